Source: an optimization exercise on an open RTL-to-GDS flow (aim: a short achievable clock period and few clock cycles). Production flows keep margins and buffers that such runs may drop.
Only simulation tests tie the RTL to the original design; equivalence was not proved.
Order is by start time. A run may have started before the one above it ended, and the first run may already hold edits.
Some runs may be left out. An edit can pass the tests and still lose a function that they never use.
Power figures rest on the tool's default switching activity, not on a simulated workload.

### flow/config.mk
export PLATFORM = sky130hd
export DESIGN_NAME = obc_unit
export DESIGN_NICKNAME = obc_unit
export VERILOG_FILES = /design/flow/design.v
export SDC_FILE = /design/flow/constraint.sdc
export NUM_CORES = 4
export LEC_CHECK = 0
export CAP_MARGIN = 20
export CORE_MARGIN = 2
export CORE_UTILIZATION = 40
export SLEW_MARGIN = 20
### flow/run.sh
#!/bin/bash
# synth_recipe.tcl (not shown) runs the flow's synth.tcl, then flattens the netlist and writes it again
# the make line also repeats each setting of config.mk as NAME=value (left out here)
make -C /OpenROAD-flow-scripts/flow DESIGN_CONFIG=/design/flow/config.mk WORK_HOME=/design/flow/orfs CLKGATE_MAP_FILE= SYNTH_SCRIPT=/design/flow/synth_recipe.tcl finish
### flow/design.v
module obc_crc_step (
    input  wire [15:0] acc,
    input  wire [7:0]  b,
    output wire [15:0] acc_next
);
    wire [15:0] s1 = {acc[7:0], acc[15:8]};
    wire [15:0] s2 = s1 ^ {8'h00, b};
    wire [15:0] s3 = s2 ^ {12'h000, s2[7:4]};
    wire [15:0] s4 = s3 ^ {s3[3:0], 12'h000};
    wire [15:0] s5 = s4 ^ {3'b000, s4[7:0], 5'b00000};
    assign acc_next = s5;
endmodule
module obc_xxtea_mx (
    input  wire [31:0] y,
    input  wire [31:0] z,
    input  wire [31:0] sum,
    input  wire [31:0] key,
    output wire [31:0] mx
);
    wire [31:0] t1 = (z >> 5) ^ (y << 2);
    wire [31:0] t2 = (y >> 3) ^ (z << 4);
    wire [31:0] t3 = sum ^ y;
    wire [31:0] t4 = key ^ z;
    assign mx = (t1 + t2) ^ (t3 + t4);
endmodule
module obc_cache_sel #(
    parameter CAPACITY = 8,
    parameter CUTOFF   = 8096
) (
    input  wire [16*CAPACITY-1:0] ids,
    input  wire [8*CAPACITY-1:0]  strs,
    input  wire [32*CAPACITY-1:0] ticks,
    input  wire [15:0]            in_id,
    input  wire [7:0]             in_str,
    input  wire [31:0]            in_tick,
    output reg                    found,      
    output reg  [2:0]             slot,
    output reg                    wr_en,      
    output reg                    wr_id       
);
    wire [31:0] thr = in_tick - CUTOFF;
    reg [CAPACITY-1:0] match;
    reg [CAPACITY-1:0] stale;
    integer i;
    always @(*) begin
        for (i = 0; i < CAPACITY; i = i + 1) begin
            match[i] = (ids[16*i +: 16] == in_id);
            stale[i] = (ticks[32*i +: 32] < thr);
        end
    end
    reg       m_any, s_any;
    reg [2:0] m_idx, s_idx;
    always @(*) begin
        m_any = 1'b0;
        m_idx = 3'd0;
        s_any = 1'b0;
        s_idx = 3'd0;
        for (i = CAPACITY - 1; i >= 0; i = i - 1) begin
            if (match[i]) begin
                m_any = 1'b1;
                m_idx = i[2:0];
            end
            if (stale[i]) begin
                s_any = 1'b1;
                s_idx = i[2:0];
            end
        end
    end
    always @(*) begin
        if (m_any) begin
            found = 1'b1;
            slot  = m_idx;
            wr_en = (strs[8*m_idx +: 8] >= in_str) || stale[m_idx];
            wr_id = 1'b0;
        end else if (s_any) begin
            found = 1'b1;
            slot  = s_idx;
            wr_en = 1'b1;
            wr_id = 1'b1;
        end else begin
            found = 1'b0;
            slot  = 3'd0;
            wr_en = 1'b0;
            wr_id = 1'b0;
        end
    end
endmodule
module obc_unit (
    input  wire        clk,
    input  wire        rst,
    input  wire        cmd_valid,
    output wire        cmd_ready,
    input  wire [63:0] cmd,
    output reg         resp_valid,
    output reg  [63:0] resp
);
    localparam CAPACITY = 8;
    localparam CUTOFF   = 8096;
    localparam [7:0] PROTO_PROX_REPORT     = 8'd69;
    localparam [7:0] PROTO_PROX_REPORT_EXT = 8'd70;
    localparam [7:0] PROX_STRENGTH         = 8'd3;
    localparam [7:0] OP_NOP    = 8'h00;
    localparam [7:0] OP_PUTB   = 8'h01;
    localparam [7:0] OP_GETB   = 8'h02;
    localparam [7:0] OP_CRC    = 8'h10;
    localparam [7:0] OP_CHK    = 8'h11;
    localparam [7:0] OP_NORM   = 8'h20;
    localparam [7:0] OP_DEC    = 8'h30;
    localparam [7:0] OP_DISP   = 8'h40;
    localparam [7:0] OP_UPSERT = 8'h50;
    localparam [7:0] OP_RDSLOT = 8'h51;
    localparam [7:0] OP_RXPKT  = 8'h60;
    localparam [7:0] ST_OK          = 8'h00;
    localparam [7:0] ST_CRC_FAIL    = 8'h01;
    localparam [7:0] ST_CACHE_FULL  = 8'h02;
    localparam [7:0] ST_ERR_OPCODE  = 8'h80;
    localparam [7:0] ST_ERR_OPERAND = 8'h81;
    localparam [31:0] DELTA    = 32'h9E3779B9;
    localparam [31:0] SUM_INIT = 32'hBE1E08BB;    
    localparam [31:0] KEY0     = 32'h4F70656E;
    localparam [31:0] KEY1     = 32'h42656163;
    localparam [31:0] KEY2     = 32'h6F6E2D4B;
    localparam [31:0] KEY3     = 32'h65793031;
    localparam [2:0] S_IDLE = 3'd0;
    localparam [2:0] S_DEC  = 3'd1;    
    localparam [2:0] S_WB   = 3'd2;    
    localparam [2:0] S_CRC  = 3'd3;    
    localparam [2:0] S_FIN  = 3'd4;    
    localparam [1:0] M_CRC = 2'd0;
    localparam [1:0] M_CHK = 2'd1;
    localparam [1:0] M_DEC = 2'd2;
    localparam [1:0] M_RX  = 2'd3;
    reg [7:0]  pkt [0:15];
    reg [15:0] c_id   [0:CAPACITY-1];
    reg [7:0]  c_str  [0:CAPACITY-1];
    reg [31:0] c_tick [0:CAPACITY-1];
    reg [2:0]  state;
    reg [1:0]  mode;
    reg [31:0] tick_r;       
    reg [31:0] v [0:3];      
    reg [31:0] sum;
    reg [4:0]  round;
    reg [1:0]  p;
    reg [15:0] crc_acc;
    reg [4:0]  crc_idx;
    reg [4:0]  crc_len;
    assign cmd_ready = (state == S_IDLE);
    wire [7:0]  op  = cmd[63:56];
    wire [7:0]  fa  = cmd[55:48];
    wire [15:0] fh  = cmd[47:32];
    wire [31:0] ft  = cmd[31:0];
    wire a_zero = (fa == 8'd0);
    wire h_zero = (fh == 16'd0);
    wire t_zero = (ft == 32'd0);
    reg known;
    reg operand_ok;
    always @(*) begin
        known      = 1'b1;
        operand_ok = 1'b0;
        case (op)
            OP_NOP:    operand_ok = a_zero && h_zero && t_zero;
            OP_PUTB:   operand_ok = (fh < 16'd16) && t_zero;
            OP_GETB:   operand_ok = a_zero && (fh < 16'd16) && t_zero;
            OP_CRC:    operand_ok = (fa <= 8'd16) && h_zero && t_zero;
            OP_CHK:    operand_ok = a_zero && h_zero && t_zero;
            OP_NORM:   operand_ok = a_zero && h_zero && t_zero;
            OP_DEC:    operand_ok = a_zero && h_zero && t_zero;
            OP_DISP:   operand_ok = a_zero && h_zero && t_zero;
            OP_UPSERT: operand_ok = 1'b1;
            OP_RDSLOT: operand_ok = a_zero && (fh < CAPACITY) && t_zero;
            OP_RXPKT:  operand_ok = a_zero && h_zero;
            default:   known = 1'b0;
        endcase
    end
    wire accept = cmd_valid && cmd_ready;
    wire [15:0] oid     = {pkt[1], pkt[2]};
    wire [7:0]  proto   = pkt[0];
    wire [7:0]  rawstr  = pkt[4];
    wire [15:0] carried = {pkt[14], pkt[15]};
    wire [7:0]  trk_str = (proto == PROTO_PROX_REPORT || proto == PROTO_PROX_REPORT_EXT)
                          ? PROX_STRENGTH : rawstr;
    reg  [16*CAPACITY-1:0] ids_flat;
    reg  [8*CAPACITY-1:0]  strs_flat;
    reg  [32*CAPACITY-1:0] ticks_flat;
    integer k;
    always @(*) begin
        for (k = 0; k < CAPACITY; k = k + 1) begin
            ids_flat[16*k +: 16]   = c_id[k];
            strs_flat[8*k +: 8]    = c_str[k];
            ticks_flat[32*k +: 32] = c_tick[k];
        end
    end
    wire        in_fin = (state == S_FIN);
    wire [15:0] u_id   = in_fin ? oid     : fh;
    wire [7:0]  u_str  = in_fin ? trk_str : fa;
    wire [31:0] u_tick = in_fin ? tick_r  : ft;
    wire       u_found;
    wire [2:0] u_slot;
    wire       u_wr_en;
    wire       u_wr_id;
    obc_cache_sel #(.CAPACITY(CAPACITY), .CUTOFF(CUTOFF)) u_cache_sel (
        .ids(ids_flat), .strs(strs_flat), .ticks(ticks_flat),
        .in_id(u_id), .in_str(u_str), .in_tick(u_tick),
        .found(u_found), .slot(u_slot), .wr_en(u_wr_en), .wr_id(u_wr_id)
    );
    wire [15:0] crc_next;
    obc_crc_step u_crc_step (.acc(crc_acc), .b(pkt[crc_idx[3:0]]), .acc_next(crc_next));
    wire [1:0]  e     = sum[3:2];
    wire [31:0] y_in  = v[p + 2'd1];
    wire [31:0] z_in  = v[p - 2'd1];
    reg  [31:0] key_sel;
    always @(*) begin
        case (p ^ e)
            2'd0:    key_sel = KEY0;
            2'd1:    key_sel = KEY1;
            2'd2:    key_sel = KEY2;
            default: key_sel = KEY3;
        endcase
    end
    wire [31:0] mx;
    obc_xxtea_mx u_mx (.y(y_in), .z(z_in), .sum(sum), .key(key_sel), .mx(mx));
    wire [31:0] v_new = v[p] - mx;
    integer i;
    always @(posedge clk) begin
        if (rst) begin
            state      <= S_IDLE;
            mode       <= M_CRC;
            resp_valid <= 1'b0;
            resp       <= 64'd0;
            tick_r     <= 32'd0;
            sum        <= 32'd0;
            round      <= 5'd0;
            p          <= 2'd0;
            crc_acc    <= 16'd0;
            crc_idx    <= 5'd0;
            crc_len    <= 5'd0;
            for (i = 0; i < 4; i = i + 1)
                v[i] <= 32'd0;
            for (i = 0; i < 16; i = i + 1)
                pkt[i] <= 8'd0;
            for (i = 0; i < CAPACITY; i = i + 1) begin
                c_id[i]   <= 16'd0;
                c_str[i]  <= 8'd0;
                c_tick[i] <= 32'd0;
            end
        end else begin
            resp_valid <= 1'b0;
            case (state)
                S_IDLE: begin
                    if (accept) begin
                        if (!known) begin
                            resp_valid <= 1'b1;
                            resp       <= {ST_ERR_OPCODE, 56'd0};
                        end else if (!operand_ok) begin
                            resp_valid <= 1'b1;
                            resp       <= {ST_ERR_OPERAND, 56'd0};
                        end else begin
                            case (op)
                                OP_NOP: begin
                                    resp_valid <= 1'b1;
                                    resp       <= {ST_OK, 56'd0};
                                end
                                OP_PUTB: begin
                                    pkt[fh[3:0]] <= fa;
                                    resp_valid   <= 1'b1;
                                    resp         <= {ST_OK, 56'd0};
                                end
                                OP_GETB: begin
                                    resp_valid <= 1'b1;
                                    resp       <= {ST_OK, pkt[fh[3:0]], 48'd0};
                                end
                                OP_CRC: begin
                                    mode    <= M_CRC;
                                    crc_acc <= 16'hFFFF;
                                    crc_idx <= 5'd0;
                                    crc_len <= fa[4:0];
                                    state   <= S_CRC;
                                end
                                OP_CHK: begin
                                    mode    <= M_CHK;
                                    crc_acc <= 16'hFFFF;
                                    crc_idx <= 5'd0;
                                    crc_len <= 5'd14;
                                    state   <= S_CRC;
                                end
                                OP_NORM: begin
                                    for (i = 0; i < 16; i = i + 1)
                                        pkt[i] <= pkt[i ^ 3];
                                    resp_valid <= 1'b1;
                                    resp       <= {ST_OK, 56'd0};
                                end
                                OP_DEC: begin
                                    mode <= M_DEC;
                                    for (i = 0; i < 4; i = i + 1)
                                        v[i] <= {pkt[4*i+3], pkt[4*i+2], pkt[4*i+1], pkt[4*i]};
                                    sum   <= SUM_INIT;
                                    round <= 5'd0;
                                    p     <= 2'd3;
                                    state <= S_DEC;
                                end
                                OP_DISP: begin
                                    resp_valid <= 1'b1;
                                    resp       <= {ST_OK, trk_str, oid, 24'd0, proto};
                                end
                                OP_UPSERT: begin
                                    resp_valid <= 1'b1;
                                    if (u_found) begin
                                        resp <= {ST_OK, 8'd0, 16'd0, 29'd0, u_slot};
                                        if (u_wr_en) begin
                                            c_str[u_slot]  <= fa;
                                            c_tick[u_slot] <= ft;
                                            if (u_wr_id)
                                                c_id[u_slot] <= fh;
                                        end
                                    end else begin
                                        resp <= {ST_CACHE_FULL, 56'd0};
                                    end
                                end
                                OP_RDSLOT: begin
                                    resp_valid <= 1'b1;
                                    resp       <= {ST_OK, c_str[fh[2:0]], c_id[fh[2:0]], c_tick[fh[2:0]]};
                                end
                                OP_RXPKT: begin
                                    mode   <= M_RX;
                                    tick_r <= ft;
                                    for (i = 0; i < 4; i = i + 1)
                                        v[i] <= {pkt[4*i], pkt[4*i+1], pkt[4*i+2], pkt[4*i+3]};
                                    sum   <= SUM_INIT;
                                    round <= 5'd0;
                                    p     <= 2'd3;
                                    state <= S_DEC;
                                end
                                default: ;
                            endcase
                        end
                    end
                end
                S_DEC: begin
                    v[p] <= v_new;
                    p    <= p - 2'd1;
                    if (p == 2'd0) begin
                        sum   <= sum - DELTA;
                        round <= round + 5'd1;
                        if (round == 5'd18)
                            state <= S_WB;
                    end
                end
                S_WB: begin
                    if (mode == M_RX) begin
                        for (i = 0; i < 4; i = i + 1) begin
                            pkt[4*i]   <= v[i][31:24];
                            pkt[4*i+1] <= v[i][23:16];
                            pkt[4*i+2] <= v[i][15:8];
                            pkt[4*i+3] <= v[i][7:0];
                        end
                        crc_acc <= 16'hFFFF;
                        crc_idx <= 5'd0;
                        crc_len <= 5'd14;
                        state   <= S_CRC;
                    end else begin
                        for (i = 0; i < 4; i = i + 1) begin
                            pkt[4*i]   <= v[i][7:0];
                            pkt[4*i+1] <= v[i][15:8];
                            pkt[4*i+2] <= v[i][23:16];
                            pkt[4*i+3] <= v[i][31:24];
                        end
                        resp_valid <= 1'b1;
                        resp       <= {ST_OK, 56'd0};
                        state      <= S_IDLE;
                    end
                end
                S_CRC: begin
                    if (crc_idx == crc_len) begin
                        if (mode == M_CRC) begin
                            resp_valid <= 1'b1;
                            resp       <= {ST_OK, 8'd0, crc_acc, 32'd0};
                            state      <= S_IDLE;
                        end else begin
                            state <= S_FIN;
                        end
                    end else begin
                        crc_acc <= crc_next;
                        crc_idx <= crc_idx + 5'd1;
                    end
                end
                S_FIN: begin
                    resp_valid <= 1'b1;
                    state      <= S_IDLE;
                    if (crc_acc != carried) begin
                        resp <= {ST_CRC_FAIL, 8'd0, crc_acc, 16'd0, carried};
                    end else if (mode == M_CHK) begin
                        resp <= {ST_OK, 8'd0, crc_acc, 16'd0, carried};
                    end else if (u_found) begin
                        resp <= {ST_OK, trk_str, oid, 29'd0, u_slot};
                        if (u_wr_en) begin
                            c_str[u_slot]  <= trk_str;
                            c_tick[u_slot] <= tick_r;
                            if (u_wr_id)
                                c_id[u_slot] <= oid;
                        end
                    end else begin
                        resp <= {ST_CACHE_FULL, trk_str, oid, 32'd0};
                    end
                end
                default: state <= S_IDLE;
            endcase
        end
    end
endmodule
### flow/constraint.sdc
create_clock -name core_clock -period 10.0 [get_ports {clk}]
set_input_delay 2.0000 -clock core_clock [delete_from_list [all_inputs] [get_ports {clk}]]
set_output_delay 2.0000 -clock core_clock [all_outputs]
set_load 0.01 [all_outputs]
==> impl_metrics.ini, run 1 <==
[layout]
nets = 6528
regArea_um2 = 24510
nFillCells = 14210
multi_input_area_um2 = 35120
final_cell_mix = nor2_1, edfxtp_1, nand2_1
drive_above_1_share_pct = 13.53
layout_commonest_cell = nor2_1
fin_cells = 8269
syn_to_final_growth_pct = 12.61

[setup_path]
path_cells = clkdlybuf4s50_1 > mux2i_1 > ha_1 > nor4_1 > or2_1 > nor3_1 > xor2_1 > mux2i_1 > buf_4 > ha_1 > and3_1 > nand4_1 > a221oi_1 > o32ai_1 > a311oi_1 > a211oi_1 > o31ai_1 > and4_1 > nor3b_2 > or4b_4 > buf_4 > mux2i_2 > nor2_1
arrival_ns = 9.95
startpoint_type = input port
endpoint_kind = flop
r2r_cells = 29
max_stage_delay_ns = 0.77
cp.required_ns = 10.50
path_max_fanout = 27
reg2reg_slack_ns = 0.77
cpMaxStageDelayCell = a221oi_1
path_class = input port to flop
timing.rr.end = c_tick[5][4]
timing.rr.start = state[0]

[sta]
finalSetupViolations = 0
fin_crit_sh_pct = 94.56
setup_tns_ns = 0
drv_slew = 0
holdWs_ns = 0.4595
hold_viol = 0
worst_clock_skew_ns = 0.08487
clock.fmax_mhz = 105.8
slew_headroom_pct = 17.04
tightest_slew_ns = 1.233
rsz0062_at_grt = false
min_period_ns = 9.456

[drt]
via_per_inst = 6.485
ant_nets = 0
drc = 0
post_drt_wl_per_cell_um = 30.46
drtPass1Iterations = 8
via_count = 53630
routed_wl_mm = 251.9
drt_iter0_drc = 7413

[place]
hpwl_mm = 184.9
io_buffer_count = 127
placed_cells = 8072
place_congestion = 1.000

[synthesis]
syn_inst = 6063
synthFlopType = edfxtp_1
yosysWarnings = 2
synth_cell_types = 113
synth_top_area_share_pct = 34.40
ys_seq_area_share_pct = 39.88
synth.largest_area_cell = edfxtp_1
async_flop_share_pct = 0
ys_seq_elements = 872
synth_area_leaders = edfxtp_1, mux4_2, ha_1
synth_edf_count = 704
synth.avg_cell_area_um2 = 10.14
synth_area_um2 = 61450

[worst_hold_path]
min_to = resp[57]
worstHoldPathCells = 2
hp-start = resp[57]
hp-class = flop to flop

[global_routing]
top_usage_layer = met2
use_met3_pct = 6.900
antenna_found_initial = 11
grt_max_degree = 124
grt_overflow = 0
grt_pass1_vias = 50800
grt_pass1_wl_mm = 362.2
grt_util_met2_pct = 48.32
use_met1_pct = 41.80
grt_use_total_pct = 31.36

[cts]
h-tree-depth = 3
clock_sinks = 872
clk_latency_ns = 0.78
cts_tree = built
clk_path_buf_depth = 3
hold_buffers = 0
ctsResizeCount = 0
cts_setup_buffers = 0
clkTransAtPathRegs_ns = 0.06
root_buffer = clkbuf_16
cts_made_buffers = 103

[outcome]
status = finished clean

[power]
peakVddDrop_mv = 0.1405
p_per_area_nw_per_um2 = 143.2
p_leak_uw = 0.02591

[flow_run]
drv_cap = 0

[floorplan]
fp-row-count = 143
ios = 133
fp.coreArea_um2 = 152300
die_w_um = 395.9
die-area_um2 = 156800
initial_utilization_pct = 40.36
die_y_um = 395.9
## logic make-up after synthesis
logic type                 synth area share (%)
and+or+nand+nor                           15.26
AOI/OAI and AO/OA                         14.73
DFF                                       39.88
buffers and inverters                     3.231
muxes                                     14.11
xor gates and xnor gates                  6.296
adders and majority gates                 6.497
other                                  0.006103
## layout make-up
class	count	area share, %
clock buffer	136	4.021
multi-input combinational	4701	50.75
tap	2030	3.670
antenna	2	0.007232
timing repair buffer	355	4.556
inverter	114	0.6184
sequential	872	35.42
clock inverter	59	0.9529
## how the worst max path moves through the flow
stage	from	end	slack, ns
2_1_floorplan	cmd[34]	c_str[3][0]	1.26
5_1_grt	cmd[5]	c_tick[5][4]	0.21
4_1_cts	cmd[5]	c_tick[5][4]	0.73
3_5_place_dp	cmd[5]	c_tick[5][4]	-0.07
3_3_place_gp	cmd[5]	c_tick[3][4]	-0.08
6_report	cmd[6]	c_tick[5][4]	0.54
## per-layer routing
| layer | part of all wire [%] | vias up |
|---|---|---|
| met5 | 0.030 | - |
| met4 | 5.6 | 12 |
| li1 | - | 22930 |
| met3 | 11 | 676 |
| met2 | 44 | 3441 |
| met1 | 39 | 26570 |
## sequential cells by signal, indices dropped and copies added, names as in the netlist, 32 cells and up, named ones only
| signal | flops |
|---|---|
| c_id | 128 |
| c_str | 64 |
| c_tick | 256 |
| pkt | 128 |
| resp | 59 |
| sum | 32 |
| tick_r | 32 |
| v | 128 |
## report_power, final
group / internal (uW) / switching, uW / leakage [uW]
Clock: 2210 / 1700 / 0.00165
Combinational: 689 / 1120 / 0.0156
Sequential: 4030 / 166 / 0.00863
Total: 6930 / 2990 / 0.0259
## Yosys cell counts, types with 36 or more instances
library cell  instances
nor3_1              150
a22oi_1             102
dfxtp_1             168
o21ai_0             308
a21oi_1             347
nor2_1              794
xor2_1              186
xnor2_1             248
nor4_1               54
inv_1               111
clkbuf_1            259
o22ai_1              42
a21o_1              119
buf_1                70
edfxtp_1            704
mux4_2              302
nand3_1             110
mux2i_1             107
ha_1                311
nand2_1             697
mux2i_2              36
nand2b_1             48
a211oi_1             65
nand4_1              59
## per-stage QoR
step	util [%]	power, uW	setup slack, ns	instance area (um^2)
2_1_floorplan	-	5306	1.264	61460
3_3_place_gp	43.18	6005	-0.07914	65750
3_5_place_dp	43.18	6014	-0.07251	65750
4_1_cts	45.44	9880	0.7268	69190
5_1_grt	45.44	10180	0.2085	69200
6_report	45.45	9913	0.5439	69200
## critical path: cells and delay by family
family	cells	cell delay, ns
fa+ha+maj	2	0.46
simple gates	9	2.47
compound gates	5	2.05
mux	3	1.24
buf+inv	3	1.49
xor+xnor	1	0.16
Testbench counts, summed over its fixed seeds: cycles 42,632.
==> run 2, diff against run 1 <==
==> flow/design.v (replaced) <==
module obc_crc_step (
    input  wire [15:0] acc,
    input  wire [7:0]  b,
    output wire [15:0] acc_next
);
    wire [15:0] s1 = {acc[7:0], acc[15:8]};
    wire [15:0] s2 = s1 ^ {8'h00, b};
    wire [15:0] s3 = s2 ^ {12'h000, s2[7:4]};
    wire [15:0] s4 = s3 ^ {s3[3:0], 12'h000};
    wire [15:0] s5 = s4 ^ {3'b000, s4[7:0], 5'b00000};
    assign acc_next = s5;
endmodule
module obc_crc14 (
    input  wire [111:0] d,
    output wire [15:0]  c
);
    assign c[0] = (d[0] ^ d[2] ^ d[3] ^ d[4] ^ d[5] ^ d[6] ^ d[8] ^ d[10] ^ d[16] ^ d[23] ^ d[24] ^ d[25] ^ d[26] ^ d[28] ^ d[30] ^ d[32] ^ d[34] ^ d[35] ^ d[37] ^ d[40] ^ d[41] ^ d[42] ^ d[43] ^ d[46] ^ d[48] ^ d[50] ^ d[55] ^ d[56] ^ d[57] ^ d[59] ^ d[60] ^ d[63] ^ d[66] ^ d[72] ^ d[73] ^ d[75] ^ d[82] ^ d[83] ^ d[84] ^ d[91] ^ d[92] ^ d[94] ^ d[96] ^ d[99] ^ d[100] ^ d[104] ^ d[108]);
    assign c[1] = ~(d[1] ^ d[3] ^ d[4] ^ d[5] ^ d[6] ^ d[7] ^ d[8] ^ d[9] ^ d[11] ^ d[17] ^ d[25] ^ d[26] ^ d[27] ^ d[29] ^ d[31] ^ d[33] ^ d[35] ^ d[36] ^ d[38] ^ d[40] ^ d[41] ^ d[42] ^ d[43] ^ d[44] ^ d[47] ^ d[48] ^ d[49] ^ d[51] ^ d[57] ^ d[58] ^ d[60] ^ d[61] ^ d[67] ^ d[73] ^ d[74] ^ d[76] ^ d[83] ^ d[84] ^ d[85] ^ d[92] ^ d[93] ^ d[95] ^ d[97] ^ d[100] ^ d[101] ^ d[105] ^ d[109]);
    assign c[2] = (d[2] ^ d[4] ^ d[5] ^ d[6] ^ d[7] ^ d[9] ^ d[10] ^ d[12] ^ d[16] ^ d[18] ^ d[26] ^ d[27] ^ d[28] ^ d[30] ^ d[32] ^ d[34] ^ d[36] ^ d[37] ^ d[39] ^ d[41] ^ d[42] ^ d[43] ^ d[44] ^ d[45] ^ d[49] ^ d[50] ^ d[52] ^ d[58] ^ d[59] ^ d[61] ^ d[62] ^ d[68] ^ d[74] ^ d[75] ^ d[77] ^ d[80] ^ d[84] ^ d[85] ^ d[86] ^ d[93] ^ d[94] ^ d[98] ^ d[101] ^ d[102] ^ d[106] ^ d[110]);
    assign c[3] = ~(d[3] ^ d[5] ^ d[6] ^ d[7] ^ d[10] ^ d[11] ^ d[13] ^ d[17] ^ d[19] ^ d[24] ^ d[27] ^ d[28] ^ d[29] ^ d[31] ^ d[33] ^ d[35] ^ d[37] ^ d[38] ^ d[42] ^ d[43] ^ d[44] ^ d[45] ^ d[46] ^ d[50] ^ d[51] ^ d[53] ^ d[59] ^ d[60] ^ d[62] ^ d[63] ^ d[69] ^ d[75] ^ d[76] ^ d[78] ^ d[81] ^ d[85] ^ d[86] ^ d[87] ^ d[94] ^ d[95] ^ d[99] ^ d[102] ^ d[103] ^ d[107] ^ d[111]);
    assign c[4] = (d[4] ^ d[6] ^ d[7] ^ d[11] ^ d[12] ^ d[14] ^ d[16] ^ d[18] ^ d[20] ^ d[25] ^ d[28] ^ d[29] ^ d[30] ^ d[34] ^ d[36] ^ d[38] ^ d[39] ^ d[43] ^ d[44] ^ d[45] ^ d[46] ^ d[47] ^ d[48] ^ d[51] ^ d[52] ^ d[54] ^ d[60] ^ d[61] ^ d[63] ^ d[70] ^ d[72] ^ d[76] ^ d[77] ^ d[79] ^ d[80] ^ d[82] ^ d[86] ^ d[87] ^ d[88] ^ d[95] ^ d[96] ^ d[100] ^ d[103] ^ d[108]);
    assign c[5] = ~(d[0] ^ d[2] ^ d[3] ^ d[4] ^ d[6] ^ d[7] ^ d[8] ^ d[10] ^ d[12] ^ d[13] ^ d[15] ^ d[16] ^ d[17] ^ d[19] ^ d[21] ^ d[23] ^ d[25] ^ d[28] ^ d[29] ^ d[31] ^ d[34] ^ d[39] ^ d[40] ^ d[41] ^ d[42] ^ d[43] ^ d[44] ^ d[45] ^ d[47] ^ d[49] ^ d[50] ^ d[52] ^ d[53] ^ d[56] ^ d[57] ^ d[59] ^ d[60] ^ d[61] ^ d[62] ^ d[63] ^ d[64] ^ d[66] ^ d[71] ^ d[75] ^ d[77] ^ d[78] ^ d[80] ^ d[81] ^ d[82] ^ d[84] ^ d[87] ^ d[88] ^ d[89] ^ d[91] ^ d[92] ^ d[94] ^ d[96] ^ d[97] ^ d[99] ^ d[100] ^ d[101] ^ d[104] ^ d[108] ^ d[109]);
    assign c[6] = ~(d[0] ^ d[1] ^ d[3] ^ d[4] ^ d[5] ^ d[7] ^ d[8] ^ d[9] ^ d[11] ^ d[13] ^ d[14] ^ d[16] ^ d[17] ^ d[18] ^ d[20] ^ d[22] ^ d[24] ^ d[26] ^ d[29] ^ d[30] ^ d[32] ^ d[35] ^ d[41] ^ d[42] ^ d[43] ^ d[44] ^ d[45] ^ d[46] ^ d[48] ^ d[50] ^ d[51] ^ d[53] ^ d[54] ^ d[56] ^ d[57] ^ d[58] ^ d[60] ^ d[61] ^ d[62] ^ d[63] ^ d[65] ^ d[67] ^ d[72] ^ d[76] ^ d[78] ^ d[79] ^ d[81] ^ d[82] ^ d[83] ^ d[85] ^ d[89] ^ d[90] ^ d[92] ^ d[93] ^ d[95] ^ d[97] ^ d[98] ^ d[100] ^ d[101] ^ d[102] ^ d[105] ^ d[109] ^ d[110]);
    assign c[7] = (d[1] ^ d[2] ^ d[4] ^ d[5] ^ d[6] ^ d[9] ^ d[10] ^ d[12] ^ d[14] ^ d[15] ^ d[17] ^ d[18] ^ d[19] ^ d[21] ^ d[23] ^ d[25] ^ d[27] ^ d[30] ^ d[31] ^ d[33] ^ d[36] ^ d[42] ^ d[43] ^ d[44] ^ d[45] ^ d[46] ^ d[47] ^ d[48] ^ d[49] ^ d[51] ^ d[52] ^ d[54] ^ d[55] ^ d[57] ^ d[58] ^ d[59] ^ d[61] ^ d[62] ^ d[63] ^ d[64] ^ d[66] ^ d[68] ^ d[73] ^ d[77] ^ d[79] ^ d[80] ^ d[82] ^ d[83] ^ d[84] ^ d[86] ^ d[90] ^ d[91] ^ d[93] ^ d[94] ^ d[98] ^ d[99] ^ d[101] ^ d[102] ^ d[103] ^ d[106] ^ d[110] ^ d[111]);
    assign c[8] = ~(d[0] ^ d[2] ^ d[3] ^ d[5] ^ d[6] ^ d[7] ^ d[8] ^ d[10] ^ d[11] ^ d[13] ^ d[15] ^ d[16] ^ d[18] ^ d[19] ^ d[20] ^ d[22] ^ d[26] ^ d[28] ^ d[31] ^ d[32] ^ d[34] ^ d[37] ^ d[40] ^ d[43] ^ d[44] ^ d[45] ^ d[46] ^ d[47] ^ d[48] ^ d[49] ^ d[50] ^ d[52] ^ d[53] ^ d[55] ^ d[58] ^ d[59] ^ d[60] ^ d[62] ^ d[63] ^ d[64] ^ d[65] ^ d[67] ^ d[69] ^ d[74] ^ d[78] ^ d[81] ^ d[83] ^ d[84] ^ d[85] ^ d[87] ^ d[88] ^ d[91] ^ d[92] ^ d[94] ^ d[95] ^ d[96] ^ d[99] ^ d[100] ^ d[102] ^ d[103] ^ d[107] ^ d[111]);
    assign c[9] = (d[0] ^ d[1] ^ d[3] ^ d[4] ^ d[6] ^ d[7] ^ d[9] ^ d[11] ^ d[12] ^ d[14] ^ d[16] ^ d[17] ^ d[19] ^ d[20] ^ d[21] ^ d[23] ^ d[27] ^ d[29] ^ d[32] ^ d[33] ^ d[35] ^ d[38] ^ d[40] ^ d[41] ^ d[44] ^ d[45] ^ d[46] ^ d[47] ^ d[48] ^ d[49] ^ d[50] ^ d[51] ^ d[53] ^ d[54] ^ d[59] ^ d[60] ^ d[61] ^ d[63] ^ d[65] ^ d[66] ^ d[68] ^ d[70] ^ d[72] ^ d[75] ^ d[79] ^ d[80] ^ d[82] ^ d[84] ^ d[85] ^ d[86] ^ d[88] ^ d[89] ^ d[92] ^ d[93] ^ d[95] ^ d[96] ^ d[97] ^ d[100] ^ d[101] ^ d[103] ^ d[108]);
    assign c[10] = (d[1] ^ d[2] ^ d[4] ^ d[5] ^ d[7] ^ d[8] ^ d[10] ^ d[12] ^ d[13] ^ d[15] ^ d[17] ^ d[18] ^ d[20] ^ d[21] ^ d[22] ^ d[28] ^ d[30] ^ d[32] ^ d[33] ^ d[34] ^ d[36] ^ d[39] ^ d[41] ^ d[42] ^ d[45] ^ d[46] ^ d[47] ^ d[48] ^ d[49] ^ d[50] ^ d[51] ^ d[52] ^ d[54] ^ d[55] ^ d[60] ^ d[61] ^ d[62] ^ d[64] ^ d[66] ^ d[67] ^ d[69] ^ d[71] ^ d[73] ^ d[76] ^ d[80] ^ d[81] ^ d[83] ^ d[85] ^ d[86] ^ d[87] ^ d[88] ^ d[89] ^ d[90] ^ d[93] ^ d[94] ^ d[97] ^ d[98] ^ d[101] ^ d[102] ^ d[109]);
    assign c[11] = ~(d[0] ^ d[2] ^ d[3] ^ d[5] ^ d[6] ^ d[9] ^ d[11] ^ d[13] ^ d[14] ^ d[18] ^ d[19] ^ d[21] ^ d[22] ^ d[23] ^ d[24] ^ d[29] ^ d[31] ^ d[32] ^ d[33] ^ d[34] ^ d[35] ^ d[37] ^ d[40] ^ d[42] ^ d[43] ^ d[46] ^ d[47] ^ d[49] ^ d[50] ^ d[51] ^ d[52] ^ d[53] ^ d[55] ^ d[56] ^ d[61] ^ d[62] ^ d[63] ^ d[65] ^ d[67] ^ d[68] ^ d[70] ^ d[72] ^ d[74] ^ d[77] ^ d[81] ^ d[82] ^ d[84] ^ d[86] ^ d[87] ^ d[89] ^ d[90] ^ d[91] ^ d[94] ^ d[95] ^ d[98] ^ d[99] ^ d[102] ^ d[103] ^ d[110]);
    assign c[12] = (d[0] ^ d[1] ^ d[2] ^ d[5] ^ d[7] ^ d[12] ^ d[14] ^ d[15] ^ d[19] ^ d[20] ^ d[22] ^ d[24] ^ d[26] ^ d[28] ^ d[33] ^ d[36] ^ d[37] ^ d[38] ^ d[42] ^ d[44] ^ d[46] ^ d[47] ^ d[51] ^ d[52] ^ d[53] ^ d[54] ^ d[55] ^ d[56] ^ d[59] ^ d[60] ^ d[62] ^ d[68] ^ d[69] ^ d[71] ^ d[78] ^ d[80] ^ d[84] ^ d[85] ^ d[87] ^ d[88] ^ d[90] ^ d[94] ^ d[95] ^ d[96] ^ d[103] ^ d[104] ^ d[108] ^ d[111]);
    assign c[13] = ~(d[0] ^ d[1] ^ d[2] ^ d[3] ^ d[6] ^ d[13] ^ d[15] ^ d[20] ^ d[21] ^ d[23] ^ d[25] ^ d[27] ^ d[29] ^ d[32] ^ d[34] ^ d[37] ^ d[38] ^ d[39] ^ d[40] ^ d[43] ^ d[45] ^ d[47] ^ d[52] ^ d[53] ^ d[54] ^ d[55] ^ d[56] ^ d[57] ^ d[60] ^ d[61] ^ d[63] ^ d[69] ^ d[70] ^ d[72] ^ d[79] ^ d[80] ^ d[81] ^ d[85] ^ d[86] ^ d[88] ^ d[89] ^ d[91] ^ d[95] ^ d[96] ^ d[97] ^ d[105] ^ d[109]);
    assign c[14] = (d[0] ^ d[1] ^ d[2] ^ d[3] ^ d[4] ^ d[7] ^ d[8] ^ d[14] ^ d[21] ^ d[22] ^ d[24] ^ d[26] ^ d[28] ^ d[30] ^ d[32] ^ d[33] ^ d[35] ^ d[38] ^ d[39] ^ d[40] ^ d[41] ^ d[44] ^ d[46] ^ d[48] ^ d[53] ^ d[54] ^ d[55] ^ d[57] ^ d[58] ^ d[61] ^ d[62] ^ d[64] ^ d[70] ^ d[71] ^ d[73] ^ d[80] ^ d[81] ^ d[82] ^ d[86] ^ d[87] ^ d[89] ^ d[90] ^ d[92] ^ d[97] ^ d[98] ^ d[106] ^ d[110]);
    assign c[15] = ~(d[1] ^ d[2] ^ d[3] ^ d[4] ^ d[5] ^ d[9] ^ d[15] ^ d[22] ^ d[23] ^ d[24] ^ d[25] ^ d[27] ^ d[29] ^ d[31] ^ d[33] ^ d[34] ^ d[36] ^ d[39] ^ d[40] ^ d[41] ^ d[42] ^ d[45] ^ d[47] ^ d[49] ^ d[54] ^ d[55] ^ d[56] ^ d[58] ^ d[59] ^ d[62] ^ d[63] ^ d[65] ^ d[71] ^ d[72] ^ d[74] ^ d[81] ^ d[82] ^ d[83] ^ d[87] ^ d[90] ^ d[91] ^ d[93] ^ d[98] ^ d[99] ^ d[107] ^ d[111]);
endmodule
module obc_xxtea_mx (
    input  wire [31:0] y,
    input  wire [31:0] z,
    input  wire [31:0] sum,
    input  wire [31:0] key,
    output wire [31:0] mx
);
    wire [31:0] t1 = (z >> 5) ^ (y << 2);
    wire [31:0] t2 = (y >> 3) ^ (z << 4);
    wire [31:0] t3 = sum ^ y;
    wire [31:0] t4 = key ^ z;
    assign mx = (t1 + t2) ^ (t3 + t4);
endmodule
module obc_xxtea_eng #(
    parameter HALF = 1             
) (
    input  wire         clk,
    input  wire         rst,
    input  wire         start,
    input  wire         start_rx,      
    input  wire [127:0] pkt_in,        
    input  wire [31:0]  tick_in,
    input  wire         release_eng,
    output reg          busy,
    output reg          done,          
    output reg          fin,           
    output reg          mode_rx,
    output wire [127:0] res_pkt,       
    output reg  [15:0]  crc_c,         
    output reg  [15:0]  crc_k,         
    output reg          crc_ok,
    output reg  [15:0]  oid,
    output reg  [7:0]   str,
    output reg  [31:0]  tick,
    output reg  [31:0]  thr
);
    localparam [31:0] DELTA    = 32'h9E3779B9;
    localparam [31:0] SUM_INIT = 32'hBE1E08BB;
    localparam [31:0] KEY0     = 32'h4F70656E;
    localparam [31:0] KEY1     = 32'h42656163;
    localparam [31:0] KEY2     = 32'h6F6E2D4B;
    localparam [31:0] KEY3     = 32'h65793031;
    function [31:0] key_of(input [1:0] i);
        case (i)
            2'd0:    key_of = KEY0;
            2'd1:    key_of = KEY1;
            2'd2:    key_of = KEY2;
            default: key_of = KEY3;
        endcase
    endfunction
    reg [31:0] r0, r1, r2, r3;
    reg [31:0] sum, key;
    reg [1:0]  p;
    reg [6:0]  cnt;
    reg        run, ph, fixst;
    reg [31:0] a1, a2;
    wire [31:0] w_in [0:3];
    genvar g;
    generate
        for (g = 0; g < 4; g = g + 1) begin : g_in
            assign w_in[g] = start_rx ?
                {pkt_in[32*g +: 8], pkt_in[32*g+8 +: 8], pkt_in[32*g+16 +: 8], pkt_in[32*g+24 +: 8]} :
                pkt_in[32*g +: 32];
        end
    endgenerate
    wire [31:0] t1 = (r1 >> 5) ^ (r3 << 2);
    wire [31:0] t2 = (r3 >> 3) ^ (r1 << 4);
    wire [31:0] t3 = sum ^ r3;
    wire [31:0] t4 = key ^ r1;
    wire [31:0] nv = HALF ? r0 - (a1 ^ a2) : r0 - ((t1 + t2) ^ (t3 + t4));
    wire [1:0]  p_nx   = p - 2'd1;
    wire [31:0] sum_nx = (p == 2'd0) ? sum - DELTA : sum;
    wire [31:0] v_out [0:3];
    assign v_out[0] = r3;
    assign v_out[1] = r2;
    assign v_out[2] = r1;
    assign v_out[3] = r0;
    generate
        for (g = 0; g < 4; g = g + 1) begin : g_out
            assign res_pkt[32*g +: 32] = mode_rx ?
                {v_out[g][7:0], v_out[g][15:8], v_out[g][23:16], v_out[g][31:24]} :
                v_out[g];
        end
    endgenerate
    wire [15:0] c14;
    obc_crc14 u_crc14 (.d(res_pkt[111:0]), .c(c14));
    wire [7:0]  proto = res_pkt[7:0];
    wire [15:0] k_w   = {res_pkt[119:112], res_pkt[127:120]};
    always @(posedge clk) begin
        if (rst) begin
            busy  <= 1'b0;
            done  <= 1'b0;
            fin   <= 1'b0;
            run   <= 1'b0;
            fixst <= 1'b0;
            ph    <= 1'b0;
        end else begin
            fin <= 1'b0;
            if (start) begin
                busy    <= 1'b1;
                done    <= 1'b0;
                run     <= 1'b1;
                fixst   <= 1'b0;
                ph      <= HALF ? 1'b0 : 1'b1;
                mode_rx <= start_rx;
                r0      <= w_in[3];
                r1      <= w_in[2];
                r2      <= w_in[1];
                r3      <= w_in[0];
                sum     <= SUM_INIT;
                key     <= key_of(2'd3 ^ SUM_INIT[3:2]);
                p       <= 2'd3;
                cnt     <= 7'd0;
                tick    <= tick_in;
                thr     <= tick_in - 32'd8096;
            end else begin
                if (run) begin
                    ph <= HALF ? ~ph : 1'b1;
                    if (HALF && !ph) begin
                        a1 <= t1 + t2;
                        a2 <= t3 + t4;
                    end else begin
                        r0  <= r1;
                        r1  <= r2;
                        r2  <= r3;
                        r3  <= nv;
                        p   <= p_nx;
                        sum <= sum_nx;
                        key <= key_of(p_nx ^ sum_nx[3:2]);
                        cnt <= cnt + 7'd1;
                        if (cnt == 7'd75) begin
                            run   <= 1'b0;
                            fixst <= 1'b1;
                        end
                    end
                end
                if (fixst) begin
                    fixst  <= 1'b0;
                    done   <= 1'b1;
                    fin    <= 1'b1;
                    crc_c  <= c14;
                    crc_k  <= k_w;
                    crc_ok <= (c14 == k_w);
                    oid    <= {res_pkt[15:8], res_pkt[23:16]};
                    str    <= (proto == 8'd69 || proto == 8'd70) ? 8'd3 : res_pkt[39:32];
                end
                if (release_eng) begin
                    busy <= 1'b0;
                    done <= 1'b0;
                end
            end
        end
    end
endmodule
module obc_cache_sel #(
    parameter CAPACITY = 8
) (
    input  wire [16*CAPACITY-1:0] ids,
    input  wire [8*CAPACITY-1:0]  strs,
    input  wire [32*CAPACITY-1:0] ticks,
    input  wire [15:0]            in_id,
    input  wire [7:0]             in_str,
    input  wire [31:0]            thr,
    output reg                    found,      
    output reg  [2:0]             slot,
    output reg                    wr_en,      
    output reg                    wr_id       
);
    reg [CAPACITY-1:0] match;
    reg [CAPACITY-1:0] stale;
    reg [CAPACITY-1:0] geq;
    integer i;
    always @(*) begin
        for (i = 0; i < CAPACITY; i = i + 1) begin
            match[i] = (ids[16*i +: 16] == in_id);
            stale[i] = (ticks[32*i +: 32] < thr);
            geq[i]   = (strs[8*i +: 8] >= in_str);
        end
    end
    reg       m_any, s_any, m_wr;
    reg [2:0] m_idx, s_idx;
    always @(*) begin
        m_any = 1'b0;
        m_idx = 3'd0;
        m_wr  = 1'b0;
        s_any = 1'b0;
        s_idx = 3'd0;
        for (i = CAPACITY - 1; i >= 0; i = i - 1) begin
            if (match[i]) begin
                m_any = 1'b1;
                m_idx = i[2:0];
                m_wr  = geq[i] | stale[i];
            end
            if (stale[i]) begin
                s_any = 1'b1;
                s_idx = i[2:0];
            end
        end
    end
    always @(*) begin
        if (m_any) begin
            found = 1'b1;
            slot  = m_idx;
            wr_en = m_wr;
            wr_id = 1'b0;
        end else if (s_any) begin
            found = 1'b1;
            slot  = s_idx;
            wr_en = 1'b1;
            wr_id = 1'b1;
        end else begin
            found = 1'b0;
            slot  = 3'd0;
            wr_en = 1'b0;
            wr_id = 1'b0;
        end
    end
endmodule
module obc_unit (
    input  wire        clk,
    input  wire        rst,
    input  wire        cmd_valid,
    output wire        cmd_ready,
    input  wire [63:0] cmd,
    output reg         resp_valid,
    output reg  [63:0] resp
);
    localparam CAPACITY = 8;
    localparam NENG     = 6;         
    localparam EW       = 3;         
    localparam QD       = 4;         
    localparam RFD      = 32;        
    localparam [7:0] PROTO_PROX_REPORT     = 8'd69;
    localparam [7:0] PROTO_PROX_REPORT_EXT = 8'd70;
    localparam [7:0] PROX_STRENGTH         = 8'd3;
    localparam [7:0] OP_NOP    = 8'h00;
    localparam [7:0] OP_PUTB   = 8'h01;
    localparam [7:0] OP_GETB   = 8'h02;
    localparam [7:0] OP_CRC    = 8'h10;
    localparam [7:0] OP_CHK    = 8'h11;
    localparam [7:0] OP_NORM   = 8'h20;
    localparam [7:0] OP_DEC    = 8'h30;
    localparam [7:0] OP_DISP   = 8'h40;
    localparam [7:0] OP_UPSERT = 8'h50;
    localparam [7:0] OP_RDSLOT = 8'h51;
    localparam [7:0] OP_RXPKT  = 8'h60;
    localparam [7:0] ST_OK          = 8'h00;
    localparam [7:0] ST_CRC_FAIL    = 8'h01;
    localparam [7:0] ST_CACHE_FULL  = 8'h02;
    localparam [7:0] ST_ERR_OPCODE  = 8'h80;
    localparam [7:0] ST_ERR_OPERAND = 8'h81;
    localparam [3:0] D_ERR  = 4'd0;
    localparam [3:0] D_NOP  = 4'd1;
    localparam [3:0] D_PUTB = 4'd2;
    localparam [3:0] D_GETB = 4'd3;
    localparam [3:0] D_CRC  = 4'd4;
    localparam [3:0] D_CHK  = 4'd5;
    localparam [3:0] D_NORM = 4'd6;
    localparam [3:0] D_DEC  = 4'd7;
    localparam [3:0] D_DISP = 4'd8;
    localparam [3:0] D_UPS  = 4'd9;
    localparam [3:0] D_RD   = 4'd10;
    localparam [3:0] D_RX   = 4'd11;
    localparam [1:0] K_RESP = 2'd0;    
    localparam [1:0] K_RD   = 2'd1;    
    localparam [1:0] K_UPS  = 2'd2;    
    localparam [1:0] K_RX   = 2'd3;    
    integer i;
    reg [63:0] cmd_r;
    reg        cv_r;
    reg        rst_r;
    reg        ready_r;
    assign cmd_ready = ready_r;
    always @(posedge clk) begin
        cmd_r <= cmd;
        cv_r  <= cmd_valid & ready_r & ~rst;
        rst_r <= rst;
    end
    wire [7:0]  c_op = cmd_r[63:56];
    wire [7:0]  c_a  = cmd_r[55:48];
    wire [15:0] c_h  = cmd_r[47:32];
    wire [31:0] c_t  = cmd_r[31:0];
    wire a_zero = (c_a == 8'd0);
    wire h_zero = (c_h == 16'd0);
    wire t_zero = (c_t == 32'd0);
    reg [3:0] c_cls;
    reg       c_ok;
    always @(*) begin
        c_cls = D_ERR;
        c_ok  = 1'b0;
        case (c_op)
            OP_NOP:    begin c_cls = D_NOP;  c_ok = a_zero && h_zero && t_zero; end
            OP_PUTB:   begin c_cls = D_PUTB; c_ok = (c_h < 16'd16) && t_zero; end
            OP_GETB:   begin c_cls = D_GETB; c_ok = a_zero && (c_h < 16'd16) && t_zero; end
            OP_CRC:    begin c_cls = D_CRC;  c_ok = (c_a <= 8'd16) && h_zero && t_zero; end
            OP_CHK:    begin c_cls = D_CHK;  c_ok = a_zero && h_zero && t_zero; end
            OP_NORM:   begin c_cls = D_NORM; c_ok = a_zero && h_zero && t_zero; end
            OP_DEC:    begin c_cls = D_DEC;  c_ok = a_zero && h_zero && t_zero; end
            OP_DISP:   begin c_cls = D_DISP; c_ok = a_zero && h_zero && t_zero; end
            OP_UPSERT: begin c_cls = D_UPS;  c_ok = 1'b1; end
            OP_RDSLOT: begin c_cls = D_RD;   c_ok = a_zero && (c_h < CAPACITY) && t_zero; end
            OP_RXPKT:  begin c_cls = D_RX;   c_ok = a_zero && h_zero; end
            default:   begin c_cls = D_ERR;  c_ok = 1'b0; end
        endcase
    end
    wire        c_known = (c_op == OP_NOP) || (c_op == OP_PUTB) || (c_op == OP_GETB) ||
                          (c_op == OP_CRC) || (c_op == OP_CHK) || (c_op == OP_NORM) ||
                          (c_op == OP_DEC) || (c_op == OP_DISP) || (c_op == OP_UPSERT) ||
                          (c_op == OP_RDSLOT) || (c_op == OP_RXPKT);
    wire [3:0]  q_in_cls = c_ok ? c_cls : D_ERR;
    wire [63:0] q_in_cmd = c_ok ? cmd_r : {(c_known ? ST_ERR_OPERAND : ST_ERR_OPCODE), 56'd0};
    reg [3:0]  q_cls [0:QD-1];
    reg [63:0] q_cmd [0:QD-1];
    reg [2:0]  qc;
    wire       q_pop;
    wire       q_push = cv_r;
    wire [2:0] qc_nx = qc + {2'd0, q_push} - {2'd0, q_pop};
    always @(posedge clk) begin
        for (i = 0; i < QD; i = i + 1) begin
            if (q_pop) begin
                if (i == qc - 3'd1) begin
                    q_cls[i] <= q_in_cls;
                    q_cmd[i] <= q_in_cmd;
                end else if (i < QD - 1) begin
                    q_cls[i] <= q_cls[(i < QD - 1) ? i + 1 : i];
                    q_cmd[i] <= q_cmd[(i < QD - 1) ? i + 1 : i];
                end
            end else if (i == qc) begin
                q_cls[i] <= q_in_cls;
                q_cmd[i] <= q_in_cmd;
            end
        end
        if (rst_r)
            qc <= 3'd0;
        else
            qc <= qc_nx;
        if (rst)
            ready_r <= 1'b1;
        else if (rst_r)
            ready_r <= 1'b1;
        else
            ready_r <= (qc_nx <= QD - 2);
    end
    reg [7:0]  pkt [0:15];
    reg [15:0] pend;               
    reg [EW-1:0] owner;
    reg [EW-1:0] ne;               
    wire [127:0] pkt_flat;
    genvar gi;
    generate
        for (gi = 0; gi < 16; gi = gi + 1) begin : g_pf
            assign pkt_flat[8*gi +: 8] = pkt[gi];
        end
    endgenerate
    wire [NENG-1:0] e_busy, e_done, e_fin, e_mrx, e_crcok;
    wire [127:0]    e_res   [0:NENG-1];
    wire [15:0]     e_c     [0:NENG-1];
    wire [15:0]     e_k     [0:NENG-1];
    wire [15:0]     e_oid   [0:NENG-1];
    wire [7:0]      e_str   [0:NENG-1];
    wire [31:0]     e_tick  [0:NENG-1];
    wire [31:0]     e_thr   [0:NENG-1];
    reg  [NENG-1:0] e_start;
    wire [NENG-1:0] e_release;
    reg             start_rx;
    generate
        for (gi = 0; gi < NENG; gi = gi + 1) begin : g_eng
            obc_xxtea_eng #(.HALF(0)) u_eng (
                .clk(clk), .rst(rst_r),
                .start(e_start[gi]), .start_rx(start_rx), .pkt_in(pkt_flat),
                .tick_in(q_cmd[0][31:0]), .release_eng(e_release[gi]),
                .busy(e_busy[gi]), .done(e_done[gi]), .fin(e_fin[gi]), .mode_rx(e_mrx[gi]),
                .res_pkt(e_res[gi]), .crc_c(e_c[gi]), .crc_k(e_k[gi]), .crc_ok(e_crcok[gi]),
                .oid(e_oid[gi]), .str(e_str[gi]), .tick(e_tick[gi]), .thr(e_thr[gi])
            );
        end
    endgenerate
    reg [7:0]  rf_zc   [0:RFD-1];
    reg [1:0]  rf_kind [0:RFD-1];
    reg [63:0] rf_data [0:RFD-1];
    reg [5:0]  rfc;
    reg [7:0]  zacc;               
    wire       rf_empty = (rfc == 6'd0);
    wire       rf_full  = (rfc == RFD);
    wire        dv    = (qc != 3'd0);
    wire [3:0]  d_cls = q_cls[0];
    wire [63:0] d_cmd = q_cmd[0];
    wire [7:0]  d_a   = d_cmd[55:48];
    wire [3:0]  d_h   = d_cmd[35:32];
    wire        no_pend  = (pend == 16'd0);
    wire        eng_free = ~e_busy[ne];
    wire        zsat     = (zacc == 8'hFF);
    reg         crc_run;
    reg  [15:0] crc_acc;
    reg  [4:0]  crc_idx;
    wire [4:0]  crc_len = (d_cls == D_CHK) ? 5'd14 : d_a[4:0];
    wire [15:0] crc_nx;
    obc_crc_step u_crc_step (.acc(crc_acc), .b(pkt[crc_idx[3:0]]), .acc_next(crc_nx));
    wire        crc_end = crc_run && (crc_idx == crc_len);
    wire [15:0] pkt_k   = {pkt[14], pkt[15]};
    wire [7:0]  proto   = pkt[0];
    wire [15:0] oid     = {pkt[1], pkt[2]};
    wire [7:0]  trk_str = (proto == PROTO_PROX_REPORT || proto == PROTO_PROX_REPORT_EXT)
                          ? PROX_STRENGTH : pkt[4];
    reg         go;          
    reg         zero_resp;   
    reg         push_e;      
    reg  [1:0]  push_kind;
    reg  [63:0] push_data;
    reg         crc_start;
    reg         dispatch;
    always @(*) begin
        go        = 1'b0;
        zero_resp = 1'b0;
        push_e    = 1'b0;
        push_kind = K_RESP;
        push_data = 64'd0;
        crc_start = 1'b0;
        dispatch  = 1'b0;
        start_rx  = (d_cls == D_RX);
        if (dv) begin
            case (d_cls)
                D_ERR: begin
                    push_e = 1'b1; push_data = d_cmd;
                end
                D_NOP, D_PUTB: begin
                    zero_resp = 1'b1;
                end
                D_GETB: begin
                    push_e = no_pend; push_data = {ST_OK, pkt[d_h], 48'd0};
                end
                D_CRC, D_CHK: begin
                    crc_start = no_pend && !crc_run;
                    push_e    = crc_end;
                    if (d_cls == D_CRC)
                        push_data = {ST_OK, 8'd0, crc_acc, 32'd0};
                    else
                        push_data = {((crc_acc == pkt_k) ? ST_OK : ST_CRC_FAIL), 8'd0,
                                     crc_acc, 16'd0, pkt_k};
                end
                D_NORM: begin
                    zero_resp = no_pend;
                end
                D_DEC: begin
                    dispatch  = no_pend && eng_free;
                    zero_resp = dispatch;
                end
                D_DISP: begin
                    push_e = no_pend; push_data = {ST_OK, trk_str, oid, 24'd0, proto};
                end
                D_UPS: begin
                    push_e = 1'b1; push_kind = K_UPS; push_data = d_cmd;
                end
                D_RD: begin
                    push_e = 1'b1; push_kind = K_RD; push_data = d_cmd;
                end
                D_RX: begin
                    dispatch = no_pend && eng_free;
                    push_e   = dispatch; push_kind = K_RX;
                    push_data = {{(64-EW){1'b0}}, ne};
                end
                default: ;
            endcase
            if (zero_resp && zsat) begin
                zero_resp = 1'b0;
                push_e    = 1'b1;
                push_kind = K_RESP;
                push_data = 64'd0;
            end
            if (push_e && rf_full) begin
                push_e   = 1'b0;
                dispatch = 1'b0;
                zero_resp = 1'b0;
            end
            go = zero_resp || push_e;
        end
    end
    assign q_pop = go;
    always @(*) begin
        for (i = 0; i < NENG; i = i + 1)
            e_start[i] = dispatch && (ne == i);
    end
    wire         own_fin = e_fin[owner];
    wire [127:0] own_res = e_res[owner];
    always @(posedge clk) begin
        if (rst_r) begin
            for (i = 0; i < 16; i = i + 1)
                pkt[i] <= 8'd0;
            pend    <= 16'd0;
            owner   <= {EW{1'b0}};
            ne      <= {EW{1'b0}};
            crc_run <= 1'b0;
        end else begin
            if (own_fin && pend != 16'd0) begin
                for (i = 0; i < 16; i = i + 1)
                    if (pend[i])
                        pkt[i] <= own_res[8*i +: 8];
                pend <= 16'd0;
            end
            if (crc_start) begin
                crc_run <= 1'b1;
                crc_acc <= 16'hFFFF;
                crc_idx <= 5'd0;
            end else if (crc_run) begin
                if (crc_idx == crc_len) begin
                    if (go)
                        crc_run <= 1'b0;
                end else begin
                    crc_acc <= crc_nx;
                    crc_idx <= crc_idx + 5'd1;
                end
            end
            if (go) begin
                case (d_cls)
                    D_PUTB: begin
                        pkt[d_h]  <= d_a;
                        pend[d_h] <= 1'b0;
                    end
                    D_NORM: begin
                        for (i = 0; i < 16; i = i + 1)
                            pkt[i] <= pkt[i ^ 3];
                    end
                    default: ;
                endcase
            end
            if (dispatch) begin
                pend  <= 16'hFFFF;
                owner <= ne;
                ne    <= (ne == NENG - 1) ? {EW{1'b0}} : ne + 1'b1;
            end
        end
    end
    wire [7:0]  h_zc   = rf_zc[0];
    wire [1:0]  h_kind = rf_kind[0];
    wire [63:0] h_data = rf_data[0];
    wire [EW-1:0] h_eng = h_data[EW-1:0];
    wire [2:0]  h_slot = h_data[34:32];
    reg [15:0] c_id   [0:CAPACITY-1];
    reg [7:0]  c_str  [0:CAPACITY-1];
    reg [31:0] c_tick [0:CAPACITY-1];
    reg         s_v, s_rx, s_crcok;
    reg  [15:0] s_id, s_c, s_k;
    reg  [7:0]  s_str;
    reg  [31:0] s_tick, s_thr;
    reg         p_v, p_rx, p_crcok, p_found, p_wr, p_wrid;
    reg  [2:0]  p_slot;
    reg  [15:0] p_id, p_c, p_k;
    reg  [7:0]  p_str;
    reg  [31:0] p_tick;
    wire h_cache = !rf_empty && (h_kind == K_UPS || h_kind == K_RX);
    wire h_ready = (h_kind == K_UPS) || e_done[h_eng];
    wire emit_hz   = !rf_empty && (h_zc != 8'd0);
    wire emit_zacc = rf_empty && (zacc != 8'd0);
    wire h_now     = !rf_empty && (h_zc == 8'd0);
    wire commit    = h_now && h_cache && p_v;
    wire rf_pop    = h_now && (h_kind == K_RESP || h_kind == K_RD || commit);
    wire cache_wr  = commit && p_found && p_wr && (!p_rx || p_crcok);
    wire [16*CAPACITY-1:0] ids_flat;
    wire [8*CAPACITY-1:0]  strs_flat;
    wire [32*CAPACITY-1:0] ticks_flat;
    generate
        for (gi = 0; gi < CAPACITY; gi = gi + 1) begin : g_cf
            assign ids_flat[16*gi +: 16]   = c_id[gi];
            assign strs_flat[8*gi +: 8]    = c_str[gi];
            assign ticks_flat[32*gi +: 32] = c_tick[gi];
        end
    endgenerate
    wire       u_found, u_wr_en, u_wr_id;
    wire [2:0] u_slot;
    obc_cache_sel #(.CAPACITY(CAPACITY)) u_cache_sel (
        .ids(ids_flat), .strs(strs_flat), .ticks(ticks_flat),
        .in_id(s_id), .in_str(s_str), .thr(s_thr),
        .found(u_found), .slot(u_slot), .wr_en(u_wr_en), .wr_id(u_wr_id)
    );
    for (gi = 0; gi < NENG; gi = gi + 1) begin : g_rel
        assign e_release[gi] = (e_fin[gi] && !e_mrx[gi]) ||
                               (commit && h_kind == K_RX && h_eng == gi);
    end
    always @(posedge clk) begin
        s_rx    <= (h_kind == K_RX);
        s_crcok <= e_crcok[h_eng];
        s_c     <= e_c[h_eng];
        s_k     <= e_k[h_eng];
        if (h_kind == K_RX) begin
            s_id   <= e_oid[h_eng];
            s_str  <= e_str[h_eng];
            s_tick <= e_tick[h_eng];
            s_thr  <= e_thr[h_eng];
        end else begin
            s_id   <= h_data[47:32];
            s_str  <= h_data[55:48];
            s_tick <= h_data[31:0];
            s_thr  <= h_data[31:0] - 32'd8096;
        end
        p_rx    <= s_rx;
        p_crcok <= s_crcok;
        p_found <= u_found;
        p_slot  <= u_slot;
        p_wr    <= u_wr_en;
        p_wrid  <= u_wr_id;
        p_id    <= s_id;
        p_str   <= s_str;
        p_tick  <= s_tick;
        p_c     <= s_c;
        p_k     <= s_k;
        if (rst_r) begin
            s_v <= 1'b0;
            p_v <= 1'b0;
        end else begin
            s_v <= h_cache && h_ready && !rf_pop;
            p_v <= s_v && !rf_pop && !cache_wr;
        end
    end
    wire       zinc   = zero_resp;
    wire       zdec   = emit_zacc;
    wire [7:0] push_zc = zacc - {7'd0, zdec};
    wire [5:0] rfc_nx = rfc + {5'd0, push_e} - {5'd0, rf_pop};
    always @(posedge clk) begin
        for (i = 0; i < RFD; i = i + 1) begin
            if (rf_pop) begin
                if (push_e && i == rfc - 6'd1) begin
                    rf_zc[i]   <= push_zc;
                    rf_kind[i] <= push_kind;
                    rf_data[i] <= push_data;
                end else if (i < RFD - 1) begin
                    rf_zc[i]   <= rf_zc[(i < RFD - 1) ? i + 1 : i];
                    rf_kind[i] <= rf_kind[(i < RFD - 1) ? i + 1 : i];
                    rf_data[i] <= rf_data[(i < RFD - 1) ? i + 1 : i];
                end
            end else if (push_e && i == rfc) begin
                rf_zc[i]   <= push_zc;
                rf_kind[i] <= push_kind;
                rf_data[i] <= push_data;
            end else if (i == 0 && emit_hz) begin
                rf_zc[0] <= h_zc - 8'd1;
            end
        end
        if (rst_r) begin
            rfc  <= 6'd0;
            zacc <= 8'd0;
        end else begin
            rfc <= rfc_nx;
            if (push_e)
                zacc <= 8'd0;
            else
                zacc <= zacc + {7'd0, zinc} - {7'd0, zdec};
        end
    end
    always @(posedge clk) begin
        if (rst_r) begin
            for (i = 0; i < CAPACITY; i = i + 1) begin
                c_id[i]   <= 16'd0;
                c_str[i]  <= 8'd0;
                c_tick[i] <= 32'd0;
            end
        end else if (cache_wr) begin
            c_str[p_slot]  <= p_str;
            c_tick[p_slot] <= p_tick;
            if (p_wrid)
                c_id[p_slot] <= p_id;
        end
        if (rst || rst_r)
            resp_valid <= 1'b0;
        else
            resp_valid <= emit_hz || emit_zacc || rf_pop;
        if (emit_hz || emit_zacc)
            resp <= 64'd0;
        else if (h_kind == K_RESP)
            resp <= h_data;
        else if (h_kind == K_RD)
            resp <= {ST_OK, c_str[h_slot], c_id[h_slot], c_tick[h_slot]};
        else if (p_rx) begin
            if (!p_crcok)
                resp <= {ST_CRC_FAIL, 8'd0, p_c, 16'd0, p_k};
            else if (p_found)
                resp <= {ST_OK, p_str, p_id, 29'd0, p_slot};
            else
                resp <= {ST_CACHE_FULL, p_str, p_id, 32'd0};
        end else begin
            if (p_found)
                resp <= {ST_OK, 8'd0, 16'd0, 29'd0, p_slot};
            else
                resp <= {ST_CACHE_FULL, 56'd0};
        end
    end
endmodule
==> run 2 against run 1 <==
Net effect: maximum frequency up 23%; cell count rose to 5.0 times the previous value; largest cell class is now flip-flops and latches; routed wire length grew to 6.7 times the previous value; count of clock-buffer cells in the layout increased by 677; critical path type is now flop to flop; clock power rose to 6.0 times the previous value; total power rose to 7.4 times the previous value; critical endpoint is now g_eng[4].u_eng.r3[31]; the layout now fails its checks (antenna rules, capacitance limit, slew limit); largest power group unchanged.
==> impl_metrics.ini, run 2 <==
[outcome]
status = complete, but fails checks
violations = antenna rules, capacitance limit, slew limit

[flow_run]
drv_cap = 2

[setup_path]
timing.rr.end = g_eng[4].u_eng.r3[31]
endpoint_kind = flop
crit_family = compound AO/OA/AOI/OAI gates
path_cells = xor2_1 > ha_1 > fa_1 > a21o_1 > a21o_1 > a2111oi_0 > nor4b_1 > o21ai_0 > o21ai_1 > a21oi_1 > xnor2_1 > xor2_1 > ha_1 > a211o_1 > or3_1 > or4_1 > a2111oi_2 > o31ai_1 > a21oi_1 > xnor2_1 > xnor2_1 > xnor2_1 > a21oi_1
cpMaxStageDelayCell = a2111oi_2
timing.rr.start = g_eng[4].u_eng.r1[0]
crit_top_cell = xnor2_1
max_stage_delay_ns = 0.73
worst-path-buf-inv = 0
cp.required_ns = 10.86
path_class = flop to flop
arrival_ns = 8.54
path_max_fanout = 6
r2r_cells = 23
reg2reg_slack_ns = 2.31
startpoint_type = flop

[drt]
highest_layer = met5
via_per_inst = 6.241
via_count = 256300
post_drt_wl_per_cell_um = 40.93
routed_wl_mm = 1681
drtPass1Iterations = 10
wirelength_met1_mm = 637.9
ant_nets = 1
drt_iter0_drc = 38500
wl_met3_mm = 185.3
wl_met2_mm = 708.1
drc = 0

[sta]
worst_clock_skew_ns = 0.1937
drv_slew = 4
worst_slack_ns = 2.313
clock.fmax_mhz = 130.1
min_period_ns = 7.687
slew_headroom_pct = -8.042
setup_tns_ns = 0
fin_crit_sh_pct = 76.87
finalSetupViolations = 0
hold_viol = 0
rsz0062_at_grt = false
tightest_slew_ns = 1.604

[place]
place_congestion = 1.118
hpwl_mm = 1243
io_buffer_count = 132
place_ws_ns = 2.523
placed_area_um2 = 331600

[power]
peakVddDrop_mv = 0.3056
power_uw = 73160
p_leak_uw = 0.1288
p_per_area_nw_per_um2 = 206.3

[synthesis]
synth_area_um2 = 313900
synth_area_leaders = edfxtp_1, xnor2_1, o21ai_0
yosys.area_share.simple_pct = 10.59
ys_seq_area_share_pct = 50.86
synth.largest_area_cell = edfxtp_1
yosysMostFrequentCell = edfxtp_1
synth-xor-area-share_pct = 13.16
ys_seq_elements = 5459
async_flop_share_pct = 0
synthMuxAreaShare_pct = 5.428
synth_compound_area_share_pct = 12.34
synth.avg_cell_area_um2 = 10.57
synth_common_cells = edfxtp_1, nand2_1, o21ai_0, xnor2_1, xor2_1
syn_inst = 29710
yosysWarnings = 13
synthFlopType = edfxtp_1
synth-adder-area-share_pct = 4.084
synth_cell_types = 113
synth_edf_count = 5031
synth_comb_area_leader = XOR/XNOR gates
synth_top_area_share_pct = 48.13

[layout]
regArea_um2 = 159700
nets = 30500
nFillCells = 73250
fin_area_um2 = 354500
layout_commonest_cell = edfxtp_1
multi_input_area_um2 = 147200
drive_above_1_share_pct = 10.50
final_util_pct = 45.29
top_register = rf_data
syn_to_final_growth_pct = 12.94
final_cell_mix = edfxtp_1, nand2_1, o21ai_0
largest_reg_flops = 2048

[cts]
h-tree-depth = 6
cts_setup_buffers = 0
hold_buffers = 0
clk_path_buf_depth = 4
clkTransAtPathRegs_ns = 0.06
cts_tree = built
root_buffer = clkbuf_16
cts_made_buffers = 632
ctsResizeCount = 0
clock_sinks = 5459
clk_latency_ns = 1.27

[global_routing]
antenna_found_initial = 353
grt_overflow = 0
grt_pass1_vias = 230400
grt_max_degree = 237
grt_pass1_wl_mm = 2183
grt_use_total_pct = 41.11

[floorplan]
fp.coreArea_um2 = 782800
ios = 133
initial_utilization_pct = 40.10
die_w_um = 889.9
die_y_um = 889.9
fp-row-count = 325
die-area_um2 = 791900

[worst_hold_path]
hp-start = s_tick[12]
hp-class = flop to flop
min_to = p_tick[12]
worstHoldPathCells = 0
run 2: cell types whose count changed after synthesis, sizes merged, moves of 1339 or more:
cell / previous run / this run
clkbuf: 259 / 1598
edfxtp: 704 / 5031
nand2: 698 / 4469
xnor2: 248 / 2995
o21ai: 337 / 3539
xor2: 186 / 1654
run 2: kinds of logic after synthesis:
family,Yosys count
compound gates,6765
xor+xnor,4660
buf+inv,2704
other cells,1
simple gates,7744
flops,5459
mux,1363
fa+ha+maj,1012
run 2: worst reg2reg max path, delay by kind of cell (launching register included):
family	cells	cell delay (ns)
AO/OA/AOI/OAI	11	3.80
XOR/XNOR	6	1.06
adder cells (fa/ha/maj)	3	1.02
AND/OR/NAND/NOR	3	0.99
flip-flops	1	0.53
run 2: area by class of cell:
class / count / area share [%]
clock buffer: 813 / 4.803
antenna: 670 / 0.4729
tap: 10460 / 3.693
inverter: 583 / 0.6240
sequential: 5459 / 45.04
multi-input combinational: 21550 / 41.53
clock inverter: 333 / 0.9871
timing repair buffer: 1200 / 2.856
run 2: per-stage QoR:
step	hold slack [ns]	instances
2_1_floorplan	0.3096	29710
3_3_place_gp	0.3105	39210
3_5_place_dp	0.3121	39230
4_1_cts	0.2952	40370
5_1_grt	0.3066	40620
6_report	0.3035	41070
run 2: worst max-delay path by stage:
stage | startpoint | endpoint | cells after the start
after floorplan | q_cls[0][1] | q_cls[3][0] | 8
after global placement | g_eng[4].u_eng.r1[0] | g_eng[4].u_eng.r3[31] | 23
after detailed placement | g_eng[4].u_eng.r1[0] | g_eng[4].u_eng.r3[31] | 23
after CTS | g_eng[4].u_eng.r1[0] | g_eng[4].u_eng.r3[31] | 23
after global routing | g_eng[4].u_eng.r1[0] | g_eng[4].u_eng.r3[31] | 23
final | g_eng[4].u_eng.r1[0] | g_eng[4].u_eng.r3[31] | 23
run 2: power by group:
| group | total [uW] | switching, uW | internal [uW] |
|---|---|---|---|
| Combinational | 19500 | 13800 | 5670 |
| Clock | 23600 | 10600 | 13000 |
| Sequential | 30100 | 1990 | 28100 |
| Total | 73200 | 26400 | 46800 |
run 2: layer usage:
layer | up-vias | track usage (%)
li1 | 105300 | -
met3 | 4564 | 13.45
met5 | - | 0.2645
met1 | 128300 | 51.19
met4 | 84 | 31.97
met2 | 18000 | 58.81
Testbench counts for the RTL of run 2, summed over its fixed seeds: cycles 7,576.
==> run 3, diff against run 2 <==
--- a/flow/design.v
+++ b/flow/design.v
@@ -45,7 +45,5 @@
     assign mx = (t1 + t2) ^ (t3 + t4);
 endmodule
-module obc_xxtea_eng #(
-    parameter HALF = 1             
-) (
+module obc_xxtea_eng (
     input  wire         clk,
     input  wire         rst,
@@ -53,5 +51,4 @@
     input  wire         start_rx,      
     input  wire [127:0] pkt_in,        
-    input  wire [31:0]  tick_in,
     input  wire         release_eng,
     output reg          busy,
@@ -59,19 +56,34 @@
     output reg          fin,           
     output reg          mode_rx,
-    output wire [127:0] res_pkt,       
-    output reg  [15:0]  crc_c,         
-    output reg  [15:0]  crc_k,         
-    output reg          crc_ok,
-    output reg  [15:0]  oid,
-    output reg  [7:0]   str,
-    output reg  [31:0]  tick,
-    output reg  [31:0]  thr
+    output wire [127:0] res_pkt        
 );
-    localparam [31:0] DELTA    = 32'h9E3779B9;
-    localparam [31:0] SUM_INIT = 32'hBE1E08BB;
-    localparam [31:0] KEY0     = 32'h4F70656E;
-    localparam [31:0] KEY1     = 32'h42656163;
-    localparam [31:0] KEY2     = 32'h6F6E2D4B;
-    localparam [31:0] KEY3     = 32'h65793031;
+    localparam [31:0] KEY0 = 32'h4F70656E;
+    localparam [31:0] KEY1 = 32'h42656163;
+    localparam [31:0] KEY2 = 32'h6F6E2D4B;
+    localparam [31:0] KEY3 = 32'h65793031;
+    function [31:0] sum_of(input [4:0] r);
+        case (r)
+            5'd0: sum_of = 32'hBE1E08BB;
+            5'd1: sum_of = 32'h1FE68F02;
+            5'd2: sum_of = 32'h81AF1549;
+            5'd3: sum_of = 32'hE3779B90;
+            5'd4: sum_of = 32'h454021D7;
+            5'd5: sum_of = 32'hA708A81E;
+            5'd6: sum_of = 32'h08D12E65;
+            5'd7: sum_of = 32'h6A99B4AC;
+            5'd8: sum_of = 32'hCC623AF3;
+            5'd9: sum_of = 32'h2E2AC13A;
+            5'd10: sum_of = 32'h8FF34781;
+            5'd11: sum_of = 32'hF1BBCDC8;
+            5'd12: sum_of = 32'h5384540F;
+            5'd13: sum_of = 32'hB54CDA56;
+            5'd14: sum_of = 32'h1715609D;
+            5'd15: sum_of = 32'h78DDE6E4;
+            5'd16: sum_of = 32'hDAA66D2B;
+            5'd17: sum_of = 32'h3C6EF372;
+            5'd18: sum_of = 32'h9E3779B9;
+            default: sum_of = 32'h00000000;
+        endcase
+    endfunction
     function [31:0] key_of(input [1:0] i);
         case (i)
@@ -83,9 +95,10 @@
     endfunction
     reg [31:0] r0, r1, r2, r3;
-    reg [31:0] sum, key;
-    reg [1:0]  p;
     reg [6:0]  cnt;
-    reg        run, ph, fixst;
+    reg        run, ph;
     reg [31:0] a1, a2;
+    wire [1:0]  p   = ~cnt[1:0];
+    wire [31:0] sum = sum_of(cnt[6:2]);
+    wire [31:0] key = key_of(p ^ sum[3:2]);
     wire [31:0] w_in [0:3];
     genvar g;
@@ -101,7 +114,5 @@
     wire [31:0] t3 = sum ^ r3;
     wire [31:0] t4 = key ^ r1;
-    wire [31:0] nv = HALF ? r0 - (a1 ^ a2) : r0 - ((t1 + t2) ^ (t3 + t4));
-    wire [1:0]  p_nx   = p - 2'd1;
-    wire [31:0] sum_nx = (p == 2'd0) ? sum - DELTA : sum;
+    wire [31:0] nv = r0 - (a1 ^ a2);
     wire [31:0] v_out [0:3];
     assign v_out[0] = r3;
@@ -116,16 +127,11 @@
         end
     endgenerate
-    wire [15:0] c14;
-    obc_crc14 u_crc14 (.d(res_pkt[111:0]), .c(c14));
-    wire [7:0]  proto = res_pkt[7:0];
-    wire [15:0] k_w   = {res_pkt[119:112], res_pkt[127:120]};
     always @(posedge clk) begin
         if (rst) begin
-            busy  <= 1'b0;
-            done  <= 1'b0;
-            fin   <= 1'b0;
-            run   <= 1'b0;
-            fixst <= 1'b0;
-            ph    <= 1'b0;
+            busy <= 1'b0;
+            done <= 1'b0;
+            fin  <= 1'b0;
+            run  <= 1'b0;
+            ph   <= 1'b0;
         end else begin
             fin <= 1'b0;
@@ -134,6 +140,5 @@
                 done    <= 1'b0;
                 run     <= 1'b1;
-                fixst   <= 1'b0;
-                ph      <= HALF ? 1'b0 : 1'b1;
+                ph      <= 1'b0;
                 mode_rx <= start_rx;
                 r0      <= w_in[3];
@@ -141,14 +146,9 @@
                 r2      <= w_in[1];
                 r3      <= w_in[0];
-                sum     <= SUM_INIT;
-                key     <= key_of(2'd3 ^ SUM_INIT[3:2]);
-                p       <= 2'd3;
                 cnt     <= 7'd0;
-                tick    <= tick_in;
-                thr     <= tick_in - 32'd8096;
             end else begin
                 if (run) begin
-                    ph <= HALF ? ~ph : 1'b1;
-                    if (HALF && !ph) begin
+                    ph <= ~ph;
+                    if (!ph) begin
                         a1 <= t1 + t2;
                         a2 <= t3 + t4;
@@ -158,24 +158,12 @@
                         r2  <= r3;
                         r3  <= nv;
-                        p   <= p_nx;
-                        sum <= sum_nx;
-                        key <= key_of(p_nx ^ sum_nx[3:2]);
                         cnt <= cnt + 7'd1;
                         if (cnt == 7'd75) begin
-                            run   <= 1'b0;
-                            fixst <= 1'b1;
+                            run  <= 1'b0;
+                            done <= 1'b1;
+                            fin  <= 1'b1;
                         end
                     end
                 end
-                if (fixst) begin
-                    fixst  <= 1'b0;
-                    done   <= 1'b1;
-                    fin    <= 1'b1;
-                    crc_c  <= c14;
-                    crc_k  <= k_w;
-                    crc_ok <= (c14 == k_w);
-                    oid    <= {res_pkt[15:8], res_pkt[23:16]};
-                    str    <= (proto == 8'd69 || proto == 8'd70) ? 8'd3 : res_pkt[39:32];
-                end
                 if (release_eng) begin
                     busy <= 1'b0;
@@ -260,6 +248,6 @@
 );
     localparam CAPACITY = 8;
-    localparam NENG     = 6;         
-    localparam EW       = 3;         
+    localparam NENG     = 11;        
+    localparam EW       = 4;         
     localparam QD       = 4;         
     localparam RFD      = 32;        
@@ -386,12 +374,6 @@
         end
     endgenerate
-    wire [NENG-1:0] e_busy, e_done, e_fin, e_mrx, e_crcok;
+    wire [NENG-1:0] e_busy, e_done, e_fin, e_mrx;
     wire [127:0]    e_res   [0:NENG-1];
-    wire [15:0]     e_c     [0:NENG-1];
-    wire [15:0]     e_k     [0:NENG-1];
-    wire [15:0]     e_oid   [0:NENG-1];
-    wire [7:0]      e_str   [0:NENG-1];
-    wire [31:0]     e_tick  [0:NENG-1];
-    wire [31:0]     e_thr   [0:NENG-1];
     reg  [NENG-1:0] e_start;
     wire [NENG-1:0] e_release;
@@ -399,19 +381,18 @@
     generate
         for (gi = 0; gi < NENG; gi = gi + 1) begin : g_eng
-            obc_xxtea_eng #(.HALF(0)) u_eng (
+            obc_xxtea_eng u_eng (
                 .clk(clk), .rst(rst_r),
                 .start(e_start[gi]), .start_rx(start_rx), .pkt_in(pkt_flat),
-                .tick_in(q_cmd[0][31:0]), .release_eng(e_release[gi]),
+                .release_eng(e_release[gi]),
                 .busy(e_busy[gi]), .done(e_done[gi]), .fin(e_fin[gi]), .mode_rx(e_mrx[gi]),
-                .res_pkt(e_res[gi]), .crc_c(e_c[gi]), .crc_k(e_k[gi]), .crc_ok(e_crcok[gi]),
-                .oid(e_oid[gi]), .str(e_str[gi]), .tick(e_tick[gi]), .thr(e_thr[gi])
+                .res_pkt(e_res[gi])
             );
         end
     endgenerate
-    reg [7:0]  rf_zc   [0:RFD-1];
+    reg [4:0]  rf_zc   [0:RFD-1];
     reg [1:0]  rf_kind [0:RFD-1];
     reg [63:0] rf_data [0:RFD-1];
     reg [5:0]  rfc;
-    reg [7:0]  zacc;               
+    reg [4:0]  zacc;               
     wire       rf_empty = (rfc == 6'd0);
     wire       rf_full  = (rfc == RFD);
@@ -423,5 +404,5 @@
     wire        no_pend  = (pend == 16'd0);
     wire        eng_free = ~e_busy[ne];
-    wire        zsat     = (zacc == 8'hFF);
+    wire        zsat     = (zacc == 5'h1F);
     reg         crc_run;
     reg  [15:0] crc_acc;
@@ -451,5 +432,4 @@
         crc_start = 1'b0;
         dispatch  = 1'b0;
-        start_rx  = (d_cls == D_RX);
         if (dv) begin
             case (d_cls)
@@ -491,5 +471,5 @@
                     dispatch = no_pend && eng_free;
                     push_e   = dispatch; push_kind = K_RX;
-                    push_data = {{(64-EW){1'b0}}, ne};
+                    push_data = {d_cmd[31:0], {(32-EW){1'b0}}, ne};
                 end
                 default: ;
@@ -510,7 +490,8 @@
     end
     assign q_pop = go;
-    always @(*) begin
+    always @(posedge clk) begin
         for (i = 0; i < NENG; i = i + 1)
-            e_start[i] = dispatch && (ne == i);
+            e_start[i] <= !rst_r && dispatch && (ne == i);
+        start_rx <= (d_cls == D_RX);
     end
     wire         own_fin = e_fin[owner];
@@ -564,5 +545,5 @@
         end
     end
-    wire [7:0]  h_zc   = rf_zc[0];
+    wire [4:0]  h_zc   = rf_zc[0];
     wire [1:0]  h_kind = rf_kind[0];
     wire [63:0] h_data = rf_data[0];
@@ -572,8 +553,11 @@
     reg [7:0]  c_str  [0:CAPACITY-1];
     reg [31:0] c_tick [0:CAPACITY-1];
-    reg         s_v, s_rx, s_crcok;
-    reg  [15:0] s_id, s_c, s_k;
-    reg  [7:0]  s_str;
-    reg  [31:0] s_tick, s_thr;
+    reg          s1_v, s1_rx;
+    reg  [127:0] s1_pkt;
+    reg  [63:0]  s1_data;
+    reg          s2_v, s2_rx, s2_crcok;
+    reg  [15:0]  s2_id, s2_c, s2_k;
+    reg  [7:0]   s2_str;
+    reg  [31:0]  s2_tick, s2_thr;
     reg         p_v, p_rx, p_crcok, p_found, p_wr, p_wrid;
     reg  [2:0]  p_slot;
@@ -583,10 +567,14 @@
     wire h_cache = !rf_empty && (h_kind == K_UPS || h_kind == K_RX);
     wire h_ready = (h_kind == K_UPS) || e_done[h_eng];
-    wire emit_hz   = !rf_empty && (h_zc != 8'd0);
-    wire emit_zacc = rf_empty && (zacc != 8'd0);
-    wire h_now     = !rf_empty && (h_zc == 8'd0);
+    wire emit_hz   = !rf_empty && (h_zc != 5'd0);
+    wire emit_zacc = rf_empty && (zacc != 5'd0);
+    wire h_now     = !rf_empty && (h_zc == 5'd0);
     wire commit    = h_now && h_cache && p_v;
     wire rf_pop    = h_now && (h_kind == K_RESP || h_kind == K_RD || commit);
     wire cache_wr  = commit && p_found && p_wr && (!p_rx || p_crcok);
+    wire [15:0] s1_c;
+    obc_crc14 u_crc14 (.d(s1_pkt[111:0]), .c(s1_c));
+    wire [15:0] s1_k     = {s1_pkt[119:112], s1_pkt[127:120]};
+    wire [7:0]  s1_proto = s1_pkt[7:0];
     wire [16*CAPACITY-1:0] ids_flat;
     wire [8*CAPACITY-1:0]  strs_flat;
@@ -603,5 +591,5 @@
     obc_cache_sel #(.CAPACITY(CAPACITY)) u_cache_sel (
         .ids(ids_flat), .strs(strs_flat), .ticks(ticks_flat),
-        .in_id(s_id), .in_str(s_str), .thr(s_thr),
+        .in_id(s2_id), .in_str(s2_str), .thr(s2_thr),
         .found(u_found), .slot(u_slot), .wr_en(u_wr_en), .wr_id(u_wr_id)
     );
@@ -611,41 +599,47 @@
     end
     always @(posedge clk) begin
-        s_rx    <= (h_kind == K_RX);
-        s_crcok <= e_crcok[h_eng];
-        s_c     <= e_c[h_eng];
-        s_k     <= e_k[h_eng];
-        if (h_kind == K_RX) begin
-            s_id   <= e_oid[h_eng];
-            s_str  <= e_str[h_eng];
-            s_tick <= e_tick[h_eng];
-            s_thr  <= e_thr[h_eng];
+        s1_rx   <= (h_kind == K_RX);
+        s1_pkt  <= e_res[h_eng];
+        s1_data <= h_data;
+        s2_rx    <= s1_rx;
+        s2_c     <= s1_c;
+        s2_k     <= s1_k;
+        s2_crcok <= (s1_c == s1_k);
+        if (s1_rx) begin
+            s2_id   <= {s1_pkt[15:8], s1_pkt[23:16]};
+            s2_str  <= (s1_proto == PROTO_PROX_REPORT || s1_proto == PROTO_PROX_REPORT_EXT)
+                       ? PROX_STRENGTH : s1_pkt[39:32];
+            s2_tick <= s1_data[63:32];
+            s2_thr  <= s1_data[63:32] - 32'd8096;
         end else begin
-            s_id   <= h_data[47:32];
-            s_str  <= h_data[55:48];
-            s_tick <= h_data[31:0];
-            s_thr  <= h_data[31:0] - 32'd8096;
+            s2_id   <= s1_data[47:32];
+            s2_str  <= s1_data[55:48];
+            s2_tick <= s1_data[31:0];
+            s2_thr  <= s1_data[31:0] - 32'd8096;
         end
-        p_rx    <= s_rx;
-        p_crcok <= s_crcok;
+        p_rx    <= s2_rx;
+        p_crcok <= s2_crcok;
         p_found <= u_found;
         p_slot  <= u_slot;
         p_wr    <= u_wr_en;
         p_wrid  <= u_wr_id;
-        p_id    <= s_id;
-        p_str   <= s_str;
-        p_tick  <= s_tick;
-        p_c     <= s_c;
-        p_k     <= s_k;
+        p_id    <= s2_id;
+        p_str   <= s2_str;
+        p_tick  <= s2_tick;
+        p_c     <= s2_c;
+        p_k     <= s2_k;
         if (rst_r) begin
-            s_v <= 1'b0;
-            p_v <= 1'b0;
+            s1_v <= 1'b0;
+            s2_v <= 1'b0;
+            p_v  <= 1'b0;
         end else begin
-            s_v <= h_cache && h_ready && !rf_pop;
-            p_v <= s_v && !rf_pop && !cache_wr;
+            s1_v <= h_cache && h_ready && !rf_pop;
+            s2_v <= s1_v && !rf_pop;
+            p_v  <= s2_v && !rf_pop && !cache_wr;
         end
     end
     wire       zinc   = zero_resp;
     wire       zdec   = emit_zacc;
-    wire [7:0] push_zc = zacc - {7'd0, zdec};
+    wire [4:0] push_zc = zacc - {4'd0, zdec};
     wire [5:0] rfc_nx = rfc + {5'd0, push_e} - {5'd0, rf_pop};
     always @(posedge clk) begin
@@ -666,16 +660,16 @@
                 rf_data[i] <= push_data;
             end else if (i == 0 && emit_hz) begin
-                rf_zc[0] <= h_zc - 8'd1;
+                rf_zc[0] <= h_zc - 5'd1;
             end
         end
         if (rst_r) begin
             rfc  <= 6'd0;
-            zacc <= 8'd0;
+            zacc <= 5'd0;
         end else begin
             rfc <= rfc_nx;
             if (push_e)
-                zacc <= 8'd0;
+                zacc <= 5'd0;
             else
-                zacc <= zacc + {7'd0, zinc} - {7'd0, zdec};
+                zacc <= zacc + {4'd0, zinc} - {4'd0, zdec};
         end
     end
==> flow/flow/run.sh (new file) <==
#!/bin/bash
set -uo pipefail
bash standard.sh synth > synth.log 2>&1 || exit 1
bash standard.sh SETUP_SLACK_MARGIN=6.2 finish > layout.log 2>&1 || exit 1
==> flow/standard.sh (new file) <==
#!/bin/bash
# synth_recipe.tcl (not shown) runs the flow's synth.tcl, then flattens the netlist and writes it again
# the make line also repeats each setting of config.mk as NAME=value (left out here)
make -C /OpenROAD-flow-scripts/flow DESIGN_CONFIG=/design/flow/config.mk WORK_HOME=/design/flow/orfs CLKGATE_MAP_FILE= SYNTH_SCRIPT=/design/flow/synth_recipe.tcl "${@:-finish}"
--- a/flow/config.mk
+++ b/flow/config.mk
@@ -6,6 +6,9 @@
 export NUM_CORES = 4
 export LEC_CHECK = 0
-export CAP_MARGIN = 20
+export ABC_CLOCK_PERIOD_IN_PS = 2500
+export CAP_MARGIN = 35
 export CORE_MARGIN = 2
 export CORE_UTILIZATION = 40
-export SLEW_MARGIN = 20
+export SETUP_SLACK_MARGIN = 5
+export SLEW_MARGIN = 35
+export TNS_END_PERCENT = 100
removed: flow/run.sh
==> run 3 against run 2 <==
Net effect: critical path depth shrank 7; maximum frequency grew 75%; sequential power increased by 18%; clock power is 22% higher; setup slack better by 3.3 ns; highest routed layer unchanged; non-clock buffer count rose by 2312; sequential share of layout area decreased by 4.8 points; fails the layout checks on antenna rules; core utilization rose by 5.3 points; worst hold slack got worse by 0.023 ns; via count rose by 33%; combinational power increased by 95%.
==> impl_metrics.ini, run 3 <==
[place]
hpwl_mm = 1799
place_congestion = 1.176
io_buffer_count = 132
placed_cells = 45480

[sta]
finalSetupViolations = 0
rsz0062_at_grt = true
drv_slew = 0
slew_headroom_pct = 12.43
min_period_ns = 4.398
hold_viol = 0
clock.fmax_mhz = 227.4
fin_crit_sh_pct = 43.98
setup_tns_ns = 0
tightest_slew_ns = 1.277
worst_clock_skew_ns = 0.1672

[synthesis]
synth.largest_area_cell = edfxtp_1
synthFlopType = edfxtp_1
synth_common_cells = edfxtp_1, nand2_1, o21ai_0, a21oi_1, nor2_1
yosysWarnings = 13
synth_area_leaders = edfxtp_1, dfxtp_1, ha_1
syn_inst = 34470
ys_seq_area_share_pct = 50.68
synth_cell_types = 105
yosysMostFrequentCell = edfxtp_1
synth_edf_count = 5341
synth_top_area_share_pct = 45.06
synth.avg_cell_area_um2 = 10.33
async_flop_share_pct = 0
ys_seq_elements = 6340
synth_area_um2 = 355900

[cts]
clkTransAtPathRegs_ns = 0.07
cts_made_buffers = 728
clk_path_buf_depth = 4
clock_sinks = 6340
cts_tree = built
h-tree-depth = 6
root_buffer = clkbuf_16
clk_latency_ns = 1.30

[outcome]
violations = antenna rules
status = complete, but fails checks

[setup_path]
timing.rr.end = g_eng[8].u_eng.a2[31]
path_cells = xnor2_4 > inv_2 > ha_4 > xor2_1 > ha_1 > a21oi_2 > o22ai_2 > o41a_1 > o311a_1 > a221o_1 > a2111oi_4 > o31ai_4 > and4_1 > a21bo_1 > a21oi_2 > xnor2_1
reg2reg_slack_ns = 5.60
startpoint_type = flop
timing.rr.start = g_eng[8].u_eng.cnt[1]
path_class = flop to flop
path_max_fanout = 4
cpMaxStageDelayCell = edfxtp_1
arrival_ns = 5.34
endpoint_kind = flop
crit_cells = 16
max_stage_delay_ns = 0.55
worst-path-buf-inv = 1
crit_top_cell = a21oi_2
endpoint = g_eng[8].u_eng.a2[31]
r2r_cells = 16
cp.required_ns = 10.94
critPathLaunch = g_eng[8].u_eng.cnt[1]
crit_family = compound AO/OA/AOI/OAI gates

[drt]
ant_nets = 1
via_per_inst = 6.926
drtPass1Iterations = 8
routed_wl_mm = 2514
drc = 0
post_drt_wl_per_cell_um = 50.98
via_count = 341600
drt_iter0_drc = 59520

[global_routing]
grt_max_degree = 185
grt_use_total_pct = 51.64
grt_pass1_wl_mm = 3036
use_met3_pct = 24.02
use_met1_pct = 59.09
grt_pass1_vias = 289600
top_usage_layer = met2
antenna_found_initial = 448
grt_util_met2_pct = 70.38
grt_overflow = 0

[floorplan]
ios = 133
die-area_um2 = 897400
fp.coreArea_um2 = 887500
initial_utilization_pct = 40.11
fp-row-count = 346
die_w_um = 947.3
die_y_um = 947.3

[power]
p_per_area_nw_per_um2 = 228.0
p_leak_uw = 0.1701
peakVddDrop_mv = 0.8415
power_uw = 102400

[flow_run]
drv_cap = 0

[layout]
nets = 37910
top_register = rf_data
largest_reg_flops = 2048
drive_above_1_share_pct = 22.44
fin_cells = 49320
final_cell_mix = edfxtp_1, nand2_1, nor2_1
syn_to_final_growth_pct = 26.18
layout_commonest_cell = edfxtp_1

[worst_hold_path]
hp-class = flop to flop
worstHoldPathCells = 0
## run 3: cell count changes after synthesis, sizes merged, moves of 537 or more
cell and change:
ha +537, xnor2 -1414, nor2 +1131, mux2i +552
a21oi +1208, dfxtp +571, o22ai +1141
## run 3: cell type report
| type | instances | area (um^2) |
|---|---|---|
| Antenna cell | 578 | 1446 |
| Timing Repair Buffer | 3512 | 40780 |
| Sequential cell | 6340 | 180500 |
| Multi-Input combinational cell | 25000 | 183600 |
| Fill cell | 76820 | 438400 |
| Clock buffer | 941 | 20020 |
| Clock inverter | 424 | 5187 |
| Timing Repair inverter | 2 | 20.02 |
| Tap cell | 11830 | 14800 |
| Inverter | 695 | 2733 |
## run 3: cell families (layout without fill, tap and decap cells)
group,Yosys count,in the layout,synth area share (%)
simple gates,9148,9193,11.20
mux,1996,1996,6.397
other cells,1,580,0.001054
fa+ha+maj,1564,1564,5.574
buf+inv,3200,5574,3.486
flops,6340,6340,50.68
xor+xnor,3126,3126,7.703
compound gates,9092,9116,14.96
## run 3: what timing repair did
item | in CTS | in global routing
hold buffers | 0 | 0
gates resized for setup | 1637 | 3030
endpoints found under the setup margin | 7259 | 5460
setup buffers | 791 | 607
cloned | 88 | 380
pin swaps | 460 | 1009
## run 3: routing by layer
layer	vias up	routed length (um)	part of all wire [%]
met5	-	3001	0.12
met4	137	307000	12
met3	9005	357400	14
met2	31630	987100	39
met1	170900	859800	34
li1	129900	-	-
## run 3: worst reg2reg max path, delay by kind of cell, from the launching register on
family,cells,cell delay [ns]
buffers and inverters,1,0.09
adder cells (fa/ha/maj),2,0.44
flip-flops,1,0.55
AND/OR/NAND/NOR,1,0.22
AO/OA/AOI/OAI,9,2.29
XOR/XNOR,3,0.54
## run 3: how the worst min path moves through the flow
stage	startpoint	slack, ns	endpoint
6_report	s2_str[4]	0.28	p_str[4]
4_1_cts	s2_str[4]	0.27	p_str[4]
3_5_place_dp	s2_c[3]	0.31	p_c[3]
3_3_place_gp	s2_c[15]	0.31	p_c[15]
5_1_grt	s2_str[4]	0.29	p_str[4]
2_1_floorplan	s2_c[0]	0.31	p_c[0]
## run 3: where the power goes
group	internal, uW	switching (uW)	total, uW
Sequential	32300	3160	35500
Clock	16200	12700	28900
Combinational	12700	25300	38000
Total	61200	41200	102000
## run 3: through the flow
step           utilization, %  cell area (um^2)  setup WS [ns]  hold WS, ns
6_report                50.61            449100          5.602       0.2808
3_5_place_dp            43.32            384400          4.405       0.3121
4_1_cts                 47.82            424400          5.567       0.2733
5_1_grt                 50.49            448100          5.478       0.2876
3_3_place_gp            42.82            380000          3.588       0.3105
2_1_floorplan               -            359100          4.068       0.3096
Testbench counts for the RTL of run 3, summed over its fixed seeds: cycles 8,192.
==> run 4, diff against run 3 <==
--- a/flow/design.v
+++ b/flow/design.v
@@ -98,7 +98,9 @@
     reg        run, ph;
     reg [31:0] a1, a2;
-    wire [1:0]  p   = ~cnt[1:0];
-    wire [31:0] sum = sum_of(cnt[6:2]);
-    wire [31:0] key = key_of(p ^ sum[3:2]);
+    reg  [31:0] sum, key;
+    wire [6:0]  cnt_nx = cnt + 7'd1;
+    wire [1:0]  p_nx   = ~cnt_nx[1:0];
+    wire [31:0] sum_nx = sum_of(cnt_nx[6:2]);
+    wire [31:0] sum_0  = sum_of(5'd0);
     wire [31:0] w_in [0:3];
     genvar g;
@@ -147,4 +149,6 @@
                 r3      <= w_in[0];
                 cnt     <= 7'd0;
+                sum     <= sum_0;
+                key     <= key_of(2'd3 ^ sum_0[3:2]);
             end else begin
                 if (run) begin
@@ -158,5 +162,7 @@
                         r2  <= r3;
                         r3  <= nv;
-                        cnt <= cnt + 7'd1;
+                        cnt <= cnt_nx;
+                        sum <= sum_nx;
+                        key <= key_of(p_nx ^ sum_nx[3:2]);
                         if (cnt == 7'd75) begin
                             run  <= 1'b0;
@@ -250,5 +256,5 @@
     localparam NENG     = 11;        
     localparam EW       = 4;         
-    localparam QD       = 4;         
+    localparam QD       = 2;         
     localparam RFD      = 32;        
     localparam [7:0] PROTO_PROX_REPORT     = 8'd69;
@@ -288,14 +294,10 @@
     localparam [1:0] K_RX   = 2'd3;    
     integer i;
-    reg [63:0] cmd_r;
-    reg        cv_r;
     reg        rst_r;
     reg        ready_r;
     assign cmd_ready = ready_r;
-    always @(posedge clk) begin
-        cmd_r <= cmd;
-        cv_r  <= cmd_valid & ready_r & ~rst;
+    always @(posedge clk)
         rst_r <= rst;
-    end
+    wire [63:0] cmd_r = cmd;
     wire [7:0]  c_op = cmd_r[63:56];
     wire [7:0]  c_a  = cmd_r[55:48];
@@ -335,10 +337,12 @@
     reg [2:0]  qc;
     wire       q_pop;
-    wire       q_push = cv_r;
-    wire [2:0] qc_nx = qc + {2'd0, q_push} - {2'd0, q_pop};
+    wire       q_push = cmd_valid & ready_r & ~rst;
+    wire       q_pop_e = q_pop & ~rst_r;
+    wire [2:0] qc_e  = rst_r ? 3'd0 : qc;
+    wire [2:0] qc_nx = qc_e + {2'd0, q_push} - {2'd0, q_pop_e};
     always @(posedge clk) begin
         for (i = 0; i < QD; i = i + 1) begin
-            if (q_pop) begin
-                if (i == qc - 3'd1) begin
+            if (q_pop_e) begin
+                if (i == qc_e - 3'd1) begin
                     q_cls[i] <= q_in_cls;
                     q_cmd[i] <= q_in_cmd;
@@ -347,19 +351,14 @@
                     q_cmd[i] <= q_cmd[(i < QD - 1) ? i + 1 : i];
                 end
-            end else if (i == qc) begin
+            end else if (i == qc_e) begin
                 q_cls[i] <= q_in_cls;
                 q_cmd[i] <= q_in_cmd;
             end
         end
-        if (rst_r)
-            qc <= 3'd0;
-        else
-            qc <= qc_nx;
+        qc <= qc_nx;
         if (rst)
             ready_r <= 1'b1;
-        else if (rst_r)
-            ready_r <= 1'b1;
         else
-            ready_r <= (qc_nx <= QD - 2);
+            ready_r <= (qc_nx < QD);
     end
     reg [7:0]  pkt [0:15];
@@ -396,5 +395,9 @@
     reg [4:0]  zacc;               
     wire       rf_empty = (rfc == 6'd0);
-    wire       rf_full  = (rfc == RFD);
+    reg        rf_full;            
+    reg        stg_v;
+    reg [4:0]  stg_zc;
+    reg [1:0]  stg_kind;
+    reg [63:0] stg_data;
     wire        dv    = (qc != 3'd0);
     wire [3:0]  d_cls = q_cls[0];
@@ -402,7 +405,7 @@
     wire [7:0]  d_a   = d_cmd[55:48];
     wire [3:0]  d_h   = d_cmd[35:32];
-    wire        no_pend  = (pend == 16'd0);
-    wire        eng_free = ~e_busy[ne];
-    wire        zsat     = (zacc == 5'h1F);
+    reg         no_pend;           
+    reg         eng_free;          
+    reg         zsat;              
     reg         crc_run;
     reg  [15:0] crc_acc;
@@ -497,9 +500,24 @@
     wire         own_fin = e_fin[owner];
     wire [127:0] own_res = e_res[owner];
+    reg [15:0] pend_nx;
+    always @(*) begin
+        pend_nx = pend;
+        if (own_fin)
+            pend_nx = 16'd0;
+        if (go && d_cls == D_PUTB)
+            pend_nx[d_h] = 1'b0;
+        if (dispatch)
+            pend_nx = 16'hFFFF;
+        if (rst_r)
+            pend_nx = 16'd0;
+    end
+    wire [EW-1:0] ne_nx = !dispatch ? ne : (ne == NENG - 1) ? {EW{1'b0}} : ne + 1'b1;
     always @(posedge clk) begin
+        pend    <= pend_nx;
+        no_pend <= (pend_nx == 16'd0);
+        eng_free <= !rst_r && !e_busy[ne_nx];
         if (rst_r) begin
             for (i = 0; i < 16; i = i + 1)
                 pkt[i] <= 8'd0;
-            pend    <= 16'd0;
             owner   <= {EW{1'b0}};
             ne      <= {EW{1'b0}};
@@ -510,5 +528,4 @@
                     if (pend[i])
                         pkt[i] <= own_res[8*i +: 8];
-                pend <= 16'd0;
             end
             if (crc_start) begin
@@ -528,6 +545,5 @@
                 case (d_cls)
                     D_PUTB: begin
-                        pkt[d_h]  <= d_a;
-                        pend[d_h] <= 1'b0;
+                        pkt[d_h] <= d_a;
                     end
                     D_NORM: begin
@@ -538,9 +554,7 @@
                 endcase
             end
-            if (dispatch) begin
-                pend  <= 16'hFFFF;
+            if (dispatch)
                 owner <= ne;
-                ne    <= (ne == NENG - 1) ? {EW{1'b0}} : ne + 1'b1;
-            end
+            ne <= ne_nx;
         end
     end
@@ -553,11 +567,9 @@
     reg [7:0]  c_str  [0:CAPACITY-1];
     reg [31:0] c_tick [0:CAPACITY-1];
-    reg          s1_v, s1_rx;
-    reg  [127:0] s1_pkt;
-    reg  [63:0]  s1_data;
-    reg          s2_v, s2_rx, s2_crcok;
-    reg  [15:0]  s2_id, s2_c, s2_k;
-    reg  [7:0]   s2_str;
-    reg  [31:0]  s2_tick, s2_thr;
+    reg          s_v, s_rx;
+    reg  [127:0] s_pkt;
+    reg  [15:0]  s_id;
+    reg  [7:0]   s_str;
+    reg  [31:0]  s_tick, s_thr;
     reg         p_v, p_rx, p_crcok, p_found, p_wr, p_wrid;
     reg  [2:0]  p_slot;
@@ -573,8 +585,10 @@
     wire rf_pop    = h_now && (h_kind == K_RESP || h_kind == K_RD || commit);
     wire cache_wr  = commit && p_found && p_wr && (!p_rx || p_crcok);
-    wire [15:0] s1_c;
-    obc_crc14 u_crc14 (.d(s1_pkt[111:0]), .c(s1_c));
-    wire [15:0] s1_k     = {s1_pkt[119:112], s1_pkt[127:120]};
-    wire [7:0]  s1_proto = s1_pkt[7:0];
+    wire [127:0] h_res   = e_res[h_eng];
+    wire [7:0]   h_proto = h_res[7:0];
+    wire [31:0]  h_tick  = (h_kind == K_RX) ? h_data[63:32] : h_data[31:0];
+    wire [15:0]  s_c;
+    obc_crc14 u_crc14 (.d(s_pkt[111:0]), .c(s_c));
+    wire [15:0]  s_k     = {s_pkt[119:112], s_pkt[127:120]};
     wire [16*CAPACITY-1:0] ids_flat;
     wire [8*CAPACITY-1:0]  strs_flat;
@@ -591,5 +605,5 @@
     obc_cache_sel #(.CAPACITY(CAPACITY)) u_cache_sel (
         .ids(ids_flat), .strs(strs_flat), .ticks(ticks_flat),
-        .in_id(s2_id), .in_str(s2_str), .thr(s2_thr),
+        .in_id(s_id), .in_str(s_str), .thr(s_thr),
         .found(u_found), .slot(u_slot), .wr_en(u_wr_en), .wr_id(u_wr_id)
     );
@@ -599,42 +613,33 @@
     end
     always @(posedge clk) begin
-        s1_rx   <= (h_kind == K_RX);
-        s1_pkt  <= e_res[h_eng];
-        s1_data <= h_data;
-        s2_rx    <= s1_rx;
-        s2_c     <= s1_c;
-        s2_k     <= s1_k;
-        s2_crcok <= (s1_c == s1_k);
-        if (s1_rx) begin
-            s2_id   <= {s1_pkt[15:8], s1_pkt[23:16]};
-            s2_str  <= (s1_proto == PROTO_PROX_REPORT || s1_proto == PROTO_PROX_REPORT_EXT)
-                       ? PROX_STRENGTH : s1_pkt[39:32];
-            s2_tick <= s1_data[63:32];
-            s2_thr  <= s1_data[63:32] - 32'd8096;
+        s_rx   <= (h_kind == K_RX);
+        s_pkt  <= h_res;
+        s_tick <= h_tick;
+        s_thr  <= h_tick - 32'd8096;
+        if (h_kind == K_RX) begin
+            s_id  <= {h_res[15:8], h_res[23:16]};
+            s_str <= (h_proto == PROTO_PROX_REPORT || h_proto == PROTO_PROX_REPORT_EXT)
+                     ? PROX_STRENGTH : h_res[39:32];
         end else begin
-            s2_id   <= s1_data[47:32];
-            s2_str  <= s1_data[55:48];
-            s2_tick <= s1_data[31:0];
-            s2_thr  <= s1_data[31:0] - 32'd8096;
+            s_id  <= h_data[47:32];
+            s_str <= h_data[55:48];
         end
-        p_rx    <= s2_rx;
-        p_crcok <= s2_crcok;
+        p_rx    <= s_rx;
+        p_crcok <= (s_c == s_k);
         p_found <= u_found;
         p_slot  <= u_slot;
         p_wr    <= u_wr_en;
         p_wrid  <= u_wr_id;
-        p_id    <= s2_id;
-        p_str   <= s2_str;
-        p_tick  <= s2_tick;
-        p_c     <= s2_c;
-        p_k     <= s2_k;
+        p_id    <= s_id;
+        p_str   <= s_str;
+        p_tick  <= s_tick;
+        p_c     <= s_c;
+        p_k     <= s_k;
         if (rst_r) begin
-            s1_v <= 1'b0;
-            s2_v <= 1'b0;
-            p_v  <= 1'b0;
+            s_v <= 1'b0;
+            p_v <= 1'b0;
         end else begin
-            s1_v <= h_cache && h_ready && !rf_pop;
-            s2_v <= s1_v && !rf_pop;
-            p_v  <= s2_v && !rf_pop && !cache_wr;
+            s_v <= h_cache && h_ready && !rf_pop;
+            p_v <= s_v && !rf_pop && !cache_wr;
         end
     end
@@ -642,12 +647,13 @@
     wire       zdec   = emit_zacc;
     wire [4:0] push_zc = zacc - {4'd0, zdec};
-    wire [5:0] rfc_nx = rfc + {5'd0, push_e} - {5'd0, rf_pop};
+    wire [4:0] zacc_nx = push_e ? 5'd0 : zacc + {4'd0, zinc} - {4'd0, zdec};
+    wire [5:0] rfc_nx = rfc + {5'd0, stg_v} - {5'd0, rf_pop};
     always @(posedge clk) begin
         for (i = 0; i < RFD; i = i + 1) begin
             if (rf_pop) begin
-                if (push_e && i == rfc - 6'd1) begin
-                    rf_zc[i]   <= push_zc;
-                    rf_kind[i] <= push_kind;
-                    rf_data[i] <= push_data;
+                if (stg_v && i == rfc - 6'd1) begin
+                    rf_zc[i]   <= stg_zc;
+                    rf_kind[i] <= stg_kind;
+                    rf_data[i] <= stg_data;
                 end else if (i < RFD - 1) begin
                     rf_zc[i]   <= rf_zc[(i < RFD - 1) ? i + 1 : i];
@@ -655,21 +661,27 @@
                     rf_data[i] <= rf_data[(i < RFD - 1) ? i + 1 : i];
                 end
-            end else if (push_e && i == rfc) begin
-                rf_zc[i]   <= push_zc;
-                rf_kind[i] <= push_kind;
-                rf_data[i] <= push_data;
+            end else if (stg_v && i == rfc) begin
+                rf_zc[i]   <= stg_zc;
+                rf_kind[i] <= stg_kind;
+                rf_data[i] <= stg_data;
             end else if (i == 0 && emit_hz) begin
                 rf_zc[0] <= h_zc - 5'd1;
             end
         end
+        stg_zc   <= push_zc;
+        stg_kind <= push_kind;
+        stg_data <= push_data;
         if (rst_r) begin
-            rfc  <= 6'd0;
-            zacc <= 5'd0;
+            rfc     <= 6'd0;
+            zacc    <= 5'd0;
+            stg_v   <= 1'b0;
+            rf_full <= 1'b0;
+            zsat    <= 1'b0;
         end else begin
-            rfc <= rfc_nx;
-            if (push_e)
-                zacc <= 5'd0;
-            else
-                zacc <= zacc + {4'd0, zinc} - {4'd0, zdec};
+            rfc     <= rfc_nx;
+            stg_v   <= push_e;
+            rf_full <= (rfc_nx >= RFD - 2);
+            zacc    <= zacc_nx;
+            zsat    <= (zacc_nx == 5'h1F);
         end
     end
==> flow/flow/run.sh (replaced) <==
#!/bin/bash
set -uo pipefail
bash standard.sh synth > synth.log 2>&1 || exit 1
bash standard.sh SETUP_SLACK_MARGIN=6.3 finish > layout.log 2>&1 || exit 1
==> run 4 against run 3 <==
Net effect: still fails the layout checks on antenna rules; maximum frequency decreased by 0.37%; total power fell by 5.1%; non-clock buffer count decreased by 659; first-iteration DRC count fell by 6.9%; synthesized area is 1.2% higher; sequential share of layout area increased by 1.7 points; combinational power is 9.2% lower; highest routed layer unchanged.
==> impl_metrics.ini, run 4 <==
[setup_path]
cpMaxStageDelayCell = nor4_4
crit_top_cell = buf_8
path_cells = buf_8 > nor4_4 > buf_4 > nand4_1 > nor3_4 > buf_6 > nand2_4 > a21oi_4 > a41o_4 > buf_12 > buf_8 > a221oi_4 > mux2_4
cp.required_ns = 10.90
max_stage_delay_ns = 0.82
path_class = input port to flop
arrival_ns = 5.31
crit_family = simple AND/OR/NAND/NOR gates
startpoint_type = input port
path_max_fanout = 4
worst-path-buf-inv = 5
endpoint_kind = flop

[synthesis]
synth_area_um2 = 360400
synth_edf_count = 5689
synth.avg_cell_area_um2 = 11.49
synth.largest_area_cell = edfxtp_1
yosysWarnings = 13
ys_seq_elements = 6259
syn_inst = 31380
synth_common_cells = edfxtp_1, nor2_1, a21oi_1, mux2_2, clkbuf_1
synthFlopType = edfxtp_1
synth_top_area_share_pct = 47.41
synth_cell_types = 109
yosysMostFrequentCell = edfxtp_1
async_flop_share_pct = 0
synth_area_leaders = edfxtp_1, mux2_2, ha_1
ys_seq_area_share_pct = 50.57

[power]
p_per_area_nw_per_um2 = 223.0
peakVddDrop_mv = 0.9757
p_leak_uw = 0.1634

[outcome]
status = complete, but fails checks
violations = antenna rules

[global_routing]
grt_pass1_wl_mm = 2885
grt_use_total_pct = 48.68
antenna_found_initial = 470
grt_overflow = 0
grt_pass1_vias = 270900
grt_max_degree = 174

[sta]
holdWs_ns = 0.3189
clock.fmax_mhz = 226.5
finalSetupViolations = 0
drv_slew = 0
min_period_ns = 4.414
rsz0062_at_grt = true
setup_tns_ns = 0
worst_clock_skew_ns = 0.09350
tightest_slew_ns = 1.265
slew_headroom_pct = 13.98
fin_crit_sh_pct = 44.14
hold_viol = 0

[place]
place_congestion = 1.167
io_buffer_count = 132
placed_cells = 42710
placed_area_um2 = 388200
hpwl_mm = 1733

[layout]
nets = 34420
drive_above_1_share_pct = 25.78
layout_commonest_cell = edfxtp_1
fin_cells = 45900
multi_input_area_um2 = 182100
fin_area_um2 = 435700
syn_to_final_growth_pct = 20.91
regArea_um2 = 182500
top_register = rf_data
nFillCells = 79850
largest_reg_flops = 2048
final_cell_mix = edfxtp_1, nor2_1, mux2_2

[floorplan]
die_y_um = 953.2
die-area_um2 = 908500
ios = 133
fp.coreArea_um2 = 897800
initial_utilization_pct = 40.14
die_w_um = 953.2
fp-row-count = 348

[drt]
drtPass1Iterations = 14
routed_wl_mm = 2323
via_count = 314400
post_drt_wl_per_cell_um = 50.62
via_per_inst = 6.850
drt_iter0_drc = 55420
ant_nets = 1
drc = 0

[cts]
clk_latency_ns = 1.17
h-tree-depth = 6
cts_tree = built
clock_sinks = 6259
clkTransAtPathRegs_ns = 0.06
root_buffer = clkbuf_16
clk_path_buf_depth = 5
cts_made_buffers = 744

[worst_hold_path]
hp-class = flop to flop

[flow_run]
drv_cap = 0
==> run 4: cell types whose count changed after synthesis, sizes merged, moves of 284 or more <==
cell and delta:
edfxtp +348, nand2 -2573, clkbuf -284, o21ai -2063, dfxtp -429, mux2 +2145
==> run 4: per-stage QoR <==
step | power, uW | setup WS (ns) | util, %
6_report | 97170 | 5.586 | 48.53
4_1_cts | 94520 | 5.656 | 47.38
3_5_place_dp | 64540 | 2.758 | 43.23
3_3_place_gp | 64340 | 2.538 | 42.78
2_1_floorplan | 51770 | 5.804 | -
5_1_grt | 98640 | 5.659 | 48.40
==> run 4: cell type report <==
class / instances / share of cell area [%]
Sequential cell: 6259 / 41.88
Multi-Input combinational cell: 22300 / 41.79
Timing Repair Buffer: 2853 / 6.504
Clock buffer: 970 / 4.629
Tap cell: 11900 / 3.417
Clock inverter: 383 / 0.8896
Inverter: 581 / 0.5189
Antenna cell: 644 / 0.3699
Timing Repair inverter: 8 / 0.009189
==> run 4: final timing paths <==
| check | slack, ns | start | end | cells past startpoint |
|---|---|---|---|---|
| setup / recovery | 5.59 | cmd[27] | q_cmd[0][56] | 13 |
| hold / removal | 0.32 | s_rx | p_rx | 0 |
| hold reg to reg | 0.32 | s_rx | p_rx | 0 |
| setup reg to reg | 5.89 | g_eng[4].u_eng.mode_rx | s_pkt[82] | 8 |
==> run 4: cells by family after synthesis <==
family          Yosys count  share of synthesized area, %
flops                  6259                         50.57
simple gates           6422                         8.184
buf+inv                2834                         3.061
other cells               1                      0.001041
compound gates         6978                         11.91
mux                    4110                         12.93
fa+ha+maj              1604                         5.644
xor+xnor               3167                         7.699
==> run 4: worst register-to-register path: stages, from the launching register on <==
cell and delay [ns]:
edfxtp_1 0.41, buf_6 0.39, buf_6 0.59, mux2i_2 0.99
o22ai_1 0.26, nor2_1 0.17, o221ai_1 0.17, nor4_2 0.46
a21oi_1 0.38
==> run 4: routing by layer <==
metal,track usage [%],share of wire (%),up-vias
met4,35.33,8.8,147
met5,3.024,0.28,-
met2,62.08,37,27360
li1,-,-,120600
met1,61.48,38,159900
met3,25.77,16,6401
==> run 4: where the power goes <==
group	internal, uW	switching, uW	leakage [uW]
clock network	15800	12100	0.0117
registers	31500	3260	0.0575
logic	12500	22000	0.0942
total	59900	37300	0.163
==> run 4: timing repair <==
item	4_1_cts	5_1_grt
endpoints found under the hold margin	0	0
resized for setup	1643	938
gates cloned	61	25
hold buffers	0	0
setup buffers	684	403
pin swaps	379	517
endpoints found under the setup margin	6514	2503
Testbench counts for the RTL of run 4, summed over its fixed seeds: cycles 8,176.
==> run 5, diff against run 4 <==
--- a/flow/design.v
+++ b/flow/design.v
@@ -98,9 +98,11 @@
     reg        run, ph;
     reg [31:0] a1, a2;
-    reg  [31:0] sum, key;
+    reg  [31:0] sum, t4;
     wire [6:0]  cnt_nx = cnt + 7'd1;
     wire [1:0]  p_nx   = ~cnt_nx[1:0];
     wire [31:0] sum_nx = sum_of(cnt_nx[6:2]);
+    wire [31:0] key_nx = key_of(p_nx ^ sum_nx[3:2]);
     wire [31:0] sum_0  = sum_of(5'd0);
+    wire [31:0] key_0  = key_of(2'd3 ^ sum_0[3:2]);
     wire [31:0] w_in [0:3];
     genvar g;
@@ -115,5 +117,4 @@
     wire [31:0] t2 = (r3 >> 3) ^ (r1 << 4);
     wire [31:0] t3 = sum ^ r3;
-    wire [31:0] t4 = key ^ r1;
     wire [31:0] nv = r0 - (a1 ^ a2);
     wire [31:0] v_out [0:3];
@@ -130,4 +131,10 @@
     endgenerate
     always @(posedge clk) begin
+        a1  <= t1 + t2;
+        a2  <= t3 + t4;
+        sum <= start ? sum_0 : sum_nx;
+        t4  <= start ? key_0 ^ w_in[2] : key_nx ^ r2;
+    end
+    always @(posedge clk) begin
         if (rst) begin
             busy <= 1'b0;
@@ -149,13 +156,8 @@
                 r3      <= w_in[0];
                 cnt     <= 7'd0;
-                sum     <= sum_0;
-                key     <= key_of(2'd3 ^ sum_0[3:2]);
             end else begin
                 if (run) begin
                     ph <= ~ph;
-                    if (!ph) begin
-                        a1 <= t1 + t2;
-                        a2 <= t3 + t4;
-                    end else begin
+                    if (ph) begin
                         r0  <= r1;
                         r1  <= r2;
@@ -163,6 +165,4 @@
                         r3  <= nv;
                         cnt <= cnt_nx;
-                        sum <= sum_nx;
-                        key <= key_of(p_nx ^ sum_nx[3:2]);
                         if (cnt == 7'd75) begin
                             run  <= 1'b0;
@@ -254,8 +254,8 @@
 );
     localparam CAPACITY = 8;
-    localparam NENG     = 11;        
+    localparam NENG     = 10;        
     localparam EW       = 4;         
-    localparam QD       = 2;         
-    localparam RFD      = 32;        
+    localparam QD       = 4;         
+    localparam RFD      = 28;        
     localparam [7:0] PROTO_PROX_REPORT     = 8'd69;
     localparam [7:0] PROTO_PROX_REPORT_EXT = 8'd70;
@@ -289,15 +289,22 @@
     localparam [3:0] D_RD   = 4'd10;
     localparam [3:0] D_RX   = 4'd11;
-    localparam [1:0] K_RESP = 2'd0;    
-    localparam [1:0] K_RD   = 2'd1;    
-    localparam [1:0] K_UPS  = 2'd2;    
-    localparam [1:0] K_RX   = 2'd3;    
+    localparam [2:0] K_RESP = 3'd0;
+    localparam [2:0] K_FAIL = 3'd1;    
+    localparam [2:0] K_EOPC = 3'd2;    
+    localparam [2:0] K_EOPN = 3'd3;    
+    localparam [2:0] K_RD   = 3'd4;    
+    localparam [2:0] K_UPS  = 3'd5;    
+    localparam [2:0] K_RX   = 3'd6;    
     integer i;
+    reg [63:0] cmd_r;
+    reg        cv_r;
     reg        rst_r;
     reg        ready_r;
     assign cmd_ready = ready_r;
-    always @(posedge clk)
+    always @(posedge clk) begin
+        cmd_r <= cmd;
+        cv_r  <= cmd_valid & ready_r & ~rst;
         rst_r <= rst;
-    wire [63:0] cmd_r = cmd;
+    end
     wire [7:0]  c_op = cmd_r[63:56];
     wire [7:0]  c_a  = cmd_r[55:48];
@@ -337,5 +344,5 @@
     reg [2:0]  qc;
     wire       q_pop;
-    wire       q_push = cmd_valid & ready_r & ~rst;
+    wire       q_push = cv_r;
     wire       q_pop_e = q_pop & ~rst_r;
     wire [2:0] qc_e  = rst_r ? 3'd0 : qc;
@@ -360,5 +367,5 @@
             ready_r <= 1'b1;
         else
-            ready_r <= (qc_nx < QD);
+            ready_r <= (qc_nx <= QD - 2);
     end
     reg [7:0]  pkt [0:15];
@@ -390,6 +397,6 @@
     endgenerate
     reg [4:0]  rf_zc   [0:RFD-1];
-    reg [1:0]  rf_kind [0:RFD-1];
-    reg [63:0] rf_data [0:RFD-1];
+    reg [2:0]  rf_kind [0:RFD-1];
+    reg [55:0] rf_data [0:RFD-1];
     reg [5:0]  rfc;
     reg [4:0]  zacc;               
@@ -398,6 +405,6 @@
     reg        stg_v;
     reg [4:0]  stg_zc;
-    reg [1:0]  stg_kind;
-    reg [63:0] stg_data;
+    reg [2:0]  stg_kind;
+    reg [55:0] stg_data;
     wire        dv    = (qc != 3'd0);
     wire [3:0]  d_cls = q_cls[0];
@@ -423,6 +430,6 @@
     reg         zero_resp;   
     reg         push_e;      
-    reg  [1:0]  push_kind;
-    reg  [63:0] push_data;
+    reg  [2:0]  push_kind;
+    reg  [55:0] push_data;
     reg         crc_start;
     reg         dispatch;
@@ -432,5 +439,5 @@
         push_e    = 1'b0;
         push_kind = K_RESP;
-        push_data = 64'd0;
+        push_data = 56'd0;
         crc_start = 1'b0;
         dispatch  = 1'b0;
@@ -438,5 +445,5 @@
             case (d_cls)
                 D_ERR: begin
-                    push_e = 1'b1; push_data = d_cmd;
+                    push_e = 1'b1; push_kind = (d_cmd[63:56] == ST_ERR_OPERAND) ? K_EOPN : K_EOPC;
                 end
                 D_NOP, D_PUTB: begin
@@ -444,5 +451,5 @@
                 end
                 D_GETB: begin
-                    push_e = no_pend; push_data = {ST_OK, pkt[d_h], 48'd0};
+                    push_e = no_pend; push_data = {pkt[d_h], 48'd0};
                 end
                 D_CRC, D_CHK: begin
@@ -450,8 +457,9 @@
                     push_e    = crc_end;
                     if (d_cls == D_CRC)
-                        push_data = {ST_OK, 8'd0, crc_acc, 32'd0};
-                    else
-                        push_data = {((crc_acc == pkt_k) ? ST_OK : ST_CRC_FAIL), 8'd0,
-                                     crc_acc, 16'd0, pkt_k};
+                        push_data = {8'd0, crc_acc, 32'd0};
+                    else begin
+                        push_kind = (crc_acc == pkt_k) ? K_RESP : K_FAIL;
+                        push_data = {8'd0, crc_acc, 16'd0, pkt_k};
+                    end
                 end
                 D_NORM: begin
@@ -463,16 +471,16 @@
                 end
                 D_DISP: begin
-                    push_e = no_pend; push_data = {ST_OK, trk_str, oid, 24'd0, proto};
+                    push_e = no_pend; push_data = {trk_str, oid, 24'd0, proto};
                 end
                 D_UPS: begin
-                    push_e = 1'b1; push_kind = K_UPS; push_data = d_cmd;
+                    push_e = 1'b1; push_kind = K_UPS; push_data = d_cmd[55:0];
                 end
                 D_RD: begin
-                    push_e = 1'b1; push_kind = K_RD; push_data = d_cmd;
+                    push_e = 1'b1; push_kind = K_RD; push_data = d_cmd[55:0];
                 end
                 D_RX: begin
                     dispatch = no_pend && eng_free;
                     push_e   = dispatch; push_kind = K_RX;
-                    push_data = {d_cmd[31:0], {(32-EW){1'b0}}, ne};
+                    push_data = {{(24-EW){1'b0}}, ne, d_cmd[31:0]};
                 end
                 default: ;
@@ -482,5 +490,5 @@
                 push_e    = 1'b1;
                 push_kind = K_RESP;
-                push_data = 64'd0;
+                push_data = 56'd0;
             end
             if (push_e && rf_full) begin
@@ -560,7 +568,7 @@
     end
     wire [4:0]  h_zc   = rf_zc[0];
-    wire [1:0]  h_kind = rf_kind[0];
-    wire [63:0] h_data = rf_data[0];
-    wire [EW-1:0] h_eng = h_data[EW-1:0];
+    wire [2:0]  h_kind = rf_kind[0];
+    wire [55:0] h_data = rf_data[0];
+    wire [EW-1:0] h_eng = h_data[32 +: EW];
     wire [2:0]  h_slot = h_data[34:32];
     reg [15:0] c_id   [0:CAPACITY-1];
@@ -583,9 +591,9 @@
     wire h_now     = !rf_empty && (h_zc == 5'd0);
     wire commit    = h_now && h_cache && p_v;
-    wire rf_pop    = h_now && (h_kind == K_RESP || h_kind == K_RD || commit);
+    wire rf_pop    = h_now && (!h_kind[2] || h_kind == K_RD || commit);
     wire cache_wr  = commit && p_found && p_wr && (!p_rx || p_crcok);
     wire [127:0] h_res   = e_res[h_eng];
     wire [7:0]   h_proto = h_res[7:0];
-    wire [31:0]  h_tick  = (h_kind == K_RX) ? h_data[63:32] : h_data[31:0];
+    wire [31:0]  h_tick  = h_data[31:0];
     wire [15:0]  s_c;
     obc_crc14 u_crc14 (.d(s_pkt[111:0]), .c(s_c));
@@ -705,6 +713,6 @@
         if (emit_hz || emit_zacc)
             resp <= 64'd0;
-        else if (h_kind == K_RESP)
-            resp <= h_data;
+        else if (!h_kind[2])
+            resp <= {h_kind[1], 6'd0, h_kind[0], h_data};
         else if (h_kind == K_RD)
             resp <= {ST_OK, c_str[h_slot], c_id[h_slot], c_tick[h_slot]};
==> flow/flow/run.sh (replaced) <==
#!/bin/bash
set -uo pipefail
bash standard.sh synth > synth.log 2>&1 || exit 1
bash standard.sh SETUP_SLACK_MARGIN=6.4 MAX_REPAIR_ANTENNAS_ITER_DRT=12 finish > layout.log 2>&1 || exit 1
==> run 5 against run 4 <==
Net effect: now clean on timing, DRC and antenna; total power shrank 12%; flip-flop and latch count down 351; cell count shrank 6.2%; global-route usage up 5.3 points; via count down 3.9%; worst hold slack worse by 0.0079 ns; highest routed layer unchanged.
==> impl_metrics.ini, run 5 <==
[outcome]
status = finished clean

[synthesis]
synth-xor-area-share_pct = 8.082
synth_area_um2 = 322100
async_flop_share_pct = 0
synth-adder-area-share_pct = 5.813
synth.avg_cell_area_um2 = 10.93
synthMuxAreaShare_pct = 12.14
synth_top_area_share_pct = 37.49
synth_area_leaders = edfxtp_1, dfxtp_1, mux2_2
synthFlopType = edfxtp_1
synth_edf_count = 4021
ys_seq_area_share_pct = 49.21
yosysWarnings = 13
ys_seq_elements = 5908
syn_inst = 29480
synth_common_cells = edfxtp_1, nor2_1, a21oi_1, dfxtp_1, mux2_2
yosysMostFrequentCell = edfxtp_1
synth_compound_area_share_pct = 12.93
yosys.area_share.simple_pct = 8.939
synth.largest_area_cell = edfxtp_1
synth_cell_types = 100
synth_comb_area_leader = compound AO/OA/AOI/OAI gates

[floorplan]
initial_utilization_pct = 40.13
die_w_um = 901.4
fp.coreArea_um2 = 802700
ios = 133
die-area_um2 = 812500
fp-row-count = 329
die_y_um = 901.4

[sta]
rsz0062_at_grt = true
slew_headroom_pct = 13.58
fin_crit_sh_pct = 39.84
worst_clock_skew_ns = 0.1229
hold_viol = 0
finalSetupViolations = 0
drv_slew = 0
holdWs_ns = 0.3110
setup_tns_ns = 0
worst_slack_ns = 6.016
tightest_slew_ns = 1.291
clock.fmax_mhz = 251.0
min_period_ns = 3.984

[global_routing]
grt_util_met2_pct = 72.12
use_met1_pct = 57.89
top_usage_layer = met2
grt_overflow = 0
antenna_found_initial = 456
grt_pass1_wl_mm = 2833
grt_use_total_pct = 53.95
grt_max_degree = 235
use_met3_pct = 30.93
grt_pass1_vias = 254900

[drt]
via_per_inst = 7.019
post_drt_wl_per_cell_um = 53.07
drc = 0
drtPass1Iterations = 11
drt_iter0_drc = 51960
routed_wl_mm = 2285
via_count = 302200
ant_nets = 0

[layout]
nets = 32430
nFillCells = 71910
fin_cells = 43060
layout_commonest_cell = edfxtp_1
top_register = rf_data
multi_input_area_um2 = 168500
largest_reg_flops = 1568
drive_above_1_share_pct = 24.74
regArea_um2 = 158800
syn_to_final_growth_pct = 22.52
final_cell_mix = edfxtp_1, nor2_1, a21oi_1

[setup_path]
reg2reg_slack_ns = 6.02
path_max_fanout = 21
startpoint_type = flop
path_class = flop to flop
worst-path-buf-inv = 2
cpMaxStageDelayCell = mux2i_1
arrival_ns = 4.94
crit_family = compound AO/OA/AOI/OAI gates
cp.required_ns = 10.96
endpoint_kind = flop
path_cells = buf_12 > buf_4 > mux2i_1 > o22ai_1 > nor3_1 > o211ai_1 > and3_1 > a21oi_1 > o21ai_1
max_stage_delay_ns = 0.79

[power]
peakVddDrop_mv = 0.9016
power_uw = 85460
p_leak_uw = 0.1497
p_per_area_nw_per_um2 = 216.5

[place]
placed_cells = 39690
io_buffer_count = 127
hpwl_mm = 1683
place_ws_ns = 4.272
place_congestion = 1.250

[cts]
clkTransAtPathRegs_ns = 0.08
h-tree-depth = 6
cts_tree = built
clk_latency_ns = 1.27
clock_sinks = 5908
cts_made_buffers = 675
clk_path_buf_depth = 4
hold_buffers = 0
root_buffer = clkbuf_16

[flow_run]
drv_cap = 0

[worst_hold_path]
hp-class = flop to flop
[run 5: changes by cell type after synthesis, sizes merged, moves of 88 or more]
cell	before	now
a21oi	2516	2425
buf	517	353
clkbuf	1736	1558
dfxtp	570	1887
edfxtp	5689	4021
ha	1568	1443
mux2	2391	1887
mux2i	1523	1343
nor2	2595	2683
o21ai	986	1313
o22ai	1274	1022
xor2	1728	1518
[run 5: final timing paths]
path / startpoint / end / cells past startpoint
setup / recovery: g_eng[2].u_eng.mode_rx / pkt[8][5] / 9
hold / removal: s_tick[19] / p_tick[19] / 0
setup reg to reg: g_eng[2].u_eng.mode_rx / pkt[8][5] / 9
hold reg to reg: s_tick[19] / p_tick[19] / 0
[run 5: area by class of cell]
cell class	instances	area share, %
repair buffers	2600	6.658
flip-flops and latches	5908	40.24
inverters	541	0.5393
repair inverters	16	0.02029
well taps	10590	3.358
multi-input cells	21150	42.70
clock buffers	937	4.918
clock inverters	329	0.9441
diodes	993	0.6296
[run 5: worst reg2reg max path, cell delays in order, from the launching register on]
cell	delay, ns
edfxtp_1	0.41
buf_12	0.18
buf_4	0.62
mux2i_1	0.83
o22ai_1	0.31
nor3_1	0.30
o211ai_1	0.45
and3_1	0.41
a21oi_1	0.13
o21ai_1	0.07
[run 5: layer usage]
layer | up-vias | share of wire (%)
met5 | - | 0.17
met4 | 141 | 13
met3 | 9823 | 15
met2 | 30100 | 39
met1 | 149800 | 34
li1 | 112400 | -
[run 5: cells by family (layout without fill, tap and decap cells)]
kind of cell               Yosys count  in the layout
AOI/OAI and AO/OA                 6883           6886
and+or+nand+nor                   6377           6394
DFF                               5908           5908
muxes                             3426           3426
xor gates and xnor gates          2955           2955
buffers and inverters             2452           4423
adders and majority gates         1477           1477
other                                1           1000
[run 5: where the power goes]
part           switching, uW  internal (uW)
clock                  11600          14800
sequential              2660          28600
combinational          17300          10400
[run 5: repair_timing]
| action | in CTS | in global routing |
|---|---|---|
| endpoints found under the setup margin | 5515 | 2213 |
| cloned | 62 | 38 |
| resized for setup | 1470 | 722 |
| hold endpoints to repair | 0 | 0 |
| setup buffers | 530 | 406 |
| pin swaps | 207 | 354 |
[run 5: metrics by stage]
step / area [um^2] / utilization (%)
5_1_grt: 392900 / 48.95
6_report: 394700 / 49.17
2_1_floorplan: 322300 / -
3_5_place_dp: 349100 / 43.49
3_3_place_gp: 344400 / 42.90
4_1_cts: 382700 / 47.68
Testbench counts for the RTL of run 5, summed over its fixed seeds: cycles 8,184.
==> run 6, diff against run 5 <==
==> flow/flow/run.sh (replaced) <==
#!/bin/bash
set -uo pipefail
here=$(pwd)
bash standard.sh synth > synth.log 2>&1 || exit 1
bash standard.sh SETUP_SLACK_MARGIN=6.4 MAX_REPAIR_ANTENNAS_ITER_DRT=12 \
    POST_GLOBAL_ROUTE_TCL="$here/flow/antenna_grt.tcl" finish > layout.log 2>&1 || exit 1
==> flow/flow/antenna_grt.tcl (new file) <==
puts "Repair antennas with a ratio margin..."
repair_antennas -ratio_margin 40 -iterations 5
check_placement -verbose
check_antennas
==> run 6 against run 5 <==
Net effect: the layout now fails its checks (capacitance limit, slew limit); routed wire length up 0.38%; maximum frequency down 12%; total power up 0.19%; non-clock buffer count unchanged; core utilization up 0.18 points; first-iteration DRC count up 7.2%; sequential power about the same; final area up 0.36%; setup slack worse by 0.53 ns; combinational power about the same; clock skew down 0.0063 ns.
==> impl_metrics.ini, run 6 <==
[layout]
syn_to_final_growth_pct = 22.97
nets = 32430
nFillCells = 72170
top_register = rf_data
multi_input_area_um2 = 168500
final_cell_mix = edfxtp_1, nor2_1, a21oi_1
regArea_um2 = 158800
drive_above_1_share_pct = 24.74
layout_commonest_cell = edfxtp_1
largest_reg_flops = 1568

[floorplan]
die-area_um2 = 812500
initial_utilization_pct = 40.13
die_w_um = 901.4
die_y_um = 901.4
fp-row-count = 329
ios = 133
fp.coreArea_um2 = 802700

[flow_run]
drv_cap = 1

[setup_path]
path_class = flop to flop
timing.rr.end = pkt[11][1]
max_stage_delay_ns = 1.54
cp.required_ns = 10.96
timing.rr.start = g_eng[1].u_eng.mode_rx
path_max_fanout = 23
path_cells = buf_12 > buf_16 > mux2i_2 > o22ai_1 > nor3_2 > buf_6 > a21oi_2 > a21oi_1 > o21ai_1
crit_family = multiplexers
r2r_cells = 9
reg2reg_slack_ns = 5.49
worst-path-buf-inv = 3
arrival_ns = 5.48
crit_cells = 9
cpMaxStageDelayCell = mux2i_2
startpoint_type = flop
endpoint_kind = flop

[cts]
clk_latency_ns = 1.27
h-tree-depth = 6
ctsResizeCount = 1470
clock_sinks = 5908
clkTransAtPathRegs_ns = 0.06
cts_tree = built
root_buffer = clkbuf_16
cts_setup_buffers = 530
clk_path_buf_depth = 4
hold_buffers = 0
cts_made_buffers = 675

[global_routing]
antenna_found_initial = 456
grt_pass1_wl_mm = 2833
grt_overflow = 0
grt_use_total_pct = 53.95
grt_pass1_vias = 254900
grt_max_degree = 235

[power]
power_uw = 85620
p_per_area_nw_per_um2 = 216.2
p_leak_uw = 0.1497
peakVddDrop_mv = 0.9208

[synthesis]
synth-adder-area-share_pct = 5.813
yosys.area_share.simple_pct = 8.939
ys_seq_area_share_pct = 49.21
synth_common_cells = edfxtp_1, nor2_1, a21oi_1, dfxtp_1, mux2_2
synthMuxAreaShare_pct = 12.14
synth_comb_area_leader = compound AO/OA/AOI/OAI gates
synth.largest_area_cell = edfxtp_1
syn_inst = 29480
yosysMostFrequentCell = edfxtp_1
synthFlopType = edfxtp_1
ys_seq_elements = 5908
yosysWarnings = 13
synth_area_um2 = 322100
async_flop_share_pct = 0
synth.avg_cell_area_um2 = 10.93
synth_compound_area_share_pct = 12.93
synth-xor-area-share_pct = 8.082
synth_top_area_share_pct = 37.49
synth_area_leaders = edfxtp_1, dfxtp_1, mux2_2
synth_cell_types = 100
synth_edf_count = 4021

[drt]
drt_iter0_drc = 55690
drtPass1Iterations = 10
routed_wl_mm = 2294
via_per_inst = 6.929
drc = 0
via_count = 302300
ant_nets = 0
post_drt_wl_per_cell_um = 52.58

[sta]
slew_headroom_pct = -31.65
min_period_ns = 4.512
drv_slew = 5
holdWs_ns = 0.3123
worst_clock_skew_ns = 0.1166
tightest_slew_ns = 1.936
clock.fmax_mhz = 221.6
setup_tns_ns = 0
finalSetupViolations = 0
fin_crit_sh_pct = 45.12
hold_viol = 0

[outcome]
status = complete, but fails checks
violations = capacitance limit, slew limit

[place]
io_buffer_count = 127
hpwl_mm = 1683
place_congestion = 1.250

[worst_hold_path]
hp-class = flop to flop
worstHoldPathCells = 0
hp-start = s_tick[19]
min_to = p_tick[19]
-- run 6: area by class of cell --
class | count | area share, %
multi-input cells | 21150 | 42.54
flip-flops and latches | 5908 | 40.09
repair buffers | 2600 | 6.634
clock buffers | 937 | 4.900
well taps | 10590 | 3.346
diodes | 1562 | 0.9868
clock inverters | 329 | 0.9407
inverters | 541 | 0.5373
repair inverters | 16 | 0.02022
-- run 6: cells by family after synthesis --
logic type / count (synthesis)
AOI/OAI and AO/OA: 6883
other: 1
buffers and inverters: 2452
adders and majority gates: 1477
DFF: 5908
muxes: 3426
and+or+nand+nor: 6377
xor gates and xnor gates: 2955
-- run 6: worst max path at each step --
stage	start	to	slack, ns
after detailed placement	q_cmd[0][48]	pkt[6][3]	4.27
final	g_eng[1].u_eng.mode_rx	pkt[11][1]	5.49
after CTS	g_eng[6].u_eng.r0[0]	g_eng[6].u_eng.r3[30]	6.09
after floorplan	rf_zc[0][0]	rf_data[10][0]	5.68
after global placement	q_cmd[0][48]	eng_free	3.88
-- run 6: power breakdown --
| part | leakage [uW] | total (uW) | internal, uW | switching, uW |
|---|---|---|---|---|
| logic | 0.0850 | 27900 | 10400 | 17400 |
| clock network | 0.0113 | 26500 | 14800 | 11700 |
| registers | 0.0535 | 31300 | 28600 | 2670 |
| total | 0.150 | 85600 | 53800 | 31800 |
-- run 6: per-stage QoR --
stage	setup WS [ns]	util [%]	cell area [um^2]	instances
final	5.488	49.34	396100	43630
after CTS	6.088	47.68	382700	41550
after detailed placement	4.272	43.49	349100	39690
after global placement	3.882	42.90	344400	39560
after floorplan	5.677	-	322300	29490
-- run 6: per-layer routing --
layer	global-route usage (%)	share of wire, %	vias up
met5	4.016	0.21	-
met4	53.56	13	175
met3	30.93	15	9703
met2	72.12	39	29490
met1	57.89	33	150000
li1	-	-	113000

## afterwards: timing with drivers on the ports
The results above use ideal ports. As a check the final layouts listed here were re-extracted and re-timed, cells and wires unchanged.
Step 1: set_driving_cell puts a clkbuf_16 on clk and a buf_2 on each other input, an assumption about the parent block.
Step 2 adds t to the input delays and takes it off the output delays; t is the mean of the earliest and latest rising clock arrival at the registers after step 1. Input paths then give back, and output paths get back, about the clock's delay inside the block.
Three values: no drivers, after step 1, after step 2; two values: the first two.
run	t, ns	setup slack, ns	worst setup path at the end	worst data-port slew with drivers (ns)	pins driven straight from the clock port
run 1	0.828	0.544 / 0.607 / -0.221	input to register	0.17	1
run 2	1.324	2.313 / 2.313 / 2.313	register to register	0.08	1
run 3	1.398	5.602 / 5.602 / 5.602	register to register	0.07	1
run 4	1.301	5.586 / 5.729 / 4.428	input to register	0.13	1
run 5	1.377	6.016 / 6.016 / 6.016	register to register	0.21	1
run 6	1.373	5.488 / 5.488 / 5.488	register to register	0.20	1
With both steps, setup timing fails in run 1, where it was met with ideal ports. For run 4, which loses most, drivers alone change the setup slack by +0.143 ns; drivers and shift together by -1.158 ns.
